Background: an optimization exercise with open tools, aiming at a short achievable clock period and few clock cycles. Do not read the settings as production practice. At most, simulation tests tie the RTL to the original design; equivalence was not proved. The runs stand in the order in which they began. Some may have run side by side, so a run need not build on the results above it, and the first need not be the original design. The series may have gaps, and a smaller design here may also do less where the tests do not look. Only the layout flow was run in runs 8 to 12; the RTL was not checked for function there.

--- flow/design.v ---
module rbfsm_rx (
    input  wire        clk,
    input  wire        rst,
    input  wire        push_valid,
    input  wire [7:0]  push_data,
    output wire        push_ready,
    input  wire        cmd_valid,
    input  wire [7:0]  cmd_cap,
    output wire        busy,
    output reg         res_valid,
    output reg  [3:0]  res_code,
    output reg  [7:0]  res_val,
    output reg  [15:0] res_crc,
    output reg         dout_valid,
    output reg  [7:0]  dout_data,
    output wire [6:0]  rb_len,
    output reg  [15:0] corrupt_count
);
    localparam [7:0] DELIM = 8'h7E;
    localparam [7:0] ESCB  = 8'h7D;
    localparam [7:0] XORM  = 8'h20;
    localparam [3:0] RES_OK        = 4'h0;
    localparam [3:0] RES_TOO_SMALL = 4'h5;
    localparam [3:0] RES_NO_FRAME  = 4'h6;
    localparam [3:0] RES_CORRUPT   = 4'h7;
    localparam [2:0] S_IDLE = 3'd0;
    localparam [2:0] S_SKIP = 3'd1;
    localparam [2:0] S_SCAN = 3'd2;
    localparam [2:0] S_DEC  = 3'd3;
    localparam [2:0] S_FIN  = 3'd4;
    reg  [7:0] ring [0:63];
    reg  [6:0] wc;
    reg  [6:0] rc;
    wire [6:0] len = wc - rc;
    reg  [2:0]  state;
    reg  [7:0]  cap_q;      
    reg  [6:0]  scan_i;     
    reg  [6:0]  k;          
    reg  [6:0]  dlen;       
    reg         esc;        
    reg  [6:0]  j;          
    reg  [6:0]  nout;       
    reg  [7:0]  d1;         
    reg  [7:0]  d2;         
    reg  [15:0] crc;        
    assign busy       = (state != S_IDLE);
    assign push_ready = !busy && (len != 7'd64);
    assign rb_len     = len;
    wire       do_push  = push_valid && push_ready;
    wire       do_cmd   = cmd_valid && !busy;
    wire [6:0] scan_pos  = rc + scan_i;
    wire [7:0] head_byte = ring[rc[5:0]];
    wire [7:0] scan_byte = ring[scan_pos[5:0]];
    reg        emit;
    reg  [7:0] emit_byte;
    always @* begin
        emit      = 1'b0;
        emit_byte = head_byte;
        if (j == k) begin
            if (esc) begin
                emit      = 1'b1;
                emit_byte = DELIM ^ XORM;
            end
        end else if (esc) begin
            emit      = 1'b1;
            emit_byte = head_byte ^ XORM;
        end else if (head_byte != ESCB) begin
            emit      = 1'b1;
            emit_byte = head_byte;
        end
    end
    reg [15:0] crc_next;
    integer b;
    always @* begin
        crc_next = crc ^ {d2, 8'h00};
        for (b = 0; b < 8; b = b + 1) begin
            if (crc_next[15])
                crc_next = {crc_next[14:0], 1'b0} ^ 16'h1021;
            else
                crc_next = {crc_next[14:0], 1'b0};
        end
    end
    wire [15:0] rx_crc = (nout < 7'd2) ? {8'h00, d1} : {d1, d2};
    always @(posedge clk) begin
        if (do_push)
            ring[wc[5:0]] <= push_data;
    end
    always @(posedge clk) begin
        if (rst) begin
            wc            <= 7'd0;
            rc            <= 7'd0;
            state         <= S_IDLE;
            cap_q         <= 8'd0;
            scan_i        <= 7'd0;
            k             <= 7'd0;
            dlen          <= 7'd0;
            esc           <= 1'b0;
            j             <= 7'd0;
            nout          <= 7'd0;
            d1            <= 8'd0;
            d2            <= 8'd0;
            crc           <= 16'hFFFF;
            res_valid     <= 1'b0;
            res_code      <= 4'd0;
            res_val       <= 8'd0;
            res_crc       <= 16'd0;
            dout_valid    <= 1'b0;
            dout_data     <= 8'd0;
            corrupt_count <= 16'd0;
        end else begin
            res_valid  <= 1'b0;
            dout_valid <= 1'b0;
            if (do_push)
                wc <= wc + 7'd1;
            case (state)
            S_IDLE: begin
                if (do_cmd) begin
                    cap_q <= cmd_cap;
                    state <= S_SKIP;
                end
            end
            S_SKIP: begin
                if (len == 7'd0) begin
                    res_valid <= 1'b1;
                    res_code  <= RES_NO_FRAME;
                    res_val   <= 8'd0;
                    res_crc   <= 16'd0;
                    state     <= S_IDLE;
                end else if (head_byte == DELIM) begin
                    rc <= rc + 7'd1;
                end else begin
                    scan_i <= 7'd0;
                    dlen   <= 7'd0;
                    esc    <= 1'b0;
                    state  <= S_SCAN;
                end
            end
            S_SCAN: begin
                if (scan_i == len) begin
                    res_valid <= 1'b1;
                    res_code  <= RES_NO_FRAME;
                    res_val   <= 8'd0;
                    res_crc   <= 16'd0;
                    state     <= S_IDLE;
                end else if (scan_byte == DELIM) begin
                    k <= scan_i;
                    if ({1'b0, dlen} > cap_q) begin
                        res_valid <= 1'b1;
                        res_code  <= RES_TOO_SMALL;
                        res_val   <= 8'd0;
                        res_crc   <= 16'd0;
                        state     <= S_IDLE;
                    end else begin
                        j     <= 7'd0;
                        esc   <= 1'b0;
                        nout  <= 7'd0;
                        crc   <= 16'hFFFF;
                        state <= S_DEC;
                    end
                end else begin
                    scan_i <= scan_i + 7'd1;
                    if (esc) begin
                        esc <= 1'b0;
                    end else begin
                        dlen <= dlen + 7'd1;
                        if (scan_byte == ESCB)
                            esc <= 1'b1;
                    end
                end
            end
            S_DEC: begin
                rc <= rc + 7'd1;
                j  <= j + 7'd1;
                if (j != k) begin
                    if (esc)
                        esc <= 1'b0;
                    else if (head_byte == ESCB)
                        esc <= 1'b1;
                end
                if (emit) begin
                    dout_valid <= 1'b1;
                    dout_data  <= emit_byte;
                    d1         <= emit_byte;
                    d2         <= d1;
                    nout       <= nout + 7'd1;
                    if (nout >= 7'd2)
                        crc <= crc_next;
                end
                if (j == k)
                    state <= S_FIN;
            end
            S_FIN: begin
                res_valid <= 1'b1;
                res_crc   <= rx_crc;
                if (nout >= 7'd2 && crc == rx_crc) begin
                    res_code <= RES_OK;
                    res_val  <= {1'b0, nout - 7'd2};
                end else begin
                    res_code      <= RES_CORRUPT;
                    res_val       <= {1'b0, nout};
                    corrupt_count <= corrupt_count + 16'd1;
                end
                state <= S_IDLE;
            end
            default: state <= S_IDLE;
            endcase
        end
    end
endmodule
--- flow/run.sh ---
#!/bin/bash
# synth_recipe.tcl (not shown) runs the flow's synth.tcl, then flattens the netlist and writes it again
# the make line also repeats each setting of config.mk as NAME=value (left out here)
make -C /OpenROAD-flow-scripts/flow DESIGN_CONFIG=/design/flow/config.mk WORK_HOME=/design/flow/orfs CLKGATE_MAP_FILE= SYNTH_SCRIPT=/design/flow/synth_recipe.tcl finish
--- flow/config.mk ---
export PLATFORM = sky130hd
export DESIGN_NAME = rbfsm_rx
export DESIGN_NICKNAME = rbfsm_rx
export VERILOG_FILES = /design/flow/design.v
export SDC_FILE = /design/flow/constraint.sdc
export NUM_CORES = 4
export LEC_CHECK = 0
export CAP_MARGIN = 20
export CORE_MARGIN = 2
export CORE_UTILIZATION = 40
export SLEW_MARGIN = 20
--- flow/constraint.sdc ---
create_clock -name core_clock -period 8.0 [get_ports {clk}]
set_input_delay 1.6000 -clock core_clock [delete_from_list [all_inputs] [get_ports {clk}]]
set_output_delay 1.6000 -clock core_clock [all_outputs]
set_load 0.01 [all_outputs]
==> impl_results.md, run 1 <==
* Status: complete, no violations
* # clock sinks at 655
* Width of the chip at 284.7 um
* DP HPWL at 58290 um
* Top-count cell post-synth: edfxtp_1
* DRT Pass-1 Iters at 5
* GRT Overall Usage at 21.76%
* RSZ-0062 raised after global routing: false
* Adder-cell share of the synthesized area at 1.278%
* Met1 wire length at 35390 um
* Slew headroom at 22.11%
* Gpl congestion at 0.8728
* Max Used Layer: met5
* Avg Inst Size Synth at 14.12 um2
* RR Startpoint: scan_i[0]
* Clock period minus final worst setup slack at 5.709 ns
* Met3 wire length at 7431 um
* XOR/XNOR share of the synthesized area at 2.361%
* Combinational family with the most area after synthesis: multiplexers
* Global-route wire length before repair at 132800 um
* Largest net degree at the start of global routing at 101
* # nets final at 2328
* Yosys warns at 1
* Area share of and/or/nand/nor cells after synthesis at 9.771%
* Post-synthesis cell count at 2232
* Core area at 0.07772 mm2
* Setup TNS at 0 ns
* WL/cell at 26.40 um
* WP buf/inv at 2
* Post-synth ARST share at 0%
* Setup WS pre-CTS at 2.272 ns
* Synth area leader: edfxtp_1
* Post-Syn Area at 0.03153 mm2
* Initial antenna violation count at 2
* Max stage delay on crit path at 1.33 ns
* Die height at 284.7 um
* GRT overflow at 0
* Clock Skew at 0.03997 ns
* DRC Markers at 0
* Vias per inst at 6.086
* CP top delay family: compound AO/OA/AOI/OAI gates
* I/O Pins at 83
* H-tree depth at 3
* Final WL at 89070 um
* Register area share after synthesis at 57.85%
* Postcts setup bufs at 0
* Critical-path cell list: ha_4, inv_1, fa_4, buf_4, mux4_2, mux2_2, o21ai_0, a211oi_1, o22a_2, a21oi_1, nor2_1, mux2i_1
* P&R area growth vs syn at 12.77%
* Slew @ Worst Pin at 1.164 ns
* IO buf count at 80
* Critical path launch point: scan_i[0]
* CTS tree: done
* Mux cell area share after synthesis at 18.44%
* MaxCap Viol Count at 0
* Maximum clock rate at 175.2 MHz
* CP Data Arrival Time at 6.20 ns
* Antenna viol nets, final at 0
* Starting DRT DRC Count at 2146
* Post-synth EDFFs at 512
* Critical Path Sink Type: flop
* Final setup margin at 2.292 ns
* Post-synthesis register bit count at 655
* Setup violators final at 0
* Starting Density at 40.56%
* Share of post-route cells with drive strength above 1 at 17.32%
* Post-cts gate resize count at 0
* Die ar. at 0.08107 mm2
* Slew Limit Fails at 0
* Reg clk slew, reported paths at 0.06 ns
* Worst-path fanout max at 54
* Compound-gate portion of the synthesized area at 7.247%
* CP Launch Type: flop
* Hold Crit Start: cap_q[5]
* Core Rows at 102
* Top-area cell type share of the netlist area at 48.77%
* Main synth FF type: edfxtp_1
* Root Driver: clkbuf_16
* Synth top cells by count: edfxtp_1 (512), mux4_2 (209), nor2_1 (180)
* Cts hold-fix bufs at 0
* Clock latency at the later pin of the worst-skew pair at 0.64 ns
* Worst min path class: reg2reg
* Period utilization at 71.36%
* Slowest-stage cell, CP: fa_4
* Fillers at 6769
* CTS buffer count at 73
* Clk buf depth at 3
* Final Hold Fails at 0
* Vias at 20530
* Met2 Wirelength at 42790 um
* Post-synthesis cell type count at 91
* CP required at 8.49 ns
* WS Path Type: reg2reg
* Vias in the first global route at 20370
* Area contributors post-synth: edfxtp_1 (49%), mux4_2 (15%), dfxtp_1 (9.1%), mux2i_1 (2.8%), nor2_1 (2.1%)
-- layer usage --
layer / global-route usage [%] / vias up
met3: 4.832 / 197
met2: 35.43 / 993
met5: 0 / -
met4: 8.408 / 4
li1: - / 8850
met1: 28.47 / 10490
-- area by class of cell --
type	instances	area (um2)	area share, %
tap	1040	1301	3.660
inverter	62	232.7	0.6546
clock inverter	40	399.1	1.123
multi-input combinational	1381	12410	34.89
timing repair buffer	104	970.9	2.731
antenna	1	2.502	0.007039
clock buffer	91	1991	5.599
sequential	655	18250	51.33
-- flip-flops by register name, summed over array words and instances, names as in the netlist, 7 cells and up, named ones only --
signal,flops
ring,512
corrupt_count,16
crc,16
res_crc,16
cap_q,8
d1,8
d2,8
dlen,7
j,7
k,7
nout,7
rc,7
res_val,7
scan_i,7
wc,7
-- cell families (layout without fill, tap and decap cells) --
logic type               count (synthesis)  after routing
buffers and inverters                  197            297
XOR/XNOR                                81             81
other                                    1              3
AND/OR/NAND/NOR                        610            610
flip-flops                             655            655
AO/OA/AOI/OAI                          340            340
adder cells (fa/ha/maj)                 31             31
multiplexers                           317            317
-- stage by stage --
step	std cells	util (%)	instance area, um2	hold slack [ns]
2_1_floorplan	2233	-	31530	0.4361
3_3_place_gp	3242	42.63	33140	0.4489
3_5_place_dp	3242	42.64	33140	0.4524
6_report	3374	45.74	35550	0.4608
5_1_grt	3373	45.74	35550	0.4930
4_1_cts	3373	45.72	35530	0.4661
-- layout by cell type, fill, tap and decap left out, types with 42 or more instances in the layout --
| cell type | count |
|---|---|
| clkdlybuf4s50_1 | 71 |
| clkbuf_16 | 75 |
| inv_1 | 57 |
| nor2_1 | 179 |
| dfxtp_1 | 140 |
| nand3_1 | 42 |
| mux4_2 | 209 |
| mux2i_1 | 88 |
| a21oi_1 | 81 |
| edfxtp_1 | 512 |
| o21ai_0 | 59 |
| xnor2_1 | 50 |
| nand2_1 | 147 |
-- tightest hold or removal path: cells and delay by family, from the launching register on --
kind | cells | cell delay [ns]
compound gates | 1 | 0.05
flops | 1 | 0.31
simple gates | 1 | 0.05
-- final timing paths --
check | endpoint | slack (ns) | cells past startpoint
worst max register to register | crc[3] | 2.29 | 12
worst min register to register | cap_q[5] | 0.46 | 2
worst min-delay path | cap_q[5] | 0.46 | 2
worst max-delay path | crc[3] | 2.29 | 12
Testbench counts, summed over its fixed seeds: cycles 137,522.
Power of run 1 is not shown: the default activity estimate is doubtful for this run.
==> inputs of run 2 (changes only) <==
==> flow/design.v (replaced) <==
module rbfsm_rx (
    input  wire        clk,
    input  wire        rst,
    input  wire        push_valid,
    input  wire [7:0]  push_data,
    output wire        push_ready,
    input  wire        cmd_valid,
    input  wire [7:0]  cmd_cap,
    output wire        busy,
    output reg         res_valid,
    output reg  [3:0]  res_code,
    output reg  [7:0]  res_val,
    output reg  [15:0] res_crc,
    output reg         dout_valid,
    output reg  [7:0]  dout_data,
    output wire [6:0]  rb_len,
    output reg  [15:0] corrupt_count
);
    localparam [7:0] DELIM = 8'h7E;
    localparam [7:0] ESCB  = 8'h7D;
    localparam [7:0] XORM  = 8'h20;
    localparam [3:0] RES_OK        = 4'h0;
    localparam [3:0] RES_TOO_SMALL = 4'h5;
    localparam [3:0] RES_NO_FRAME  = 4'h6;
    localparam [3:0] RES_CORRUPT   = 4'h7;
    localparam integer DN = 64;    
    localparam integer FN = 32;    
    localparam integer FW = 22;    
    reg  [6:0]  wc;         
    reg  [6:0]  len;        
    reg         pr_q;       
    reg         st_str;     
    reg         st_wait;    
    reg  [7:0]  cap_q;
    reg  [5:0]  rem;        
    reg         pv_q;
    reg  [7:0]  pd_q;
    reg  [6:0]  pp_q;       
    reg         open;       
    reg         esc;        
    reg  [6:0]  pL;         
    reg  [7:0]  d1, d2;     
    reg  [15:0] crc;        
    reg  [6:0]  pstart;     
    reg  [8*DN-1:0] dq;
    reg  [6:0]  dcnt;       
    reg         hoff;       
    reg  [FW*FN-1:0] fq;
    reg  [5:0]  fcnt;       
    reg         fstale;     
    reg  [5:0]  live;       
    reg         hf;         
    assign busy       = st_str | st_wait;
    assign push_ready = pr_q;
    assign rb_len     = len;
    wire       isE_q = (pd_q == DELIM);
    wire       isD_q = (pd_q == ESCB);
    wire       term  = pv_q && isE_q && open;                  
    wire       emit  = pv_q && (isE_q ? esc : (esc || !isD_q));
    wire [7:0] dval  = isE_q ? (DELIM ^ XORM) : (esc ? (pd_q ^ XORM) : pd_q);
    function [15:0] crc_byte(input [15:0] c, input [7:0] b);
        integer i;
        reg [15:0] x;
        begin
            x = c ^ {b, 8'h00};
            for (i = 0; i < 8; i = i + 1)
                x = x[15] ? ({x[14:0], 1'b0} ^ 16'h1021) : {x[14:0], 1'b0};
            crc_byte = x;
        end
    endfunction
    wire [15:0] crc_u = crc_byte(crc, d2);
    wire [15:0] cr2   = (pL >= 7'd2) ? crc_u : crc;
    wire        okc   = esc ? ((pL >= 7'd1) && (cr2 == {DELIM ^ XORM, d1}))
                            : ((pL >= 7'd2) && (crc == {d1, d2}));
    wire [6:0]  Lc    = pL + {6'd0, esc};
    wire [FW-1:0] fnew = {okc, Lc, pstart, pp_q + 7'd1};
    wire [FW-1:0] hfr = fstale ? fq[2*FW-1:FW] : fq[FW-1:0];
    wire        h_ok = hfr[21];
    wire [6:0]  h_L  = hfr[20:14];
    wire [6:0]  h_S  = hfr[13:7];
    wire [6:0]  h_E  = hfr[6:0];
    wire [7:0]  dh0  = hoff ? dq[15:8] : dq[7:0];    
    wire [7:0]  dh1  = dq[15:8];                     
    wire wait_case = term && !hf;         
    wire acc   = !st_str && !st_wait && cmd_valid;
    wire go    = (acc && !wait_case) || st_wait;
    wire fits  = st_wait ? ({1'b0, h_L} <= cap_q) : ({1'b0, h_L} <= cmd_cap);
    wire nofr  = !hf;
    wire cons  = go && hf && fits;                  
    wire one   = (h_L == 7'd1);
    wire fpop_a = cons && one;                      
    wire fpop_s = st_str && (rem == 6'd1);          
    wire fpop  = fpop_a || fpop_s;
    wire [6:0] t_nf  = open ? pstart : ((pv_q && !isE_q) ? pp_q : wc);
    wire [6:0] len_nf = wc - t_nf;
    wire [6:0] len_s  = wc - h_S;
    wire [6:0] len_e  = wc - h_E;
    wire [6:0] dw = dcnt - {6'd0, hoff};
    wire [5:0] fw = fcnt - {5'd0, fstale};
    wire       fwe = term;
    integer i;
    always @(posedge clk) begin
        for (i = 0; i < DN; i = i + 1) begin
            if (emit && dw == i)
                dq[8*i +: 8] <= dval;
            else if (hoff)
                dq[8*i +: 8] <= (i == DN-1) ? 8'h00 : dq[8*(i+1) +: 8];
        end
        for (i = 0; i < FN; i = i + 1) begin
            if (fwe && fw == i)
                fq[FW*i +: FW] <= fnew;
            else if (fstale)
                fq[FW*i +: FW] <= (i == FN-1) ? {FW{1'b0}} : fq[FW*(i+1) +: FW];
        end
    end
    always @(posedge clk) begin
        if (rst) begin
            wc            <= 7'd0;
            len           <= 7'd0;
            pr_q          <= 1'b1;
            st_str        <= 1'b0;
            st_wait       <= 1'b0;
            cap_q         <= 8'd0;
            rem           <= 6'd0;
            pv_q          <= 1'b0;
            pd_q          <= 8'd0;
            pp_q          <= 7'd0;
            open          <= 1'b0;
            esc           <= 1'b0;
            pL            <= 7'd0;
            d1            <= 8'd0;
            d2            <= 8'd0;
            crc           <= 16'hFFFF;
            pstart        <= 7'd0;
            dcnt          <= 7'd0;
            hoff          <= 1'b0;
            fcnt          <= 6'd0;
            fstale        <= 1'b0;
            live          <= 6'd0;
            hf            <= 1'b0;
            res_valid     <= 1'b0;
            res_code      <= 4'd0;
            res_val       <= 8'd0;
            res_crc       <= 16'd0;
            dout_valid    <= 1'b0;
            dout_data     <= 8'd0;
            corrupt_count <= 16'd0;
        end else begin
            res_valid  <= 1'b0;
            dout_valid <= 1'b0;
            pv_q <= push_valid && pr_q;
            pd_q <= push_data;
            pp_q <= wc;
            if (push_valid && pr_q) begin
                wc   <= wc + 7'd1;
                len  <= len + 7'd1;
                pr_q <= (len != 7'd63);
            end
            if (pv_q) begin
                if (isE_q) begin
                    if (open) begin
                        open <= 1'b0;
                        esc  <= 1'b0;
                        pL   <= 7'd0;
                        crc  <= 16'hFFFF;
                    end
                end else begin
                    if (!open) begin
                        open   <= 1'b1;
                        pstart <= pp_q;
                    end
                    if (esc || !isD_q) begin
                        esc <= 1'b0;
                        pL  <= pL + 7'd1;
                        d1  <= dval;
                        d2  <= d1;
                        if (pL >= 7'd2)
                            crc <= crc_u;
                    end else begin
                        esc <= 1'b1;
                    end
                end
            end
            dcnt   <= dw + {6'd0, emit};
            hoff   <= cons || st_str;
            fcnt   <= fw + {5'd0, fwe};
            fstale <= fpop;
            live   <= live + {5'd0, fwe} - {5'd0, fpop};
            hf     <= fwe || (fpop ? (live != 6'd1) : hf);
            if (acc && wait_case) begin
                st_wait <= 1'b1;
                cap_q   <= cmd_cap;
                pr_q    <= 1'b0;
            end
            if (go) begin
                st_wait <= 1'b0;
                if (nofr) begin
                    res_valid <= 1'b1;
                    res_code  <= RES_NO_FRAME;
                    len       <= len_nf;
                    pr_q      <= (len_nf != 7'd64);
                end else if (!fits) begin
                    res_valid <= 1'b1;
                    res_code  <= RES_TOO_SMALL;
                    len       <= len_s;
                    pr_q      <= (len_s != 7'd64);
                end else begin
                    dout_valid <= 1'b1;
                    dout_data  <= dh0;
                    if (one) begin
                        res_valid     <= 1'b1;
                        res_code      <= RES_CORRUPT;
                        res_val       <= 8'd1;
                        res_crc       <= {8'h00, dh0};
                        corrupt_count <= corrupt_count + 16'd1;
                        len           <= len_e;
                        pr_q          <= 1'b1;
                    end else begin
                        st_str <= 1'b1;
                        rem    <= h_L[5:0] - 6'd1;
                        pr_q   <= 1'b0;
                    end
                end
            end
            if (st_str) begin
                dout_valid <= 1'b1;
                dout_data  <= dh1;
                rem        <= rem - 6'd1;
                if (rem == 6'd1) begin
                    st_str    <= 1'b0;
                    res_valid <= 1'b1;
                    res_crc   <= {dh1, dout_data};
                    len       <= len_e;
                    pr_q      <= 1'b1;
                    if (h_ok) begin
                        res_code <= RES_OK;
                        res_val  <= {1'b0, h_L - 7'd2};
                    end else begin
                        res_code      <= RES_CORRUPT;
                        res_val       <= {1'b0, h_L};
                        corrupt_count <= corrupt_count + 16'd1;
                    end
                end
            end
        end
    end
endmodule
--- a/flow/config.mk
+++ b/flow/config.mk
@@ -7,2 +7,3 @@
 export LEC_CHECK = 0
+export ABC_CLOCK_PERIOD_IN_PS = 2500
 export CAP_MARGIN = 20
@@ -10,2 +11,3 @@
 export CORE_UTILIZATION = 40
+export SETUP_SLACK_MARGIN = 5
 export SLEW_MARGIN = 20
==> impl_results.md, run 2 <==
* Status: complete, no violations
* Post-Layout Cell Count at 7288 (+120%)
* DRC Markers at 0 (unchanged)
* Max reg flops at 704 (+38%)
* Starting Density at 40.15% (-0.41 points)
* Top-count cell post-synth: edfxtp_1
* P&R area growth vs syn at 23.10%
* Core area at 0.1535 mm2 (+98%)
* Yosys warns at 1 (unchanged)
* Avg Inst Size Synth at 12.85 um2 (-9.0%)
* Slew headroom at 26.65% (+4.5 points)
* IO buf count at 82 (+2.5%)
* Cells after DPL at 6645 (+100%)
* CP Launch Type: input port
* Vias at 39560 (+93%)
* R2R cell count at 14 (+2)
* Post-Syn Area at 0.06163 mm2 (+95%)
* Critical Path Sink Type: flop
* WS Path Type: in2reg
* CP top delay family: adder cells
* CTS buffer count at 146 (+100%)
* CP required at 8.63 ns (+0.14 ns)
* CTS tree: done
* Worst hold stages at 2 (unchanged)
* Main synth FF type: edfxtp_1
* Root Driver: clkbuf_16
* Clock Skew at 0.02620 ns (-0.01377 ns)
* Width of the chip at 396.5 um (+39%)
* Die height at 396.5 um (+39%)
* Setup TNS at 0 ns (unchanged)
* Max stage delay on crit path at 0.35 ns (-0.98 ns)
* Largest net degree at the start of global routing at 66 (-35%)
* GRT Overall Usage at 18.35% (-3.4 points)
* Reg-to-Reg End: fq[606]
* Starting DRT DRC Count at 3662 (+71%)
* # clock sinks at 1387 (+110%)
* Global-route wire length before repair at 225700 um (+70%)
* Die ar. at 0.1572 mm2 (+94%)
* MaxCap Viol Count at 0 (unchanged)
* Initial antenna violation count at 3 (+1)
* Maximum clock rate at 299.1 MHz (+71%)
* Critical-path cell list: buf_8, inv_12, ha_4, nor2b_1, o211ai_1, a21oi_2, o21bai_4, nand3_4, nand2_4, ha_4, inv_2, ha_4, fa_2, a21oi_2, nor2_1, nor2_1, xor2_1, nor2_1
* WP buf/inv at 3 (+1)
* Hold EP: res_code[3]
* Synth area leader: edfxtp_1
* WL/cell at 21.89 um (-17%)
* Slowest-stage cell, CP: fa_2
* Post-synthesis cell type count at 77 (-15%)
* CP Data Arrival Time at 3.98 ns (-2.22 ns)
* Slew Limit Fails at 0 (unchanged)
* RSZ-0062 raised after global routing: true
* Clock latency at the later pin of the worst-skew pair at 0.79 ns (+0.15 ns)
* Core Rows at 144 (+41%)
* Register area share after synthesis at 64.32% (+6.5 points)
* Share of post-route cells with drive strength above 1 at 36.42% (+19 points)
* Post-synthesis register bit count at 1387 (+110%)
* Commonest non-fill, non-tap cell in the layout: edfxtp_1
* Fillers at 13000 (+92%)
* RR Startpoint: fstale
* Biggest regs: fq (704), dq (512)
* Vias in the first global route at 37390 (+84%)
* Final Hold Fails at 0 (unchanged)
* Final WL at 159600 um (+79%)
* Gpl congestion at 0.8300 (-4.9%)
* Synth top cells by count: edfxtp_1 (1186), nand2_1 (841), mux2_2 (718)
* Post-synth ARST share at 0% (unchanged)
* Most frequent cells in the layout: edfxtp_1 (1186), nand2_1 (777), mux2_2 (707), o21ai_0 (267), buf_4 (215)
* Antenna viol nets, final at 0 (unchanged)
* Reg2Reg Setup Slack at 4.73 ns (+2.44 ns)
* Reg clk slew, reported paths at 0.06 ns (about the same)
* I/O Pins at 83 (unchanged)
* Worst-path fanout max at 2 (-96%)
* H-tree depth at 4 (+1)
* Area contributors post-synth: edfxtp_1 (58%), mux2_2 (13%), dfxtp_1 (6.5%), nand2_1 (5.1%), o21ai_0 (2.4%)
* Top-area cell type share of the netlist area at 57.79% (+9.0 points)
* Setup violators final at 0 (unchanged)
* Hold Crit Start: res_code[3]
* DRT Pass-1 Iters at 8 (+3)
* # nets final at 5209 (+120%)
* Period utilization at 41.80% (-30 points)
* Vias per inst at 5.429 (-11%)
* Final hold slack at 0.4538 ns (-0.007008 ns)
* DP HPWL at 82830 um (+42%)
* Fin util at 49.42% (+3.7 points)
* Slew @ Worst Pin at 1.100 ns (-0.06387 ns)
* Post-synthesis cell count at 4795 (+110%)
* Post-synth EDFFs at 1186 (+130%)
* Clock period minus final worst setup slack at 3.344 ns (-2.365 ns)
* GRT overflow at 0 (unchanged)
* Clk buf depth at 3 (unchanged)
* Worst min path class: reg2reg
-- run 2: logic make-up (layout without fill, tap and decap cells) --
logic type	after synthesis	in the layout	share of synthesized area [%]
and+or+nand+nor	1469	1566	10.62
DFF	1387	1387	64.32
muxes	769	769	13.96
AOI/OAI and AO/OA	570	570	5.269
buffers and inverters	404	753	2.562
xor gates and xnor gates	129	129	1.868
adders and majority gates	67	67	1.409
other	0	3	0
-- run 2: through the flow --
stage | worst slack (ns) | instance area [um2]
after floorplan | 3.962 | 62050
after global placement | 2.275 | 64730
after detailed placement | 2.279 | 64760
after CTS | 4.647 | 72050
after global routing | 4.560 | 75860
final | 4.656 | 75870
-- run 2: worst max path at each step --
stage / from / end / slack, ns / depth (start not counted)
floorplan: cmd_cap[1] / live[4] / 3.96 / 18
global placement: cmd_cap[1] / live[5] / 2.28 / 18
detailed placement: cmd_cap[1] / live[5] / 2.28 / 18
CTS: fstale / live[4] / 4.65 / 18
global route: fstale / live[4] / 4.56 / 17
finish: cmd_cap[1] / live[4] / 4.66 / 18
-- run 2: routing by layer --
metal	GRT usage (%)	vias to the layer above	part of all wire (%)
met5	0	-	0.0044
met2	28.92	1270	47
met1	26.06	19880	44
li1	-	18170	-
met4	4.814	2	2.2
met3	3.358	238	6.8
-- run 2: tightest hold or removal path: stages, from the launching register on --
cell,delay (ns)
dfxtp_1,0.32
inv_1,0.05
a211oi_1,0.03
-- run 2: what timing repair did --
item | 4_1_cts | 5_1_grt
resized for setup | 666 | 346
hold buffers | 0 | 0
pin swaps | 71 | 88
cloned | 40 | 117
setup buffers | 116 | 100
setup endpoints to repair | 2558 | 1762
-- run 2: final cells by class --
class,instances,area (um2),share of cell area (%)
Antenna cell,3,7.507,0.009895
Sequential cell,1387,39770,52.42
Clock buffer,204,4013,5.289
Tap cell,2044,2557,3.371
Timing Repair Buffer,422,4788,6.312
Inverter,64,266.5,0.3513
Multi-Input combinational cell,3101,23930,31.54
Clock inverter,63,530.5,0.6993
Testbench counts for the RTL of run 2, summed over its fixed seeds: cycles 73,718.
Power of run 2 is not shown: the default activity estimate is doubtful for this run.
==> inputs of run 3 (changes only) <==
--- a/flow/design.v
+++ b/flow/design.v
@@ -37,2 +37,4 @@
     reg  [7:0]  pd_q;
+    reg         isE_q;      
+    reg         isD_q;      
     reg  [6:0]  pp_q;       
@@ -45,6 +47,6 @@
     reg  [8*DN-1:0] dq;
-    reg  [6:0]  dcnt;       
+    reg  [DN:0] doh;        
     reg         hoff;       
     reg  [FW*FN-1:0] fq;
-    reg  [5:0]  fcnt;       
+    reg  [FN:0] foh;        
     reg         fstale;     
@@ -55,4 +57,2 @@
     assign rb_len     = len;
-    wire       isE_q = (pd_q == DELIM);
-    wire       isD_q = (pd_q == ESCB);
     wire       term  = pv_q && isE_q && open;                  
@@ -84,11 +84,17 @@
     wire wait_case = term && !hf;         
-    wire acc   = !st_str && !st_wait && cmd_valid;
+    wire idle  = !st_str && !st_wait;
+    wire acc   = idle && cmd_valid;
     wire go    = (acc && !wait_case) || st_wait;
-    wire fits  = st_wait ? ({1'b0, h_L} <= cap_q) : ({1'b0, h_L} <= cmd_cap);
+    wire one   = (h_L == 7'd1);
+    wire fits_in = (|cmd_cap[7:6]) || (cmd_cap[5:0] >= h_L[5:0]);
+    wire fits_q  = (|cap_q[7:6])   || (cap_q[5:0]   >= h_L[5:0]);
+    wire nz_in   = |cmd_cap;
+    wire fits  = st_wait ? fits_q : fits_in;
+    wire nz    = st_wait ? (|cap_q) : nz_in;        
     wire nofr  = !hf;
     wire cons  = go && hf && fits;                  
-    wire one   = (h_L == 7'd1);
-    wire fpop_a = cons && one;                      
-    wire fpop_s = st_str && (rem == 6'd1);          
-    wire fpop  = fpop_a || fpop_s;
+    wire fpop_a = go && hf && one && nz;            
+    wire last_s = st_str && (rem == 6'd1);          
+    wire fpop  = fpop_a || last_s;
+    wire cc_inc = fpop_a || (last_s && !h_ok);
     wire [6:0] t_nf  = open ? pstart : ((pv_q && !isE_q) ? pp_q : wc);
@@ -97,5 +103,5 @@
     wire [6:0] len_e  = wc - h_E;
-    wire [6:0] dw = dcnt - {6'd0, hoff};
-    wire [5:0] fw = fcnt - {5'd0, fstale};
-    wire       fwe = term;
+    wire [DN-1:0] dws = hoff   ? doh[DN:1] : doh[DN-1:0];
+    wire [FN-1:0] fws = fstale ? foh[FN:1] : foh[FN-1:0];
+    wire          fwe = term;
     integer i;
@@ -103,3 +109,3 @@
         for (i = 0; i < DN; i = i + 1) begin
-            if (emit && dw == i)
+            if (emit && dws[i])
                 dq[8*i +: 8] <= dval;
@@ -109,3 +115,3 @@
         for (i = 0; i < FN; i = i + 1) begin
-            if (fwe && fw == i)
+            if (fwe && fws[i])
                 fq[FW*i +: FW] <= fnew;
@@ -115,2 +121,7 @@
     end
+    wire [DN:0] doh_n = (emit == hoff) ? doh : (emit ? {doh[DN-1:0], 1'b0} : {1'b0, doh[DN:1]});
+    wire [FN:0] foh_n = (fwe == fstale) ? foh : (fwe ? {foh[FN-1:0], 1'b0} : {1'b0, foh[FN:1]});
+    wire [5:0]  live_w = live + {5'd0, fwe};
+    wire [5:0]  live_p = live_w - 6'd1;
+    wire [15:0] cc_p1  = corrupt_count + 16'd1;
     always @(posedge clk) begin
@@ -126,2 +137,4 @@
             pd_q          <= 8'd0;
+            isE_q         <= 1'b0;
+            isD_q         <= 1'b0;
             pp_q          <= 7'd0;
@@ -134,5 +147,5 @@
             pstart        <= 7'd0;
-            dcnt          <= 7'd0;
+            doh           <= {{DN{1'b0}}, 1'b1};
             hoff          <= 1'b0;
-            fcnt          <= 6'd0;
+            foh           <= {{FN{1'b0}}, 1'b1};
             fstale        <= 1'b0;
@@ -150,5 +163,7 @@
             dout_valid <= 1'b0;
-            pv_q <= push_valid && pr_q;
-            pd_q <= push_data;
-            pp_q <= wc;
+            pv_q  <= push_valid && pr_q;
+            pd_q  <= push_data;
+            isE_q <= (push_data == DELIM);
+            isD_q <= (push_data == ESCB);
+            pp_q  <= wc;
             if (push_valid && pr_q) begin
@@ -183,8 +198,10 @@
             end
-            dcnt   <= dw + {6'd0, emit};
+            doh    <= doh_n;
             hoff   <= cons || st_str;
-            fcnt   <= fw + {5'd0, fwe};
+            foh    <= foh_n;
             fstale <= fpop;
-            live   <= live + {5'd0, fwe} - {5'd0, fpop};
+            live   <= fpop ? live_p : live_w;
             hf     <= fwe || (fpop ? (live != 6'd1) : hf);
+            if (cc_inc)
+                corrupt_count <= cc_p1;
             if (acc && wait_case) begin
@@ -195,30 +212,23 @@
             if (go) begin
-                st_wait <= 1'b0;
-                if (nofr) begin
-                    res_valid <= 1'b1;
-                    res_code  <= RES_NO_FRAME;
-                    len       <= len_nf;
-                    pr_q      <= (len_nf != 7'd64);
-                end else if (!fits) begin
-                    res_valid <= 1'b1;
-                    res_code  <= RES_TOO_SMALL;
-                    len       <= len_s;
-                    pr_q      <= (len_s != 7'd64);
-                end else begin
-                    dout_valid <= 1'b1;
-                    dout_data  <= dh0;
-                    if (one) begin
-                        res_valid     <= 1'b1;
-                        res_code      <= RES_CORRUPT;
-                        res_val       <= 8'd1;
-                        res_crc       <= {8'h00, dh0};
-                        corrupt_count <= corrupt_count + 16'd1;
-                        len           <= len_e;
-                        pr_q          <= 1'b1;
-                    end else begin
-                        st_str <= 1'b1;
-                        rem    <= h_L[5:0] - 6'd1;
-                        pr_q   <= 1'b0;
-                    end
-                end
+                st_wait    <= 1'b0;
+                res_valid  <= nofr || !fits || one;
+                res_code   <= nofr ? RES_NO_FRAME : (fits ? RES_CORRUPT : RES_TOO_SMALL);
+                res_val    <= 8'd1;
+                res_crc    <= {8'h00, dh0};
+                dout_valid <= hf && fits;
+                dout_data  <= dh0;
+                rem        <= h_L[5:0] - 6'd1;
+                st_str     <= hf && fits && !one;
+                if (nofr)
+                    len <= len_nf;
+                else if (one && nz)
+                    len <= len_e;
+                else
+                    len <= len_s;        
+                if (nofr)
+                    pr_q <= (len_nf != 7'd64);
+                else if (one && nz)
+                    pr_q <= 1'b1;
+                else
+                    pr_q <= !fits && (len_s != 7'd64);
             end
@@ -234,10 +244,4 @@
                     pr_q      <= 1'b1;
-                    if (h_ok) begin
-                        res_code <= RES_OK;
-                        res_val  <= {1'b0, h_L - 7'd2};
-                    end else begin
-                        res_code      <= RES_CORRUPT;
-                        res_val       <= {1'b0, h_L};
-                        corrupt_count <= corrupt_count + 16'd1;
-                    end
+                    res_code  <= h_ok ? RES_OK : RES_CORRUPT;
+                    res_val   <= h_ok ? {1'b0, h_L - 7'd2} : {1'b0, h_L};
                 end
==> impl_results.md, run 3 <==
* Core area at 0.1587 mm2 (+3.4%)
* Final WL at 137700 um (-14%)
* P&R area growth vs syn at 12.55%
* MaxCap Viol Count at 0 (unchanged)
* Area contributors post-synth: edfxtp_1 (56%), dfxtp_1 (9.0%), mux2_2 (6.5%), nand2_1 (4.6%), o21ai_0 (4.4%)
* Worst min path class: reg2reg
* Register area share after synthesis at 64.53% (+0.22 points)
* GRT Overall Usage at 16.72% (-1.6 points)
* Slew headroom at 29.74% (+3.1 points)
* Core Rows at 146 (+1.4%)
* Final Hold Fails at 0 (unchanged)
* CP top delay family: flip-flops
* Hold Crit Start: res_val[5]
* H-tree depth at 4 (unchanged)
* Vias per inst at 5.324 (-1.9%)
* Cts hold-fix bufs at 0 (unchanged)
* Die height at 404.4 um (+2.0%)
* Top-area cell type share of the netlist area at 55.54% (-2.2 points)
* Hold EP: res_val[5]
* Antenna viol nets, final at 0 (unchanged)
* Gpl congestion at 0.8274 (-0.31%)
* Avg Inst Size Synth at 11.76 um2 (-8.5%)
* Slowest-stage cell, CP: dfxtp_4
* DP HPWL at 78940 um (-4.7%)
* DRT Pass-1 Iters at 8 (unchanged)
* Critical path launch point: st_wait
* Reg2Reg Setup Slack at 5.12 ns (+0.39 ns)
* I/O Pins at 83 (unchanged)
* Status: complete, no violations
* Post-synth ARST share at 0% (unchanged)
* Post-Syn Area at 0.06412 mm2 (+4.0%)
* CTS buffer count at 153 (+4.8%)
* Reg clk slew, reported paths at 0.06 ns (about the same)
* Post-synthesis register bit count at 1474 (+6.3%)
* Maximum clock rate at 331.0 MHz (+11%)
* Setup TNS at 0 ns (unchanged)
* Synth area leader: edfxtp_1
* Clock latency at the later pin of the worst-skew pair at 0.79 ns (about the same)
* Worst hold stages at 2 (unchanged)
* Max reg flops at 704 (unchanged)
* DRC Markers at 0 (unchanged)
* Max stage delay on crit path at 0.36 ns (about the same)
* CP required at 6.40 ns (-2.23 ns)
* CTS tree: done
* WP buf/inv at 2 (-1)
* GRT overflow at 0 (unchanged)
* Critical-path cell list: nor2_4, inv_2, buf_6
* CP Data Arrival Time at 1.42 ns (-2.56 ns)
* IO buf count at 82 (unchanged)
* Top-count cell post-synth: edfxtp_1
* Root Driver: clkbuf_16
* Share of post-route cells with drive strength above 1 at 17.19% (-19 points)
* Width of the chip at 404.4 um (+2.0%)
* Initial antenna violation count at 1 (-2)
* Largest net degree at the start of global routing at 96 (+45%)
* Setup violators final at 0 (unchanged)
* # clock sinks at 1474 (+6.3%)
* Die ar. at 0.1635 mm2 (+4.0%)
* R2R cell count at 12 (-2)
* Critical Path Sink Type: primary output
* RSZ-0062 raised after global routing: true
* Starting DRT DRC Count at 2958 (-19%)
* Clock period minus final worst setup slack at 3.021 ns (-0.3227 ns)
* WS Path Type: reg2out
* Post-synthesis cell count at 5452 (+14%)
* # nets final at 5466 (+4.9%)
* RR Startpoint: pp_q[0]
* Biggest regs: fq (704), dq (512), doh (65)
* WL/cell at 18.13 um (-17%)
* Slew Limit Fails at 0 (unchanged)
* Worst-path fanout max at 2 (unchanged)
* Post-synthesis cell type count at 71 (-7.8%)
* Slew @ Worst Pin at 1.049 ns (-0.05150 ns)
* Starting Density at 40.39% (+0.25 points)
* Post-synth EDFFs at 1186 (unchanged)
* Commonest non-fill, non-tap cell in the layout: edfxtp_1
* Vias in the first global route at 40200 (+7.5%)
* CP Launch Type: flop
* Synth top cells by count: edfxtp_1 (1186), nand2_1 (785), o21ai_0 (569)
* Reg-to-Reg End: pr_q
* Global-route wire length before repair at 221800 um (-1.7%)
* Main synth FF type: edfxtp_1
* Clock Skew at 0.03406 ns (+0.007856 ns)
* Vias at 40430 (+2.2%)
* Clk buf depth at 3 (unchanged)
* Most frequent cells in the layout: edfxtp_1 (1186), nand2_1 (781), o21ai_0 (568), a21oi_1 (505), nor2_1 (422)
* Yosys warns at 1 (unchanged)
* Period utilization at 37.76% (-4.0 points)
[run 3: cell types whose count changed after synthesis, sizes merged, moves of 29 or more]
cell	delta
mux2	-351
o21ai	+268
a21oi	+361
dfxtp	+87
a21o	+30
mux2i	+74
nand2	-56
clkbuf	+69
or2	-29
a22oi	+96
nor2	+224
[run 3: area by class of cell]
| class | instances | area, um2 |
|---|---|---|
| clock inverters | 76 | 614.3 |
| well taps | 2072 | 2592 |
| repair buffers | 204 | 1710 |
| diodes | 1 | 2.502 |
| clock buffers | 205 | 4159 |
| fillers | 14240 | 86570 |
| multi-input cells | 3505 | 21390 |
| flip-flops and latches | 1474 | 41480 |
| inverters | 57 | 214.0 |
[run 3: what timing repair did]
action / in CTS / in global routing
resized for setup: 350 / 24
cloned: 4 / 2
hold endpoints to repair: 0 / 0
endpoints found under the setup margin: 1786 / 296
setup buffers: 30 / 11
pin swaps: 5 / 6
[run 3: cell families (layout without fill, tap and decap cells)]
kind of cell | Yosys count | count (layout) | synth area share (%)
AOI/OAI and AO/OA | 1325 | 1325 | 11.39
buffers and inverters | 476 | 542 | 2.866
muxes | 492 | 492 | 8.580
xor gates and xnor gates | 120 | 120 | 1.772
and+or+nand+nor | 1514 | 1517 | 9.827
adders and majority gates | 51 | 51 | 1.030
other | 0 | 1 | 0
DFF | 1474 | 1474 | 64.53
[run 3: how the worst max path moves through the flow]
stage	endpoint	cells after the start	slack (ns)
3_3_place_gp	corrupt_count[15]	8	3.77
6_report	busy	3	4.98
4_1_cts	busy	3	4.92
5_1_grt	busy	3	4.91
2_1_floorplan	pr_q	14	4.95
3_5_place_dp	corrupt_count[15]	8	3.70
[run 3: through the flow]
| step | std cells | hold WS (ns) | instance area [um2] | utilization [%] | worst slack [ns] |
|---|---|---|---|---|---|
| final | 7594 | 0.4679 | 72170 | 45.46 | 4.979 |
| after global routing | 7593 | 0.4843 | 72170 | 45.46 | 4.914 |
| after CTS | 7580 | 0.4685 | 72000 | 45.35 | 4.917 |
| after detailed placement | 7265 | 0.4645 | 66850 | 42.11 | 3.704 |
| after global placement | 7264 | 0.4555 | 66810 | 42.09 | 3.769 |
| after floorplan | 5452 | 0.4319 | 64160 | - | 4.946 |
[run 3: metal layers]
metal,wire [um],GRT usage [%],part of all wire (%),up-vias
met2,62700,26.48,46,713
li1,-,-,-,19560
met5,0,0,0,-
met4,2625,4.563,1.9,0
met1,66390,23.96,48,19980
met3,5931,2.474,4.3,183
[run 3: tightest hold or removal path: cells and delay by family (launching register included)]
kind | cells | cell delay [ns]
flip-flops | 1 | 0.31
AND/OR/NAND/NOR | 1 | 0.06
AO/OA/AOI/OAI | 1 | 0.05
Testbench counts for the RTL of run 3, summed over its fixed seeds: cycles 73,718.
Power of run 3 is not shown: the default activity estimate is doubtful for this run.
==> inputs of run 4 (changes only) <==
--- a/flow/design.v
+++ b/flow/design.v
@@ -33,2 +33,3 @@
     reg         st_wait;    
+    reg         busy_q;     
     reg  [7:0]  cap_q;
@@ -54,3 +55,3 @@
     reg         hf;         
-    assign busy       = st_str | st_wait;
+    assign busy       = busy_q;
     assign push_ready = pr_q;
@@ -133,2 +134,3 @@
             st_wait       <= 1'b0;
+            busy_q        <= 1'b0;
             cap_q         <= 8'd0;
@@ -208,2 +210,3 @@
                 st_wait <= 1'b1;
+                busy_q  <= 1'b1;
                 cap_q   <= cmd_cap;
@@ -221,2 +224,3 @@
                 st_str     <= hf && fits && !one;
+                busy_q     <= hf && fits && !one;
                 if (nofr)
@@ -240,2 +244,3 @@
                     st_str    <= 1'b0;
+                    busy_q    <= 1'b0;
                     res_valid <= 1'b1;
--- a/flow/config.mk
+++ b/flow/config.mk
@@ -10,3 +10,3 @@
 export CORE_MARGIN = 2
-export CORE_UTILIZATION = 40
+export CORE_UTILIZATION = 50
 export SETUP_SLACK_MARGIN = 5
==> impl_results.md, run 4 <==
* # nets final at 5467 (+0.018%)
* Reg2Reg Setup Slack at 5.11 ns (about the same)
* Setup TNS at 0 ns (unchanged)
* Clk buf depth at 3 (unchanged)
* Share of post-route cells with drive strength above 1 at 17.08% (-0.11 points)
* Final WL at 137200 um (-0.35%)
* Root Driver: clkbuf_16
* Area contributors post-synth: edfxtp_1 (55%), dfxtp_1 (9.0%), mux2_2 (6.5%), nand2_1 (4.5%), o21ai_0 (4.4%)
* Post-synthesis cell type count at 79 (+11%)
* Post-synth ARST share at 0% (unchanged)
* Die height at 362.9 um (-10%)
* Worst min path class: reg2reg
* WP buf/inv at 1 (-1)
* Hold Crit Start: dout_data[6]
* Max Used Layer: met4
* Cts hold-fix bufs at 0 (unchanged)
* Met2 Wirelength at 66710 um (+6.4%)
* Reg-to-Reg End: fq[478]
* Initial antenna violation count at 2 (+1)
* Slew Limit Fails at 0 (unchanged)
* Antenna viol nets, final at 0 (unchanged)
* GRT overflow at 0 (unchanged)
* Period utilization at 36.88% (-0.89 points)
* Setup violators final at 0 (unchanged)
* Most frequent cells in the layout: edfxtp_1 (1186), nand2_1 (770), o21ai_0 (564), a21oi_1 (511), nor2_1 (483)
* Starting Density at 50.45% (+10 points)
* Worst Setup EP: res_val[5]
* GRT Overall Usage at 20.73% (+4.0 points)
* Reg clk slew, reported paths at 0.06 ns (about the same)
* Avg Inst Size Synth at 11.82 um2 (+0.48%)
* Slew @ Worst Pin at 1.182 ns (+0.1330 ns)
* CP Data Arrival Time at 1.35 ns (-0.07 ns)
* Vias at 40170 (-0.66%)
* DRC Markers at 0 (unchanged)
* Met3 wire length at 5043 um (-15%)
* CP Launch Type: flop
* DP HPWL at 81490 um (+3.2%)
* Biggest regs: fq (704), dq (512), doh (65)
* Width of the chip at 362.9 um (-10%)
* Clock Skew at 0.02050 ns (-0.01355 ns)
* Starting DRT DRC Count at 2668 (-9.8%)
* Gpl congestion at 0.8469 (+2.4%)
* DRT Pass-1 Iters at 7 (-1)
* Maximum clock rate at 339.0 MHz (+2.4%)
* WS Path Type: reg2out
* Top-count cell post-synth: edfxtp_1
* CP top delay family: flip-flops
* Met1 wire length at 63260 um (-4.7%)
* Slowest-stage cell, CP: dfxtp_1
* Post-synthesis cell count at 5451 (-0.018%)
* P&R area growth vs syn at 11.34%
* Total number of cells along the worst setup path at 1 (-2)
* WL/cell at 19.10 um (+5.4%)
* Vias per inst at 5.592 (+5.0%)
* Post-Syn Area at 0.06442 mm2 (+0.46%)
* Global-route wire length before repair at 220300 um (-0.68%)
* Critical-path cell list: clkdlybuf4s15_2
* Die ar. at 0.1317 mm2 (-19%)
* Core Rows at 131 (-10%)
* Critical path launch point: res_val[5]
* Commonest non-fill, non-tap cell in the layout: edfxtp_1
* Clock latency at the later pin of the worst-skew pair at 0.78 ns (about the same)
* CTS tree: done
* MaxCap Viol Count at 0 (unchanged)
* I/O Pins at 83 (unchanged)
* Synth area leader: edfxtp_1
* Yosys warns at 1 (unchanged)
* Antenna diodes at 0 (-1)
* Synth top cells by count: edfxtp_1 (1186), nand2_1 (774), o21ai_0 (567)
* Vias in the first global route at 39630 (-1.4%)
* IO buf count at 82 (unchanged)
* Main synth FF type: edfxtp_1
* # clock sinks at 1475 (+0.068%)
* CP required at 6.40 ns (about the same)
* Slew headroom at 20.83% (-8.9 points)
* Max stage delay on crit path at 0.35 ns (about the same)
* Critical Path Sink Type: primary output
* RR Startpoint: esc
* Status: complete, no violations
* Post-synthesis register bit count at 1475 (+0.068%)
* Post-synth EDFFs at 1186 (unchanged)
* CTS buffer count at 156 (+2.0%)
* H-tree depth at 4 (unchanged)
* Core area at 0.1277 mm2 (-20%)
* Clock period minus final worst setup slack at 2.950 ns (-0.07090 ns)
* R2R cell count at 5 (-7)
* RSZ-0062 raised after global routing: false
* Worst-path fanout max at 2 (unchanged)
* Top-area cell type share of the netlist area at 55.29% (-0.25 points)
* Register area share after synthesis at 64.27% (-0.26 points)
* Max reg flops at 704 (unchanged)
* Final Hold Fails at 0 (unchanged)
* Largest net degree at the start of global routing at 182 (+90%)
* Fillers at 10690 (-25%)
[run 4: how the worst min path moves through the flow]
stage | to | slack [ns] | cells after the start
3_5_place_dp | res_crc[5] | 0.46 | 2
5_1_grt | res_crc[2] | 0.49 | 2
4_1_cts | res_crc[6] | 0.47 | 2
3_3_place_gp | res_val[4] | 0.46 | 2
2_1_floorplan | d1[7] | 0.43 | 2
6_report | res_crc[6] | 0.47 | 2
[run 4: area by class of cell]
cell class	instances	area, um2	area share [%]
Clock buffer	210	4273	5.958
Clock inverter	73	596.8	0.8322
Inverter	29	118.9	0.1657
Multi-Input combinational cell	3530	21370	29.80
Sequential cell	1475	41480	57.84
Tap cell	1662	2079	2.900
Timing Repair Buffer	204	1792	2.498
[run 4: worst min-delay path: stages (launching register included)]
cell and delay [ns]:
dfxtp_1 0.31, nand2_1 0.06, a21oi_1 0.05
[run 4: kinds of logic (layout without fill, tap and decap cells)]
logic type                 Yosys count  after routing  share of synthesized area, %
AOI/OAI and AO/OA                 1352           1352                         11.72
buffers and inverters              448            516                         3.356
adders and majority gates           51             51                         1.026
and+or+nand+nor                   1540           1542                         9.941
xor gates and xnor gates           119            119                         1.723
DFF                               1475           1475                         64.27
muxes                              466            466                         7.968
[run 4: layer usage]
metal  up-vias  global-route usage (%)
met3       165                   3.195
met5         -                       0
met4         0                   4.971
met1     19870                   28.31
met2       572                   34.84
li1      19560                       -
[run 4: timing repair]
item,CTS,global route
setup buffers,19,17
endpoints found under the setup margin,1102,405
pin swaps,5,15
endpoints found under the hold margin,0,0
resized for setup,280,40
cloned,3,2
[run 4: stage by stage]
step | worst slack (ns) | hold WS [ns] | instances | area (um2) | utilization, %
floorplan | 4.991 | 0.4319 | 5451 | 64470 | -
global placement | 4.024 | 0.4558 | 6857 | 66240 | 51.88
detailed placement | 3.966 | 0.4619 | 6859 | 66280 | 51.91
CTS | 4.918 | 0.4702 | 7164 | 71420 | 55.94
global route | 5.001 | 0.4854 | 7183 | 71720 | 56.17
finish | 5.050 | 0.4670 | 7183 | 71720 | 56.17
Testbench counts for the RTL of run 4, summed over its fixed seeds: cycles 73,718.
Power of run 4 is not shown: the default activity estimate is doubtful for this run.
==> inputs of run 5 (changes only) <==
==> flow/flow/run.sh (new file) <==
#!/bin/bash
set -o pipefail
sed -e 's/SETUP_SLACK_MARGIN=[0-9.]*/SETUP_SLACK_MARGIN=5.8/' \
    -e 's/"\${@:-finish}"/BUFFER_PORTS_ARGS="-buffer_cell sky130_fd_sc_hd__buf_4" "${@:-finish}"/' standard.sh > standard_m.sh
bash standard_m.sh > standard.log 2>&1
==> flow/standard.sh (new file) <==
#!/bin/bash
# synth_recipe.tcl (not shown) runs the flow's synth.tcl, then flattens the netlist and writes it again
# the make line also repeats each setting of config.mk as NAME=value (left out here)
make -C /OpenROAD-flow-scripts/flow DESIGN_CONFIG=/design/flow/config.mk WORK_HOME=/design/flow/orfs CLKGATE_MAP_FILE= SYNTH_SCRIPT=/design/flow/synth_recipe.tcl "${@:-finish}"
--- a/flow/config.mk
+++ b/flow/config.mk
@@ -10,3 +10,5 @@
 export CORE_MARGIN = 2
-export CORE_UTILIZATION = 50
+export CORE_UTILIZATION = 55
+export CTS_CLUSTER_DIAMETER = 60
+export CTS_CLUSTER_SIZE = 30
 export SETUP_SLACK_MARGIN = 5
removed: flow/run.sh
==> impl_results.md, run 5 <==
* Status: complete, no violations
* Period utilization at 35.56% (-1.3 points)
* Die ar. at 0.1199 mm2 (-9.0%)
* Clk buf depth at 3 (unchanged)
* WP buf/inv at 1 (unchanged)
* Slowest-stage cell, CP: dfxtp_4
* Biggest regs: fq (704), dq (512), doh (65)
* Root Driver: clkbuf_16
* Setup WS pre-CTS at 4.184 ns (+0.2175 ns)
* Post-synth ARST share at 0% (unchanged)
* Clock latency at the later pin of the worst-skew pair at 0.78 ns (about the same)
* Critical-path cell list: buf_6
* Gpl congestion at 0.8249 (-2.6%)
* Core Rows at 125 (-4.6%)
* Max stage delay on crit path at 0.36 ns (about the same)
* WS Path Type: reg2out
* Die height at 346.2 um (-4.6%)
* P&R area growth vs syn at 19.59%
* Most frequent cells in the layout: edfxtp_1 (1186), nand2_1 (694), o21ai_0 (548), a21oi_1 (490), nor2_1 (462)
* Initial antenna violation count at 0 (-2)
* Reg clk slew, reported paths at 0.06 ns (about the same)
* Commonest non-fill, non-tap cell in the layout: edfxtp_1
* Compound-gate portion of the synthesized area at 11.72% (unchanged)
* Setup violators final at 0 (unchanged)
* Area contributors post-synth: edfxtp_1 (55%), dfxtp_1 (9.0%), mux2_2 (6.5%), nand2_1 (4.5%), o21ai_0 (4.4%)
* Synth area leader: edfxtp_1
* Critical Path Sink Type: primary output
* Synth top cells by count: edfxtp_1 (1186), nand2_1 (774), o21ai_0 (567)
* Width of the chip at 346.2 um (-4.6%)
* Vias at 41920 (+4.4%)
* Slew Limit Fails at 0 (unchanged)
* Register area share after synthesis at 64.27% (unchanged)
* Area share of and/or/nand/nor cells after synthesis at 9.941% (unchanged)
* CP Data Arrival Time at 1.24 ns (-0.11 ns)
* Top-area cell type share of the netlist area at 55.29% (unchanged)
* Vias per inst at 5.771 (+3.2%)
* Cts hold-fix bufs at 0 (unchanged)
* Avg Inst Size Synth at 11.82 um2 (unchanged)
* Fin area at 0.07703 mm2 (+7.4%)
* Starting DRT DRC Count at 3357 (+26%)
* Yosys warns at 1 (unchanged)
* DP HPWL at 82780 um (+1.6%)
* Worst min path class: reg2reg
* MaxCap Viol Count at 0 (unchanged)
* Share of post-route cells with drive strength above 1 at 27.30% (+10 points)
* Post-synthesis cell count at 5451 (unchanged)
* Final WL at 153200 um (+12%)
* Worst-path fanout max at 2 (unchanged)
* DRT Pass-1 Iters at 6 (-1)
* Cell Area, Placed at 0.06609 mm2 (-0.30%)
* Antenna viol nets, final at 0 (unchanged)
* Post-synthesis cell type count at 79 (unchanged)
* CTS tree: done
* CP Launch Type: flop
* I/O Pins at 83 (unchanged)
* CP required at 6.40 ns (about the same)
* Slew headroom at 41.56% (+21 points)
* Maximum clock rate at 351.5 MHz (+3.7%)
* H-tree depth at 4 (unchanged)
* CTS buffer count at 132 (-15%)
* Largest net degree at the start of global routing at 96 (-47%)
* IO buf count at 82 (unchanged)
* Clock period minus final worst setup slack at 2.845 ns (-0.1055 ns)
* Post-synthesis register bit count at 1475 (unchanged)
* XOR/XNOR share of the synthesized area at 1.723% (unchanged)
* GRT overflow at 0 (unchanged)
* Adder-cell share of the synthesized area at 1.026% (unchanged)
* Combinational family with the most area after synthesis: compound AO/OA/AOI/OAI gates
* Post-Syn Area at 0.06442 mm2 (unchanged)
* RSZ-0062 raised after global routing: true
* # nets final at 5707 (+4.4%)
* Antenna diodes at 0 (unchanged)
* # clock sinks at 1475 (unchanged)
* Main synth FF type: edfxtp_1
* Mux cell area share after synthesis at 7.968% (unchanged)
* Slew @ Worst Pin at 0.8767 ns (-0.3051 ns)
* DRC Markers at 0 (unchanged)
* Final Hold Fails at 0 (unchanged)
* Clock Skew at 0.02480 ns (+0.004295 ns)
* Top-count cell post-synth: edfxtp_1
* Vias in the first global route at 40700 (+2.7%)
* Setup TNS at 0 ns (unchanged)
* Global-route wire length before repair at 233100 um (+5.8%)
* Final setup margin at 5.155 ns (+0.1055 ns)
* Starting Density at 55.43% (+5.0 points)
* CP top delay family: flip-flops
* WL/cell at 21.09 um (+10%)
* Max reg flops at 704 (unchanged)
* Core area at 0.1162 mm2 (-9.0%)
* Post-synth EDFFs at 1186 (unchanged)
* GRT Overall Usage at 24.54% (+3.8 points)
-- run 5: metrics by stage --
stage,std cells,utilization (%),hold slack [ns]
2_1_floorplan,5451,-,0.4292
3_3_place_gp,6713,56.84,0.4518
3_5_place_dp,6714,56.87,0.4610
4_1_cts,7149,64.25,0.4662
5_1_grt,7264,66.29,0.4727
6_report,7264,66.29,0.4706
-- run 5: final timing paths --
kind	end	depth (start not counted)	slack, ns	start
max	push_ready	1	5.16	pr_q
min	res_val[1]	2	0.47	res_val[1]
max reg2reg	len[6]	15	5.18	isE_q
min reg2reg	res_val[1]	2	0.47	res_val[1]
-- run 5: layout make-up --
cell class	count	area, um2
Sequential cell	1475	41560
Fill cell	8670	39170
Multi-Input combinational cell	3548	23420
Timing Repair Buffer	449	5379
Clock buffer	154	3649
Tap cell	1524	1907
Clock inverter	84	952.2
Inverter	29	157.7
Timing Repair inverter	1	11.26
-- run 5: worst register-to-register path: stages (launching register included) --
cell and delay [ns]:
dfxtp_4 0.37, inv_8 0.07, nand2_8 0.07, mux2i_1 0.12, o21ai_1 0.15, ha_1 0.15
inv_1 0.06, fa_2 0.35, a21o_1 0.18, a21oi_2 0.15, o21ai_1 0.09, a21oi_2 0.13
xor2_1 0.17, nor2_1 0.07, or3_1 0.33, o211a_1 0.22
-- run 5: cell families after synthesis --
group / after synthesis
and+or+nand+nor: 1540
xor gates and xnor gates: 119
muxes: 466
buffers and inverters: 448
AOI/OAI and AO/OA: 1352
adders and majority gates: 51
DFF: 1475
-- run 5: what timing repair did --
item,4_1_cts,5_1_grt
gates cloned,35,29
setup buffers,162,86
endpoints found under the hold margin,0,0
endpoints found under the setup margin,2707,741
pin swaps,77,73
resized for setup,552,233
-- run 5: per-layer routing --
metal	GRT usage (%)	wire length, um
met1	32.88	66700
met2	42.01	76330
met3	3.352	6459
met4	6.720	3690
met5	0	0
Power of run 5 is not shown: the default activity estimate is doubtful for this run.
==> inputs of run 6 (changes only) <==
--- a/flow/config.mk
+++ b/flow/config.mk
@@ -10,5 +10,3 @@
 export CORE_MARGIN = 2
-export CORE_UTILIZATION = 55
-export CTS_CLUSTER_DIAMETER = 60
-export CTS_CLUSTER_SIZE = 30
+export CORE_UTILIZATION = 50
 export SETUP_SLACK_MARGIN = 5
==> impl_results.md, run 6 <==
* Commonest non-fill, non-tap cell in the layout: edfxtp_1
* Initial antenna violation count at 1 (+1)
* DRT Pass-1 Iters at 5 (-1)
* Maximum clock rate at 348.9 MHz (-0.76%)
* Slew headroom at 43.03% (+1.5 points)
* CTS tree: done
* Slew Limit Fails at 0 (unchanged)
* Period utilization at 35.83% (+0.27 points)
* Setup TNS at 0 ns (unchanged)
* Post-synthesis register bit count at 1475 (unchanged)
* Post-synth ARST share at 0% (unchanged)
* Max reg flops at 704 (unchanged)
* Post-synthesis cell type count at 79 (unchanged)
* Width of the chip at 362.9 um (+4.8%)
* Root Driver: clkbuf_16
* Clock latency at the later pin of the worst-skew pair at 0.78 ns (about the same)
* Starting DRT DRC Count at 3239 (-3.5%)
* GRT overflow at 0 (unchanged)
* Main synth FF type: edfxtp_1
* Most Crowded Layer GR: met2
* Worst min path class: reg2reg
* Cts hold-fix bufs at 0 (unchanged)
* Share of post-route cells with drive strength above 1 at 26.92% (-0.38 points)
* Critical-path cell list: buf_6
* WS Path Type: reg2out
* Worst-path fanout max at 1 (-1)
* CP required at 6.40 ns (about the same)
* Starting Density at 50.45% (-5.0 points)
* Die height at 362.9 um (+4.8%)
* Post-synthesis cell count at 5451 (unchanged)
* Largest net degree at the start of global routing at 86 (-10%)
* Vias per inst at 5.727 (-0.77%)
* Final WL at 156300 um (+2.0%)
* Critical Path Sink Type: primary output
* Slew @ Worst Pin at 0.8545 ns (-0.02211 ns)
* Synth area leader: edfxtp_1
* CTS buffer count at 157 (+19%)
* Synth top cells by count: edfxtp_1 (1186), nand2_1 (774), o21ai_0 (567)
* Vias in the first global route at 40680 (-0.059%)
* Register area share after synthesis at 64.27% (unchanged)
* Final Hold Fails at 0 (unchanged)
* M1 GR Usage at 28.95% (-3.9 points)
* Biggest regs: fq (704), dq (512), doh (65)
* Global-route wire length before repair at 228400 um (-2.0%)
* Post-Syn Area at 0.06442 mm2 (unchanged)
* Area contributors post-synth: edfxtp_1 (55%), dfxtp_1 (9.0%), mux2_2 (6.5%), nand2_1 (4.5%), o21ai_0 (4.4%)
* I/O Pins at 83 (unchanged)
* Core area at 0.1277 mm2 (+9.9%)
* Most frequent cells in the layout: edfxtp_1 (1186), nand2_1 (714), o21ai_0 (549), a21oi_1 (487), nor2_1 (464)
* Max stage delay on crit path at 0.38 ns (+0.02 ns)
* Yosys warns at 1 (unchanged)
* Core Rows at 131 (+4.8%)
* Clock Skew at 0.02445 ns (-0.0003523 ns)
* Gpl congestion at 0.8230 (-0.23%)
* Met2 global-route usage at 36.59% (-5.4 points)
* Clock period minus final worst setup slack at 2.867 ns (+0.02175 ns)
* Die ar. at 0.1317 mm2 (+9.9%)
* # nets final at 5728 (+0.37%)
* CP Launch Type: flop
* Vias at 42630 (+1.7%)
* Slowest-stage cell, CP: dfxtp_4
* Top-count cell post-synth: edfxtp_1
* Clk buf depth at 3 (unchanged)
* RSZ-0062 raised after global routing: true
* Top-area cell type share of the netlist area at 55.29% (unchanged)
* Setup violators final at 0 (unchanged)
* CP top delay family: flip-flops
* Post-synth EDFFs at 1186 (unchanged)
* # clock sinks at 1475 (unchanged)
* Met3 usage at 3.490% (+0.14 points)
* MaxCap Viol Count at 0 (unchanged)
* H-tree depth at 4 (unchanged)
* Status: complete, no violations
* DP HPWL at 81810 um (-1.2%)
* Antenna viol nets, final at 0 (unchanged)
* WP buf/inv at 1 (unchanged)
* WL/cell at 20.99 um (-0.46%)
* IO buf count at 82 (unchanged)
* P&R area growth vs syn at 21.27%
* DRC Markers at 0 (unchanged)
* GRT Overall Usage at 21.82% (-2.7 points)
* Reg clk slew, reported paths at 0.06 ns (about the same)
* Avg Inst Size Synth at 11.82 um2 (unchanged)
* CP Data Arrival Time at 1.27 ns (+0.03 ns)
==> run 6: cell counts after synthesis <==
No cell type changed its count.
==> run 6: timing repair <==
action | in CTS | in global routing
endpoints found under the setup margin | 2541 | 1067
setup buffers | 124 | 111
cloned | 22 | 50
pin swaps | 73 | 91
gates resized for setup | 425 | 455
==> run 6: metrics by stage <==
stage / hold WS, ns / setup slack, ns / cell area [um2] / util [%] / cells
final: 0.4702 / 5.133 / 78110 / 61.18 / 7444
after global routing: 0.4884 / 5.045 / 78110 / 61.18 / 7443
after CTS: 0.4743 / 5.076 / 74140 / 58.07 / 7282
after global placement: 0.4578 / 4.250 / 66250 / 51.88 / 6852
after floorplan: 0.4292 / 5.068 / 65090 / - / 5451
after detailed placement: 0.4618 / 4.200 / 66270 / 51.90 / 6853
==> run 6: path summary, 6_finish.rpt <==
kind | endpoint | slack (ns) | startpoint | cells past startpoint
setup / recovery | dout_valid | 5.13 | dout_valid | 1
hold / removal | res_val[4] | 0.47 | res_val[4] | 2
setup reg to reg | len[6] | 5.16 | isE_q | 15
hold reg to reg | res_val[4] | 0.47 | res_val[4] | 2
==> run 6: area by class of cell <==
class                   count  area [um2]
fillers                  9949       49570
flip-flops and latches   1475       41590
multi-input cells        3546       23720
repair buffers            448        5578
clock buffers             235        4568
well taps                1662        2079
clock inverters            48       441.7
inverters                  29       141.4
diodes                      1       2.502
==> run 6: logic make-up (layout without fill, tap and decap cells) <==
| logic type | count (synthesis) | after routing | synth area share, % |
|---|---|---|---|
| AO/OA/AOI/OAI | 1352 | 1353 | 11.72 |
| XOR/XNOR | 119 | 119 | 1.723 |
| adder cells (fa/ha/maj) | 51 | 51 | 1.026 |
| buffers and inverters | 448 | 760 | 3.356 |
| flip-flops | 1475 | 1475 | 64.27 |
| multiplexers | 466 | 466 | 7.968 |
| other | 0 | 1 | 0 |
| AND/OR/NAND/NOR | 1540 | 1557 | 9.941 |
==> run 6: per-layer routing <==
layer,share of wire (%),vias up
li1,-,20140
met1,44,21190
met2,48,1023
met3,5.1,275
met4,2.7,0
met5,0,-
==> run 6: worst min-delay path, cell delays in order, from the launching register on <==
cell and delay [ns]:
dfxtp_2 0.32, nand3_1 0.06, a21oi_1 0.05
Power of run 6 is not shown: the default activity estimate is doubtful for this run.
==> inputs of run 7 (changes only) <==
==> flow/flow/run.sh (replaced) <==
#!/bin/bash
set -o pipefail
sed 's/SETUP_SLACK_MARGIN=[0-9.]*/SETUP_SLACK_MARGIN=5.6/' standard.sh > standard_m.sh
bash standard_m.sh > standard.log 2>&1
==> impl_results.md, run 7 <==
* Yosys warns at 1 (unchanged)
* GRT overflow at 0 (unchanged)
* Post-synthesis cell count at 5451 (unchanged)
* Critical Path Sink Type: primary output
* Setup WS pre-CTS at 3.927 ns (-0.2733 ns)
* Die ar. at 0.1317 mm2 (unchanged)
* Largest net degree at the start of global routing at 93 (+8.1%)
* Area contributors post-synth: edfxtp_1 (55%), dfxtp_1 (9.0%), mux2_2 (6.5%), nand2_1 (4.5%), o21ai_0 (4.4%)
* Slew headroom at 37.54% (-5.5 points)
* Met3 wire length at 4892 um (-38%)
* CP Data Arrival Time at 1.26 ns (about the same)
* # clock sinks at 1475 (unchanged)
* Cells after DPL at 6855 (+0.029%)
* Global-route wire length before repair at 222800 um (-2.4%)
* Multi-input gate area at 0.02259 mm2 (-4.7%)
* Cts hold-fix bufs at 0 (unchanged)
* Clk buf depth at 3 (unchanged)
* Final Hold Fails at 0 (unchanged)
* H-tree depth at 4 (unchanged)
* IO buf count at 82 (unchanged)
* Final setup margin at 5.135 ns (+0.001730 ns)
* CTS tree: done
* Max stage delay on crit path at 0.38 ns (about the same)
* Vias in the first global route at 40390 (-0.71%)
* Maximum clock rate at 349.1 MHz (about the same)
* CTS buffer count at 154 (-1.9%)
* Post-synthesis cell type count at 79 (unchanged)
* DP HPWL at 81290 um (-0.64%)
* Antenna viol nets, final at 0 (unchanged)
* Met2 Wirelength at 70600 um (-6.8%)
* CP top delay family: flip-flops
* Vias per inst at 5.616 (-1.9%)
* Max reg flops at 704 (unchanged)
* WS Path Type: reg2out
* Vias at 41260 (-3.2%)
* Share of post-route cells with drive strength above 1 at 24.57% (-2.3 points)
* Critical-path cell list: buf_6
* Commonest non-fill, non-tap cell in the layout: edfxtp_1
* Root Driver: clkbuf_16
* Register Area at 0.04158 mm2 (about the same)
* P&R area growth vs syn at 16.62%
* Antenna diodes at 0 (-1)
* Post-Layout Cell Count at 7348 (-1.3%)
* Setup violators final at 0 (unchanged)
* GRT Overall Usage at 20.98% (-0.85 points)
* Slew @ Worst Pin at 0.9357 ns (+0.08115 ns)
* Register area share after synthesis at 64.27% (unchanged)
* I/O Pins at 83 (unchanged)
* Max Used Layer: met4
* RSZ-0062 raised after global routing: true
* Final WL at 143300 um (-8.3%)
* Core area at 0.1277 mm2 (unchanged)
* MaxCap Viol Count at 0 (unchanged)
* Die height at 362.9 um (unchanged)
* # nets final at 5634 (-1.6%)
* Slew Limit Fails at 0 (unchanged)
* Synth area leader: edfxtp_1
* Biggest regs: fq (704), dq (512), doh (65)
* Slowest-stage cell, CP: dfxtp_4
* Post-synth EDFFs at 1186 (unchanged)
* WL/cell at 19.50 um (-7.1%)
* Post-synth ARST share at 0% (unchanged)
* Gpl congestion at 0.8288 (+0.70%)
* Most frequent cells in the layout: edfxtp_1 (1186), nand2_1 (704), o21ai_0 (547), a21oi_1 (497), nor2_1 (480)
* Starting DRT DRC Count at 2792 (-14%)
* Reg2Reg Setup Slack at 5.19 ns (+0.03 ns)
* Initial antenna violation count at 1 (unchanged)
* DRC Markers at 0 (unchanged)
* Setup TNS at 0 ns (unchanged)
* Starting Density at 50.45% (unchanged)
* CP required at 6.40 ns (about the same)
* WP buf/inv at 1 (unchanged)
* Main synth FF type: edfxtp_1
* Top-count cell post-synth: edfxtp_1
* Avg Inst Size Synth at 11.82 um2 (unchanged)
* Period utilization at 35.81% (about the same)
* Core Rows at 131 (unchanged)
* Reg clk slew, reported paths at 0.06 ns (about the same)
* Clock Skew at 0.01600 ns (-0.008451 ns)
* Final hold slack at 0.4720 ns (+0.001838 ns)
* Top-area cell type share of the netlist area at 55.29% (unchanged)
* Met1 wire length at 64970 um (-4.9%)
* Post-synthesis register bit count at 1475 (unchanged)
* Clock latency at the later pin of the worst-skew pair at 0.77 ns (about the same)
* Post-Syn Area at 0.06442 mm2 (unchanged)
* Worst min path class: reg2reg
* Clock period minus final worst setup slack at 2.865 ns (-0.001730 ns)
* Fillers at 10270 (+3.2%)
* Status: complete, no violations
* CP Launch Type: flop
* DRT Pass-1 Iters at 5 (unchanged)
* Worst-path fanout max at 4 (+3)
* Synth top cells by count: edfxtp_1 (1186), nand2_1 (774), o21ai_0 (567)
* Width of the chip at 362.9 um (unchanged)
[run 7: changes by cell type in the layout (fill, tap and decap cells not counted), sizes merged, moves of 2 or more]
| cell | previous run | this run |
|---|---|---|
| buf | 405 | 339 |
| bufbuf | 5 | 1 |
| clkbuf | 273 | 229 |
| clkdlybuf4s50 | 0 | 9 |
| clkinv | 37 | 48 |
| dlygate4sd2 | 0 | 4 |
| nor2 | 528 | 522 |
| or2 | 10 | 8 |
[run 7: per-stage QoR]
step / area, um2 / util (%)
6_report: 75120 / 58.83
5_1_grt: 75120 / 58.83
4_1_cts: 73560 / 57.61
3_5_place_dp: 66380 / 51.99
3_3_place_gp: 66370 / 51.98
2_1_floorplan: 64780 / -
[run 7: worst paths after layout]
check / from / cells past startpoint / to
max: len[3] / 1 / rb_len[3]
min: res_crc[11] / 2 / res_crc[11]
max reg2reg: isE_q / 15 / len[6]
min reg2reg: res_crc[11] / 2 / res_crc[11]
[run 7: cells by family (layout without fill, tap and decap cells)]
group,Yosys count,count (layout),share of synthesized area (%)
multiplexers,466,466,7.968
AO/OA/AOI/OAI,1352,1352,11.72
flip-flops,1475,1475,64.27
buffers and inverters,448,675,3.356
XOR/XNOR,119,119,1.723
adder cells (fa/ha/maj),51,51,1.026
AND/OR/NAND/NOR,1540,1548,9.941
[run 7: layer usage]
layer	track usage, %	vias up
met3	2.983	187
met1	28.74	20450
met2	35.00	707
li1	-	19920
met5	0	-
met4	5.801	0
[run 7: layout make-up]
type	instances	area share, %
flip-flops and latches	1475	55.35
multi-input cells	3536	30.08
clock buffers	217	5.746
repair buffers	367	5.160
well taps	1662	2.768
clock inverters	62	0.7245
inverters	29	0.1782
[run 7: timing repair]
| action | in CTS | in global routing |
|---|---|---|
| pin swaps | 61 | 83 |
| gates resized for setup | 664 | 188 |
| setup endpoints to repair | 2644 | 862 |
| setup buffers | 122 | 67 |
| gates cloned | 11 | 14 |
Power of run 7 is not shown: the default activity estimate is doubtful for this run.
==> inputs of run 8 (changes only) <==
--- a/flow/design.v
+++ b/flow/design.v
@@ -170,7 +170,2 @@
             pp_q  <= wc;
-            if (push_valid && pr_q) begin
-                wc   <= wc + 7'd1;
-                len  <= len + 7'd1;
-                pr_q <= (len != 7'd63);
-            end
             if (pv_q) begin
@@ -253,2 +248,7 @@
             end
+            if (push_valid && pr_q) begin
+                wc   <= wc + 7'd1;
+                len  <= len + 7'd1;
+                pr_q <= (len != 7'd63);
+            end
         end
==> flow/flow/run.sh (replaced) <==
#!/bin/bash
set -o pipefail
sed -e 's/SETUP_SLACK_MARGIN=[0-9.]*/SETUP_SLACK_MARGIN=5.8/' \
    -e 's/"\${@:-finish}"/BUFFER_PORTS_ARGS="-buffer_cell sky130_fd_sc_hd__buf_4" "${@:-finish}"/' standard.sh > standard_m.sh
bash standard_m.sh > standard.log 2>&1
--- a/flow/config.mk
+++ b/flow/config.mk
@@ -10,3 +10,5 @@
 export CORE_MARGIN = 2
-export CORE_UTILIZATION = 50
+export CORE_UTILIZATION = 55
+export CTS_CLUSTER_DIAMETER = 80
+export CTS_CLUSTER_SIZE = 30
 export SETUP_SLACK_MARGIN = 5
==> impl_results.md, run 8 <==
* Status: complete, no violations
* DRT Pass-1 Iters at 5 (unchanged)
* Core Rows at 125 (-4.6%)
* Final WL at 139700 um (-2.5%)
* Root Driver: clkbuf_16
* H-tree depth at 2 (-2)
* Initial antenna violation count at 6 (+5)
* CP Data Arrival Time at 3.49 ns (+2.23 ns)
* DRC Markers at 0 (unchanged)
* Post-synthesis cell type count at 83 (+5.1%)
* GRT Overall Usage at 22.50% (+1.5 points)
* Final Hold Fails at 0 (unchanged)
* Reg clk slew, reported paths at 0.11 ns (+0.05 ns)
* Avg Inst Size Synth at 11.79 um2 (-0.21%)
* Commonest non-fill, non-tap cell in the layout: edfxtp_1
* Core area at 0.1159 mm2 (-9.2%)
* Post-Syn Area at 0.06408 mm2 (-0.52%)
* MaxCap Viol Count at 0 (unchanged)
* GRT overflow at 0 (unchanged)
* Die height at 345.3 um (-4.8%)
* Clk buf depth at 3 (unchanged)
* RSZ-0062 raised after global routing: true
* CP required at 8.63 ns (+2.23 ns)
* Slew Limit Fails at 0 (unchanged)
* Vias in the first global route at 38370 (-5.0%)
* Vias at 40130 (-2.7%)
* Starting DRT DRC Count at 3288 (+18%)
* P&R area growth vs syn at 12.49%
* DP HPWL at 78550 um (-3.4%)
* Width of the chip at 345.3 um (-4.8%)
* Share of post-route cells with drive strength above 1 at 23.82% (-0.74 points)
* I/O Pins at 83 (unchanged)
* Post-synthesis cell count at 5434 (-0.31%)
* Clock Skew at 0.01862 ns (+0.002622 ns)
* Post-synth EDFFs at 1186 (unchanged)
* Main synth FF type: edfxtp_1
* Post-synth ARST share at 0% (unchanged)
* Worst-path fanout max at 5 (+1)
* # clock sinks at 1475 (unchanged)
* Most frequent cells in the layout: edfxtp_1 (1186), nand2_1 (689), o21ai_0 (552), a21oi_1 (493), nor2_1 (440)
* CTS buffer count at 61 (-60%)
* Fin util at 62.20% (+3.4 points)
* Critical Path Sink Type: flop
* Synth area leader: edfxtp_1
* Synth top cells by count: edfxtp_1 (1186), nand2_1 (771), o21ai_0 (568)
* Setup TNS at 0 ns (unchanged)
* WS Path Type: in2reg
* Worst min path class: reg2reg
* WL/cell at 19.98 um (+2.5%)
* Period utilization at 35.73% (-0.077 points)
* Biggest regs: fq (704), dq (512), doh (65)
* CP Launch Type: input port
* Slew @ Worst Pin at 1.020 ns (+0.08447 ns)
* Global-route wire length before repair at 216600 um (-2.8%)
* IO buf count at 82 (unchanged)
* Area contributors post-synth: edfxtp_1 (56%), dfxtp_1 (9.0%), mux2_2 (7.1%), nand2_1 (4.5%), o21ai_0 (4.4%)
* Maximum clock rate at 349.8 MHz (+0.22%)
* # nets final at 5485 (-2.6%)
* Vias per inst at 5.741 (+2.2%)
* Antenna viol nets, final at 0 (unchanged)
* Largest net degree at the start of global routing at 111 (+19%)
* Max reg flops at 704 (unchanged)
* Slew headroom at 31.27% (-6.3 points)
* Clock period minus final worst setup slack at 2.859 ns (-0.006150 ns)
* Top-count cell post-synth: edfxtp_1
* Starting Density at 55.30% (+4.8 points)
* Clock latency at the later pin of the worst-skew pair at 0.73 ns (-0.04 ns)
* CTS tree: done
* Post-synthesis register bit count at 1475 (unchanged)
* Setup violators final at 0 (unchanged)
* Register area share after synthesis at 64.60% (+0.33 points)
* Gpl congestion at 0.8214 (-0.89%)
* Yosys warns at 1 (unchanged)
* Top-area cell type share of the netlist area at 55.58% (+0.29 points)
* Die ar. at 0.1193 mm2 (-9.5%)
==> run 8: cell types whose count changed in the layout (fill, tap and decap cells not counted), moves of 15 or more <==
cell	delta
clkinv_1	-30
nand2_1	-15
xnor2_1	+22
clkbuf_1	-26
mux2_4	+29
a21oi_2	-23
buf_4	-32
nor2_1	-40
clkbuf_16	-90
==> run 8: kinds of logic after synthesis <==
kind of cell               synth area share (%)
AOI/OAI and AO/OA                         11.42
DFF                                       64.60
xor gates and xnor gates                  1.710
muxes                                     8.575
adders and majority gates                 1.031
and+or+nand+nor                           9.944
buffers and inverters                     2.718
==> run 8: metal layers <==
layer	global-route usage [%]	share of wire, %	vias up	wire, um
met3	3.120	5.2	127	7220
met4	4.484	1.5	6	2131
met5	0	0.029	-	41
met1	32.97	47	19650	65810
met2	36.11	46	835	64480
li1	-	-	19520	-
==> run 8: area by class of cell <==
class / instances / area [um2]
multi-input cells: 3514 / 22730
fillers: 9090 / 43800
flip-flops and latches: 1475 / 41580
diodes: 1 / 2.502
clock inverters: 28 / 311.5
clock buffers: 86 / 1707
well taps: 1524 / 1907
inverters: 26 / 116.4
repair buffers: 336 / 3732
==> run 8: worst max-delay path, stage by stage <==
cell	delay, ns
buf_12	0.10
or4_4	0.53
nor4_4	0.26
or4_4	0.26
mux2i_1	0.09
a2111o_1	0.38
a311oi_1	0.26
==> run 8: per-stage QoR <==
| stage | setup slack (ns) | std cells | hold WS (ns) | area, um2 |
|---|---|---|---|---|
| final | 5.141 | 6990 | 0.4741 | 72090 |
| after detailed placement | 3.903 | 6695 | 0.4589 | 66250 |
| after global placement | 3.901 | 6694 | 0.4477 | 66230 |
| after global routing | 5.106 | 6989 | 0.4913 | 72090 |
| after floorplan | 4.603 | 5434 | 0.4292 | 64880 |
| after CTS | 5.100 | 6925 | 0.4770 | 70670 |
==> run 8: worst paths after layout <==
check | startpoint | endpoint | slack [ns] | cells after the start
worst max-delay path | cmd_cap[0] | len[3] | 5.14 | 7
worst min-delay path | res_val[4] | res_val[4] | 0.47 | 2
worst max register to register | fstale | len[3] | 5.27 | 9
worst min register to register | res_val[4] | res_val[4] | 0.47 | 2
==> run 8: what timing repair did <==
action,in CTS,in global routing
hold buffers,0,0
setup buffers,110,50
endpoints found under the setup margin,2705,816
resized for setup,433,158
pin swaps,40,52
gates cloned,6,14
Power of run 8 is not shown: the default activity estimate is doubtful for this run.
==> inputs of run 9 (changes only) <==
--- a/flow/design.v
+++ b/flow/design.v
@@ -32,3 +32,3 @@
     reg         st_str;     
-    reg         st_wait;    
+    reg         st_dec;     
     reg         busy_q;     
@@ -85,17 +85,15 @@
     wire wait_case = term && !hf;         
-    wire idle  = !st_str && !st_wait;
-    wire acc   = idle && cmd_valid;
-    wire go    = (acc && !wait_case) || st_wait;
-    wire one   = (h_L == 7'd1);
+    wire idle   = !busy_q;
+    wire acc    = idle && cmd_valid;
+    wire one    = (h_L == 7'd1);
     wire fits_in = (|cmd_cap[7:6]) || (cmd_cap[5:0] >= h_L[5:0]);
     wire fits_q  = (|cap_q[7:6])   || (cap_q[5:0]   >= h_L[5:0]);
-    wire nz_in   = |cmd_cap;
-    wire fits  = st_wait ? fits_q : fits_in;
-    wire nz    = st_wait ? (|cap_q) : nz_in;        
-    wire nofr  = !hf;
-    wire cons  = go && hf && fits;                  
-    wire fpop_a = go && hf && one && nz;            
+    wire nofr_a = !hf && !wait_case;                
+    wire str_a  = acc && hf && !one && fits_in;     
+    wire str_d  = st_dec && hf && !one && fits_q;   
+    wire one_d  = st_dec && hf && one && fits_q;    
     wire last_s = st_str && (rem == 6'd1);          
-    wire fpop  = fpop_a || last_s;
-    wire cc_inc = fpop_a || (last_s && !h_ok);
+    wire fpop   = one_d || last_s;
+    wire cc_inc = one_d || (last_s && !h_ok);
+    wire cons   = str_a || str_d || one_d;          
     wire [6:0] t_nf  = open ? pstart : ((pv_q && !isE_q) ? pp_q : wc);
@@ -133,3 +131,3 @@
             st_str        <= 1'b0;
-            st_wait       <= 1'b0;
+            st_dec        <= 1'b0;
             busy_q        <= 1'b0;
@@ -203,32 +201,43 @@
                 corrupt_count <= cc_p1;
-            if (acc && wait_case) begin
-                st_wait <= 1'b1;
-                busy_q  <= 1'b1;
-                cap_q   <= cmd_cap;
-                pr_q    <= 1'b0;
-            end
-            if (go) begin
-                st_wait    <= 1'b0;
-                res_valid  <= nofr || !fits || one;
-                res_code   <= nofr ? RES_NO_FRAME : (fits ? RES_CORRUPT : RES_TOO_SMALL);
+            if (idle)
+                cap_q <= cmd_cap;
+            if (acc) begin
+                res_valid <= nofr_a;
+                res_code  <= RES_NO_FRAME;
+                busy_q    <= !nofr_a;
+                len       <= hf ? len_s : len_nf;       
+                pr_q      <= nofr_a && (len_nf != 7'd64);
+                st_dec    <= !nofr_a && !str_a;
+            end
+            if (st_dec) begin
+                st_dec <= 1'b0;
+                if (!hf) begin
+                    res_valid <= 1'b1;
+                    res_code  <= RES_NO_FRAME;
+                    busy_q    <= 1'b0;
+                    len       <= len_nf;
+                    pr_q      <= (len_nf != 7'd64);
+                end else if (!fits_q) begin
+                    res_valid <= 1'b1;
+                    res_code  <= RES_TOO_SMALL;
+                    busy_q    <= 1'b0;
+                    len       <= len_s;
+                    pr_q      <= (len_s != 7'd64);
+                end else if (one) begin
+                    res_valid <= 1'b1;
+                    res_code  <= RES_CORRUPT;
+                    busy_q    <= 1'b0;
+                    len       <= len_e;
+                    pr_q      <= 1'b1;
+                end
+            end
+            if (str_a || str_d || one_d) begin
+                dout_valid <= 1'b1;
+                dout_data  <= dh0;
                 res_val    <= 8'd1;
                 res_crc    <= {8'h00, dh0};
-                dout_valid <= hf && fits;
-                dout_data  <= dh0;
                 rem        <= h_L[5:0] - 6'd1;
-                st_str     <= hf && fits && !one;
-                busy_q     <= hf && fits && !one;
-                if (nofr)
-                    len <= len_nf;
-                else if (one && nz)
-                    len <= len_e;
-                else
-                    len <= len_s;        
-                if (nofr)
-                    pr_q <= (len_nf != 7'd64);
-                else if (one && nz)
-                    pr_q <= 1'b1;
-                else
-                    pr_q <= !fits && (len_s != 7'd64);
-            end
+            end
+            if (str_a || str_d)
+                st_str <= 1'b1;
             if (st_str) begin
==> impl_results.md, run 9 <==
* Status: complete, no violations
* Root Driver: clkbuf_16
* Avg Inst Size Synth at 11.78 um2 (-0.14%)
* Width of the chip at 346.1 um (+0.22%)
* R2R cell count at 13 (+4)
* Register area share after synthesis at 64.29% (-0.32 points)
* Largest net degree at the start of global routing at 79 (-29%)
* P&R area growth vs syn at 16.85%
* DRC Markers at 0 (unchanged)
* Main synth FF type: edfxtp_1
* CTS buffer count at 68 (+11%)
* Top-area cell type share of the netlist area at 55.33% (-0.25 points)
* # clock sinks at 1474 (-0.068%)
* CP Launch Type: input port
* CTS tree: done
* I/O Pins at 83 (unchanged)
* Critical Path Sink Type: flop
* Share of post-route cells with drive strength above 1 at 27.81% (+4.0 points)
* Setup TNS at 0 ns (unchanged)
* DRT Pass-1 Iters at 5 (unchanged)
* Clock latency at the later pin of the worst-skew pair at 0.69 ns (-0.04 ns)
* Cts hold-fix bufs at 0 (unchanged)
* Maximum clock rate at 337.0 MHz (-3.7%)
* # nets final at 5595 (+2.0%)
* Max reg flops at 704 (unchanged)
* Starting Density at 55.39% (+0.097 points)
* Biggest regs: fq (704), dq (512), doh (65)
* Clk buf depth at 3 (unchanged)
* Hold Crit Start: res_code[3]
* Yosys warns at 1 (unchanged)
* IO buf count at 82 (unchanged)
* Synth area leader: edfxtp_1
* Commonest non-fill, non-tap cell in the layout: edfxtp_1
* Vias per inst at 5.844 (+1.8%)
* Final WL at 148300 um (+6.2%)
* Hold EP: res_code[3]
* Worst-path fanout max at 5 (unchanged)
* WS Path Type: in2reg
* Vias in the first global route at 39960 (+4.1%)
* Final Hold Fails at 0 (unchanged)
* Gpl congestion at 0.8125 (-1.1%)
* Most frequent cells in the layout: edfxtp_1 (1186), nand2_1 (699), o21ai_0 (543), nor2_1 (447), a21oi_1 (379)
* GRT overflow at 0 (unchanged)
* Worst hold stages at 2 (unchanged)
* Post-synth EDFFs at 1186 (unchanged)
* Initial antenna violation count at 0 (-6)
* MaxCap Viol Count at 0 (unchanged)
* CP required at 8.60 ns (-0.03 ns)
* Vias at 41480 (+3.4%)
* Starting DRT DRC Count at 2883 (-12%)
* Die ar. at 0.1198 mm2 (+0.44%)
* CP Data Arrival Time at 3.57 ns (+0.08 ns)
* Multi-input gate area at 0.02413 mm2 (+6.1%)
* Clock Skew at 0.02889 ns (+0.01027 ns)
* Clock period minus final worst setup slack at 2.967 ns (+0.1086 ns)
* Antenna diodes at 0 (-1)
* GRT Overall Usage at 23.23% (+0.73 points)
* Core area at 0.1162 mm2 (+0.27%)
* Fillers at 8848 (-2.7%)
* Reg-to-Reg End: rem[0]
* RR Startpoint: fstale
* Top-count cell post-synth: edfxtp_1
* Global-route wire length before repair at 224600 um (+3.7%)
* Reg clk slew, reported paths at 0.10 ns (about the same)
* Post-synthesis cell count at 5466 (+0.59%)
* Period utilization at 37.09% (+1.4 points)
* Post-synth ARST share at 0% (unchanged)
* Core Rows at 125 (unchanged)
* Post-synthesis cell type count at 80 (-3.6%)
* Setup violators final at 0 (unchanged)
* Die height at 346.1 um (+0.22%)
* Slew Limit Fails at 0 (unchanged)
* Slew @ Worst Pin at 0.8799 ns (-0.1403 ns)
* DP HPWL at 83460 um (+6.3%)
* Register Area at 0.04156 mm2 (about the same)
* Slew headroom at 41.28% (+10 points)
* RSZ-0062 raised after global routing: true
* Worst min path class: reg2reg
* Synth top cells by count: edfxtp_1 (1186), nand2_1 (774), o21ai_0 (557)
* Antenna viol nets, final at 0 (unchanged)
* Post-synthesis register bit count at 1474 (-0.068%)
* H-tree depth at 3 (+1)
* Area contributors post-synth: edfxtp_1 (55%), dfxtp_1 (9.0%), mux2_2 (7.0%), nand2_1 (4.5%), o21ai_0 (4.3%)
* Post-Syn Area at 0.06437 mm2 (+0.45%)
* Reg2Reg Setup Slack at 5.08 ns (-0.19 ns)
* WL/cell at 20.90 um (+4.6%)
==> run 9: layout make-up <==
class	instances	area share [%]
Sequential cell	1474	55.25
Tap cell	1524	2.535
Timing Repair inverter	1	0.01164
Multi-Input combinational cell	3549	32.08
Clock inverter	35	0.6039
Clock buffer	85	2.502
Timing Repair Buffer	406	6.882
Inverter	24	0.1364
==> run 9: per-layer routing <==
metal  part of all wire, %  global-route usage [%]
met4                   1.5                   4.278
met1                    45                   32.47
met2                    50                   39.68
met3                   3.3                   2.616
met5                     0                       0
==> run 9: how the worst max path moves through the flow <==
stage | from | endpoint | slack, ns
CTS | cmd_cap[5] | rem[1] | 5.16
detailed placement | open | live[5] | 4.04
global route | fstale | rem[0] | 5.00
global placement | cmd_cap[0] | rem[5] | 3.71
finish | cmd_cap[5] | rem[0] | 5.03
floorplan | cmd_cap[5] | rem[0] | 4.66
==> run 9: critical path, stage by stage <==
cell      delay, ns
buf_6          0.10
ha_4           0.20
a2111o_1       0.42
nor2_2         0.20
o21ai_4        0.11
buf_12         0.15
a32o_2         0.30
buf_12         0.15
nand3_1        0.12
a21oi_1        0.08
nor3_1         0.13
==> run 9: logic make-up after synthesis <==
| kind of cell | Yosys count | synth area share [%] |
|---|---|---|
| and+or+nand+nor | 1545 | 10.10 |
| DFF | 1474 | 64.29 |
| AOI/OAI and AO/OA | 1326 | 11.54 |
| muxes | 493 | 8.493 |
| buffers and inverters | 455 | 2.768 |
| xor gates and xnor gates | 122 | 1.784 |
| adders and majority gates | 51 | 1.026 |
==> run 9: metrics by stage <==
stage / std cells / cell area (um2) / util, % / worst slack (ns) / hold WS [ns]
after floorplan: 5466 / 65710 / - / 4.660 / 0.4386
after global placement: 6722 / 66870 / 57.54 / 3.707 / 0.4269
after detailed placement: 6723 / 66900 / 57.57 / 4.041 / 0.4381
after CTS: 6992 / 72450 / 62.35 / 5.158 / 0.4526
after global routing: 7098 / 75210 / 64.73 / 5.001 / 0.4634
final: 7098 / 75210 / 64.73 / 5.033 / 0.4595
==> run 9: timing repair <==
action,CTS,global route
cloned,20,36
setup buffers,129,70
setup endpoints to repair,2678,1499
pin swaps,95,74
gates resized for setup,538,267
hold endpoints to repair,0,0
Power of run 9 is not shown: the default activity estimate is doubtful for this run.
==> inputs of run 10 (changes only) <==
--- a/flow/config.mk
+++ b/flow/config.mk
@@ -10,5 +10,3 @@
 export CORE_MARGIN = 2
-export CORE_UTILIZATION = 55
-export CTS_CLUSTER_DIAMETER = 80
-export CTS_CLUSTER_SIZE = 30
+export CORE_UTILIZATION = 50
 export SETUP_SLACK_MARGIN = 5
==> impl_results.md, run 10 <==
* Register Area at 0.04155 mm2 (about the same)
* Met2 Wirelength at 81870 um (+10%)
* Post-synth EDFFs at 1186 (unchanged)
* Die ar. at 0.1316 mm2 (+9.9%)
* Post-Syn Area at 0.06437 mm2 (unchanged)
* Share of post-route cells with drive strength above 1 at 38.10% (+10 points)
* Worst-path fanout max at 5 (unchanged)
* CTS buffer count at 156 (+130%)
* Post-synthesis register bit count at 1474 (unchanged)
* Post-synthesis cell count at 5466 (unchanged)
* Max reg flops at 704 (unchanged)
* CP required at 8.68 ns (+0.08 ns)
* Largest net degree at the start of global routing at 76 (-3.8%)
* Final Hold Fails at 0 (unchanged)
* Starting Density at 50.41% (-5.0 points)
* DP HPWL at 82520 um (-1.1%)
* Top-area cell type share of the netlist area at 55.33% (unchanged)
* Clock period minus final worst setup slack at 2.967 ns (-0.00001000 ns)
* Root Driver: clkbuf_16
* Met3 wire length at 6835 um (+41%)
* DRT Pass-1 Iters at 5 (unchanged)
* CTS tree: done
* Core Rows at 131 (+4.8%)
* Clk buf depth at 3 (unchanged)
* H-tree depth at 4 (+1)
* Met1 wire length at 69810 um (+4.0%)
* Starting DRT DRC Count at 3226 (+12%)
* Synth area leader: edfxtp_1
* I/O Pins at 83 (unchanged)
* Top-count cell post-synth: edfxtp_1
* Final hold slack at 0.5057 ns (+0.04620 ns)
* Register area share after synthesis at 64.29% (unchanged)
* Slew headroom at 42.30% (+1.0 points)
* Fin util at 65.48% (+0.75 points)
* Cts hold-fix bufs at 0 (unchanged)
* Main synth FF type: edfxtp_1
* Max Used Layer: met4
* Core area at 0.1277 mm2 (+9.9%)
* DRC Markers at 0 (unchanged)
* MaxCap Viol Count at 0 (unchanged)
* Slew Limit Fails at 0 (unchanged)
* Antenna viol nets, final at 0 (unchanged)
* # nets final at 5849 (+4.5%)
* Period utilization at 37.09% (about the same)
* Avg Inst Size Synth at 11.78 um2 (unchanged)
* Slew @ Worst Pin at 0.8643 ns (-0.01563 ns)
* Worst min path class: reg2reg
* Yosys warns at 1 (unchanged)
* Status: complete, no violations
* WL/cell at 21.60 um (+3.4%)
* Setup violators final at 0 (unchanged)
* Most frequent cells in the layout: edfxtp_1 (1186), nand2_1 (655), o21ai_0 (531), a21oi_2 (316), nor2_1 (299)
* Vias in the first global route at 42880 (+7.3%)
* Area contributors post-synth: edfxtp_1 (55%), dfxtp_1 (9.0%), mux2_2 (7.0%), nand2_1 (4.5%), o21ai_0 (4.3%)
* GRT overflow at 0 (unchanged)
* Maximum clock rate at 337.0 MHz (about the same)
* # clock sinks at 1474 (unchanged)
* Global-route wire length before repair at 243600 um (+8.5%)
* CP Launch Type: flop
* Vias at 43610 (+5.1%)
* Setup TNS at 0 ns (unchanged)
* Gpl congestion at 0.8287 (+2.0%)
* Clock latency at the later pin of the worst-skew pair at 0.80 ns (+0.11 ns)
* Biggest regs: fq (704), dq (512), doh (65)
* Final WL at 163400 um (+10%)
* Fillers at 9229 (+4.3%)
* Commonest non-fill, non-tap cell in the layout: edfxtp_1
* Multi-input gate area at 0.02697 mm2 (+12%)
* Initial antenna violation count at 1 (+1)
* Die height at 362.8 um (+4.8%)
* Post-synth ARST share at 0% (unchanged)
* IO buf count at 82 (unchanged)
* CP Data Arrival Time at 3.65 ns (+0.08 ns)
* WS Path Type: reg2reg
* Vias per inst at 5.763 (-1.4%)
* RSZ-0062 raised after global routing: true
* P&R area growth vs syn at 29.89%
* GRT Overall Usage at 23.30% (+0.067 points)
* Antenna diodes at 0 (unchanged)
* Post-synthesis cell type count at 80 (unchanged)
* Clock Skew at 0.02635 ns (-0.002541 ns)
* Synth top cells by count: edfxtp_1 (1186), nand2_1 (774), o21ai_0 (557)
* Reg clk slew, reported paths at 0.06 ns (-0.04 ns)
* Critical Path Sink Type: flop
* Width of the chip at 362.8 um (+4.8%)
-- run 10: path summary, 6_finish.rpt --
path                 start  endpoint  slack [ns]  cells after the start
hold / removal    cap_q[7]  cap_q[7]        0.51                      2
hold reg to reg   cap_q[7]  cap_q[7]        0.51                      2
setup / recovery     isE_q    len[4]        5.03                     14
setup reg to reg     isE_q    len[4]        5.03                     14
-- run 10: per-layer routing --
metal	GRT usage, %	vias to the layer above
met2	38.87	882
met1	30.98	21980
li1	-	20450
met5	0	-
met4	7.575	0
met3	3.957	298
-- run 10: per-stage QoR --
stage | cells | setup slack (ns) | area, um2
finish | 7567 | 5.033 | 83610
global route | 7567 | 4.887 | 83610
CTS | 7442 | 5.058 | 78990
detailed placement | 6862 | 4.077 | 67080
global placement | 6859 | 3.732 | 67030
floorplan | 5466 | 4.660 | 65710
-- run 10: kinds of logic (layout without fill, tap and decap cells) --
group	after synthesis	after routing	synth area share (%)
XOR/XNOR	122	122	1.784
flip-flops	1474	1474	64.29
buffers and inverters	455	880	2.768
AO/OA/AOI/OAI	1326	1331	11.54
multiplexers	493	493	8.493
adder cells (fa/ha/maj)	51	51	1.026
AND/OR/NAND/NOR	1545	1554	10.10
-- run 10: final cells by class --
class / count / area share (%)
Sequential cell: 1474 / 49.70
Multi-Input combinational cell: 3551 / 32.26
Timing Repair Buffer: 570 / 9.476
Clock buffer: 212 / 5.108
Tap cell: 1662 / 2.487
Clock inverter: 73 / 0.8246
Inverter: 24 / 0.1227
Timing Repair inverter: 1 / 0.01945
-- run 10: critical path: stages (launching register included) --
cell      delay, ns
dfxtp_2        0.32
buf_12         0.13
nand2b_4       0.18
mux2i_1        0.13
o21ai_1        0.18
ha_2           0.21
inv_2          0.04
fa_2           0.38
a21o_1         0.18
a21oi_2        0.17
xnor2_2        0.11
nor2_2         0.16
a211oi_2       0.05
o32a_1         0.37
a221oi_2       0.24
-- run 10: what timing repair did --
item / CTS / global route
setup endpoints to repair: 2689 / 2394
resized for setup: 956 / 816
gates cloned: 77 / 33
pin swaps: 144 / 225
setup buffers: 218 / 92
Power of run 10 is not shown: the default activity estimate is doubtful for this run.
==> inputs of run 11 (changes only) <==
--- a/flow/design.v
+++ b/flow/design.v
@@ -233,4 +233,3 @@
             end
-            if (str_a || str_d || one_d) begin
-                dout_valid <= 1'b1;
+            if (idle || st_dec) begin
                 dout_data  <= dh0;
@@ -240,2 +239,4 @@
             end
+            if (str_a || str_d || one_d)
+                dout_valid <= 1'b1;
             if (str_a || str_d)
--- a/flow/config.mk
+++ b/flow/config.mk
@@ -10,3 +10,5 @@
 export CORE_MARGIN = 2
-export CORE_UTILIZATION = 50
+export CORE_UTILIZATION = 55
+export CTS_CLUSTER_DIAMETER = 80
+export CTS_CLUSTER_SIZE = 30
 export SETUP_SLACK_MARGIN = 5
==> impl_results.md, run 11 <==
* Final Hold Fails at 0 (unchanged)
* Area contributors post-synth: edfxtp_1 (55%), dfxtp_1 (9.0%), mux2_2 (6.9%), nand2_1 (4.5%), o21ai_0 (4.5%)
* # nets final at 5589 (-4.4%)
* Post-synth EDFFs at 1186 (unchanged)
* Root Driver: clkbuf_16
* CTS buffer count at 66 (-58%)
* Cts hold-fix bufs at 0 (unchanged)
* Core area at 0.1160 mm2 (-9.1%)
* Top-count cell post-synth: edfxtp_1
* R2R cell count at 9 (-5)
* Share of post-route cells with drive strength above 1 at 26.67% (-11 points)
* DP HPWL at 82230 um (-0.36%)
* DRT Pass-1 Iters at 6 (+1)
* Clock latency at the later pin of the worst-skew pair at 0.69 ns (-0.11 ns)
* CTS tree: done
* Hold EP: d1[0]
* Top-area cell type share of the netlist area at 55.48% (+0.15 points)
* Post-synthesis cell count at 5473 (+0.13%)
* Vias in the first global route at 39370 (-8.2%)
* Commonest non-fill, non-tap cell in the layout: edfxtp_1
* Vias per inst at 5.927 (+2.8%)
* P&R area growth vs syn at 17.17%
* Post-Layout Cell Count at 7089 (-6.3%)
* Clock Skew at 0.03978 ns (+0.01343 ns)
* Initial antenna violation count at 7 (+6)
* Post-synthesis cell type count at 69 (-14%)
* # clock sinks at 1474 (unchanged)
* Reg2Reg Setup Slack at 4.88 ns (-0.15 ns)
* CP Launch Type: flop
* Period utilization at 38.99% (+1.9 points)
* Maximum clock rate at 320.6 MHz (-4.9%)
* Width of the chip at 345.6 um (-4.7%)
* Gpl congestion at 0.8244 (-0.52%)
* WS Path Type: reg2reg
* RSZ-0062 raised after global routing: true
* GRT overflow at 0 (unchanged)
* Final hold slack at 0.4667 ns (-0.03899 ns)
* Register area share after synthesis at 64.46% (+0.17 points)
* Starting Density at 55.32% (+4.9 points)
* Biggest regs: fq (704), dq (512), doh (65)
* WL/cell at 22.06 um (+2.1%)
* Slew Limit Fails at 0 (unchanged)
* Fillers at 8795 (-4.7%)
* Max reg flops at 704 (unchanged)
* Largest net degree at the start of global routing at 71 (-6.6%)
* Critical Path Sink Type: flop
* Synth area leader: edfxtp_1
* Avg Inst Size Synth at 11.73 um2 (-0.40%)
* Final WL at 156400 um (-4.3%)
* DRC Markers at 0 (unchanged)
* Slew headroom at 29.64% (-13 points)
* Vias at 42020 (-3.6%)
* Clock period minus final worst setup slack at 3.119 ns (+0.1521 ns)
* MaxCap Viol Count at 0 (unchanged)
* Most frequent cells in the layout: edfxtp_1 (1186), nand2_1 (680), o21ai_0 (557), a21oi_1 (421), nor2_1 (419)
* Worst min path class: reg2reg
* H-tree depth at 3 (-1)
* Starting DRT DRC Count at 3795 (+18%)
* Main synth FF type: edfxtp_1
* Multi-input gate area at 0.02430 mm2 (-9.9%)
* Setup violators final at 0 (unchanged)
* CP Data Arrival Time at 3.67 ns (+0.02 ns)
* Post-Syn Area at 0.06419 mm2 (-0.27%)
* Cells after DPL at 6728 (-2.0%)
* Post-synth ARST share at 0% (unchanged)
* Reg-to-Reg End: fq[395]
* Yosys warns at 1 (unchanged)
* Fin area at 0.07522 mm2 (-10%)
* Setup TNS at 0 ns (unchanged)
* Hold Crit Start: pd_q[0]
* Die height at 345.6 um (-4.7%)
* Core Rows at 125 (-4.6%)
* Status: complete, no violations
* Slew @ Worst Pin at 1.050 ns (+0.1859 ns)
* GRT Overall Usage at 25.01% (+1.7 points)
* I/O Pins at 83 (unchanged)
* Reg clk slew, reported paths at 0.11 ns (+0.05 ns)
* RR Startpoint: pL[6]
* IO buf count at 82 (unchanged)
* Worst hold stages at 2 (unchanged)
* Antenna viol nets, final at 0 (unchanged)
* Register Area at 0.04155 mm2 (about the same)
* Worst-path fanout max at 8 (+3)
* CP required at 8.55 ns (-0.13 ns)
* Cell Area, Placed at 0.06669 mm2 (-0.58%)
* Synth top cells by count: edfxtp_1 (1186), nand2_1 (769), o21ai_0 (573)
* Global-route wire length before repair at 235500 um (-3.3%)
* Clk buf depth at 3 (unchanged)
* Die ar. at 0.1195 mm2 (-9.2%)
* Post-synthesis register bit count at 1474 (unchanged)
-- run 11: logic make-up (layout without fill, tap and decap cells) --
logic type	count (synthesis)	count (layout)	share of synthesized area, %
adder cells (fa/ha/maj)	51	51	1.029
other	0	1	0
flip-flops	1474	1474	64.46
AO/OA/AOI/OAI	1373	1377	11.88
multiplexers	501	501	8.603
buffers and inverters	457	534	2.731
AND/OR/NAND/NOR	1514	1524	9.847
XOR/XNOR	103	103	1.448
-- run 11: repair_timing --
item | 4_1_cts | 5_1_grt
resized for setup | 581 | 299
setup buffers | 124 | 60
endpoints found under the setup margin | 2666 | 1671
gates cloned | 35 | 27
pin swaps | 38 | 76
-- run 11: critical path: stages, from the launching register on --
cell and delay (ns):
dfxtp_4 0.36, or4_4 0.53, or4_4 0.50, mux2i_2 0.19, xnor2_1 0.15, a2111o_1 0.43
o31ai_4 0.27, buf_12 0.19, buf_16 0.17, mux2_2 0.18
-- run 11: routing by layer --
layer	global-route usage [%]	wire length [um]
met1	38.08	74450
met2	38.70	70120
met3	3.383	8895
met4	4.910	2895
met5	0	11
-- run 11: worst max-delay path by stage --
stage	slack, ns	depth (start not counted)	from	end
final	4.88	9	pL[6]	fq[395]
after detailed placement	4.18	8	fstale	corrupt_count[1]
after global placement	4.24	8	fstale	corrupt_count[1]
after floorplan	5.13	10	pL[2]	fq[307]
after CTS	4.85	8	pL[6]	fq[395]
after global routing	4.82	9	pL[6]	fq[395]
-- run 11: metrics by stage --
| stage | setup WS (ns) | util, % |
|---|---|---|
| finish | 4.881 | 64.82 |
| detailed placement | 4.175 | 57.47 |
| global placement | 4.236 | 57.44 |
| global route | 4.821 | 64.81 |
| floorplan | 5.133 | - |
| CTS | 4.846 | 62.70 |
-- run 11: cell type report --
| type | instances | area share, % |
|---|---|---|
| Clock buffer | 86 | 2.522 |
| Sequential cell | 1474 | 55.24 |
| Multi-Input combinational cell | 3556 | 32.30 |
| Inverter | 28 | 0.1530 |
| Tap cell | 1524 | 2.535 |
| Timing Repair Buffer | 392 | 6.815 |
| Clock inverter | 28 | 0.4308 |
| Antenna cell | 1 | 0.003327 |
Power of run 11 is not shown: the default activity estimate is doubtful for this run.
==> inputs of run 12 (changes only) <==
--- a/flow/config.mk
+++ b/flow/config.mk
@@ -10,5 +10,6 @@
 export CORE_MARGIN = 2
-export CORE_UTILIZATION = 55
+export CORE_UTILIZATION = 65
 export CTS_CLUSTER_DIAMETER = 80
 export CTS_CLUSTER_SIZE = 30
+export PLACE_DENSITY = 0.7
 export SETUP_SLACK_MARGIN = 5
==> impl_results.md, run 12 <==
* Starting DRT DRC Count at 5022 (+32%)
* Max reg flops at 704 (unchanged)
* Clock latency at the later pin of the worst-skew pair at 0.74 ns (+0.05 ns)
* Post-Layout Cell Count at 6850 (-3.4%)
* Slew Limit Fails at 0 (unchanged)
* CP Data Arrival Time at 3.75 ns (+0.08 ns)
* Hold EP: res_val[2]
* DRC Markers at 0 (unchanged)
* RR Startpoint: pL[6]
* Share of post-route cells with drive strength above 1 at 25.31% (-1.4 points)
* Clock Skew at 0.04715 ns (+0.007373 ns)
* Most frequent cells in the layout: edfxtp_1 (1186), nand2_1 (703), o21ai_0 (556), a21oi_1 (419), nor2_1 (411)
* Avg Inst Size Synth at 11.73 um2 (unchanged)
* Starting Density at 65.42% (+10 points)
* Reg clk slew, reported paths at 0.12 ns (about the same)
* Root Driver: clkbuf_16
* Worst-path fanout max at 8 (unchanged)
* Gpl congestion at 0.9012 (+9.3%)
* Status: complete, no violations
* Register area share after synthesis at 64.46% (unchanged)
* Setup WS pre-CTS at 3.884 ns (-0.2911 ns)
* Post-Syn Area at 0.06419 mm2 (unchanged)
* Vias per inst at 6.247 (+5.4%)
* Synth top cells by count: edfxtp_1 (1186), nand2_1 (769), o21ai_0 (573)
* Slew headroom at 42.00% (+12 points)
* Width of the chip at 318.3 um (-7.9%)
* CTS buffer count at 58 (-12%)
* # nets final at 5588 (-0.018%)
* Post-synthesis register bit count at 1474 (unchanged)
* Biggest regs: fq (704), dq (512), doh (65)
* GRT overflow at 0 (unchanged)
* Worst min path class: reg2reg
* Top cell by count, worst path: or4_4
* Main synth FF type: edfxtp_1
* Synth area leader: edfxtp_1
* Die height at 318.3 um (-7.9%)
* Initial antenna violation count at 1 (-6)
* Fillers at 6180 (-30%)
* Die ar. at 0.1013 mm2 (-15%)
* Antenna viol nets, final at 0 (unchanged)
* WS Path Type: reg2reg
* CTS tree: done
* Register Area at 0.04155 mm2 (about the same)
* DRT Pass-1 Iters at 6 (unchanged)
* Cells after DPL at 6492 (-3.5%)
* Period utilization at 39.50% (+0.51 points)
* Setup violators final at 0 (unchanged)
* Final setup margin at 4.840 ns (-0.04048 ns)
* WL/cell at 22.63 um (+2.6%)
* Core Rows at 115 (-8.0%)
* Slowest-stage cell, CP: or4_4
* P&R area growth vs syn at 15.46%
* Final WL at 155000 um (-0.87%)
* Yosys warns at 1 (unchanged)
* Clock period minus final worst setup slack at 3.160 ns (+0.04048 ns)
* Final Hold Fails at 0 (unchanged)
* Post-synth ARST share at 0% (unchanged)
* I/O Pins at 83 (unchanged)
* Top-count cell post-synth: edfxtp_1
* Critical Path Sink Type: flop
* Area contributors post-synth: edfxtp_1 (55%), dfxtp_1 (9.0%), mux2_2 (6.9%), nand2_1 (4.5%), o21ai_0 (4.5%)
* MaxCap Viol Count at 0 (unchanged)
* Worst hold stages at 2 (unchanged)
* GRT Overall Usage at 28.71% (+3.7 points)
* Top-area cell type share of the netlist area at 55.48% (unchanged)
* # clock sinks at 1474 (unchanged)
* Reg-to-Reg End: fq[43]
* Max stage delay on crit path at 0.54 ns (about the same)
* Setup TNS at 0 ns (unchanged)
* Vias in the first global route at 39190 (-0.46%)
* Slew @ Worst Pin at 0.8700 ns (-0.1802 ns)
* IO buf count at 82 (unchanged)
* Post-synthesis cell count at 5473 (unchanged)
* Maximum clock rate at 316.5 MHz (-1.3%)
* Global-route wire length before repair at 229900 um (-2.4%)
* Core area at 0.09813 mm2 (-15%)
* Vias at 42800 (+1.8%)
* Hold Crit Start: res_val[2]
* CP Launch Type: flop
* Multi-input gate area at 0.02397 mm2 (-1.4%)
* Post-synthesis cell type count at 69 (unchanged)
* Commonest non-fill, non-tap cell in the layout: edfxtp_1
* CP required at 8.59 ns (+0.04 ns)
* R2R cell count at 9 (unchanged)
* Post-synth EDFFs at 1186 (unchanged)
* H-tree depth at 2 (-1)
* Clk buf depth at 3 (unchanged)
* Critical-path cell list: or4_4, or4_4, mux2i_2, xnor2_1, a2111o_1, o31ai_4, buf_12, clkbuf_16, mux2_4
* Reg2Reg Setup Slack at 4.84 ns (-0.04 ns)
* RSZ-0062 raised after global routing: true
* DP HPWL at 81930 um (-0.36%)
* Largest net degree at the start of global routing at 72 (+1.4%)
==> run 12: cell counts after synthesis <==
Identical to the previous run, type by type.
==> run 12: timing repair <==
action,CTS,global route
hold buffers,0,0
setup buffers,120,70
pin swaps,37,66
resized for setup,503,286
cloned,27,35
endpoints found under the hold margin,0,0
setup endpoints to repair,2677,1046
==> run 12: per-stage QoR <==
stage / hold WS, ns / cell area [um2] / util [%]
2_1_floorplan: 0.4292 / 65530 / -
3_3_place_gp: 0.4543 / 66380 / 67.65
3_5_place_dp: 0.4600 / 66390 / 67.65
4_1_cts: 0.4732 / 71530 / 72.89
5_1_grt: 0.5010 / 74120 / 75.53
6_report: 0.4767 / 74120 / 75.53
==> run 12: worst max path at each step <==
stage,slack [ns],to,start
after floorplan,5.13,fq[307],pL[2]
after global placement,3.98,live[5],open
after detailed placement,3.88,live[5],open
after CTS,4.87,fq[241],pL[6]
after global routing,4.78,fq[43],pL[6]
final,4.84,fq[43],pL[6]
==> run 12: kinds of logic (layout without fill, tap and decap cells) <==
kind of cell | Yosys count | count (layout) | share of synthesized area, %
other | 0 | 1 | 0
XOR/XNOR | 103 | 103 | 1.448
buffers and inverters | 457 | 529 | 2.731
flip-flops | 1474 | 1474 | 64.46
AO/OA/AOI/OAI | 1373 | 1377 | 11.88
adder cells (fa/ha/maj) | 51 | 51 | 1.029
AND/OR/NAND/NOR | 1514 | 1527 | 9.847
multiplexers | 501 | 501 | 8.603
==> run 12: area by class of cell <==
| type | instances | share of cell area, % |
|---|---|---|
| tap | 1287 | 2.173 |
| sequential | 1474 | 56.06 |
| clock inverter | 15 | 0.2752 |
| timing repair buffer | 395 | 6.822 |
| antenna | 1 | 0.003376 |
| timing repair inverter | 1 | 0.01182 |
| inverter | 28 | 0.1739 |
| multi-input combinational | 3559 | 32.34 |
| clock buffer | 90 | 2.151 |
==> run 12: metal layers <==
layer / vias up / wire length [um] / track usage (%) / part of all wire (%)
met5: - / 0 / 0 / 0
li1: 19890 / - / - / -
met1: 20930 / 69740 / 45.24 / 45
met4: 0 / 3402 / 5.613 / 2.2
met3: 210 / 12600 / 3.517 / 8.1
met2: 1761 / 69270 / 43.45 / 45
==> run 12: critical path: cells and delay by family (launching register included) <==
kind                      cells  cell delay, ns
buffers and inverters         2            0.41
xor gates and xnor gates      1            0.15
DFF                           1            0.37
AOI/OAI and AO/OA             2            0.67
and+or+nand+nor               2            1.05
muxes                         2            0.36
Power of run 12 is not shown: the default activity estimate is doubtful for this run.
==> inputs of run 13 (changes only) <==
--- a/flow/design.v
+++ b/flow/design.v
@@ -33,2 +33,6 @@
     reg         st_dec;     
+    reg         st_wait;    
+    reg         fits_r;     
+    reg         one_r;      
+    reg         rem1;       
     reg         busy_q;     
@@ -44,2 +48,4 @@
     reg  [6:0]  pL;         
+    reg         pge1;       
+    reg         pge2;       
     reg  [7:0]  d1, d2;     
@@ -72,5 +78,5 @@
     wire [15:0] crc_u = crc_byte(crc, d2);
-    wire [15:0] cr2   = (pL >= 7'd2) ? crc_u : crc;
-    wire        okc   = esc ? ((pL >= 7'd1) && (cr2 == {DELIM ^ XORM, d1}))
-                            : ((pL >= 7'd2) && (crc == {d1, d2}));
+    wire [15:0] cr2   = pge2 ? crc_u : crc;
+    wire        okc   = esc ? (pge1 && (cr2 == {DELIM ^ XORM, d1}))
+                            : (pge2 && (crc == {d1, d2}));
     wire [6:0]  Lc    = pL + {6'd0, esc};
@@ -92,5 +98,5 @@
     wire str_a  = acc && hf && !one && fits_in;     
-    wire str_d  = st_dec && hf && !one && fits_q;   
-    wire one_d  = st_dec && hf && one && fits_q;    
-    wire last_s = st_str && (rem == 6'd1);          
+    wire str_d  = st_dec && fits_r && !one_r;       
+    wire one_d  = st_dec && fits_r && one_r;        
+    wire last_s = st_str && rem1;                   
     wire fpop   = one_d || last_s;
@@ -100,2 +106,5 @@
     wire [6:0] len_nf = wc - t_nf;
+    wire [6:0] w64    = wc ^ 7'h40;
+    wire       full_nf = (len == 7'd64) &&
+                         (open ? (pstart == w64) : (pv_q && !isE_q && (pp_q == w64)));
     wire [6:0] len_s  = wc - h_S;
@@ -132,2 +141,6 @@
             st_dec        <= 1'b0;
+            st_wait       <= 1'b0;
+            fits_r        <= 1'b0;
+            one_r         <= 1'b0;
+            rem1          <= 1'b0;
             busy_q        <= 1'b0;
@@ -143,2 +156,4 @@
             pL            <= 7'd0;
+            pge1          <= 1'b0;
+            pge2          <= 1'b0;
             d1            <= 8'd0;
@@ -174,2 +189,4 @@
                         pL   <= 7'd0;
+                        pge1 <= 1'b0;
+                        pge2 <= 1'b0;
                         crc  <= 16'hFFFF;
@@ -183,6 +200,8 @@
                         esc <= 1'b0;
-                        pL  <= pL + 7'd1;
-                        d1  <= dval;
-                        d2  <= d1;
-                        if (pL >= 7'd2)
+                        pL   <= pL + 7'd1;
+                        pge1 <= 1'b1;
+                        pge2 <= pge1;
+                        d1   <= dval;
+                        d2   <= d1;
+                        if (pge2)
                             crc <= crc_u;
@@ -208,4 +227,11 @@
                 len       <= hf ? len_s : len_nf;       
-                pr_q      <= nofr_a && (len_nf != 7'd64);
-                st_dec    <= !nofr_a && !str_a;
+                pr_q      <= nofr_a && !full_nf;
+                st_wait   <= wait_case;
+                st_dec    <= hf && !str_a;
+            end
+            fits_r <= st_wait ? fits_q : fits_in;
+            one_r  <= one;
+            if (st_wait) begin
+                st_wait <= 1'b0;
+                st_dec  <= 1'b1;
             end
@@ -213,9 +239,3 @@
                 st_dec <= 1'b0;
-                if (!hf) begin
-                    res_valid <= 1'b1;
-                    res_code  <= RES_NO_FRAME;
-                    busy_q    <= 1'b0;
-                    len       <= len_nf;
-                    pr_q      <= (len_nf != 7'd64);
-                end else if (!fits_q) begin
+                if (!fits_r) begin
                     res_valid <= 1'b1;
@@ -225,3 +245,3 @@
                     pr_q      <= (len_s != 7'd64);
-                end else if (one) begin
+                end else if (one_r) begin
                     res_valid <= 1'b1;
@@ -238,2 +258,3 @@
                 rem        <= h_L[5:0] - 6'd1;
+                rem1       <= (h_L[5:0] == 6'd2);
             end
@@ -247,3 +268,4 @@
                 rem        <= rem - 6'd1;
-                if (rem == 6'd1) begin
+                rem1       <= (rem == 6'd2);
+                if (rem1) begin
                     st_str    <= 1'b0;
--- a/flow/config.mk
+++ b/flow/config.mk
@@ -10,6 +10,3 @@
 export CORE_MARGIN = 2
-export CORE_UTILIZATION = 65
-export CTS_CLUSTER_DIAMETER = 80
-export CTS_CLUSTER_SIZE = 30
-export PLACE_DENSITY = 0.7
+export CORE_UTILIZATION = 50
 export SETUP_SLACK_MARGIN = 5
==> impl_results.md, run 13 <==
* Status: complete, no violations
* Hold Crit Start: res_val[7]
* Clock Skew at 0.02791 ns (-0.01925 ns)
* Critical-path cell list: buf_12, buf_6
* Post-synth EDFFs at 1186 (unchanged)
* Top-count cell post-synth: edfxtp_1
* Gpl congestion at 0.8298 (-7.9%)
* Synth area leader: edfxtp_1
* Post-Syn Area at 0.06408 mm2 (-0.18%)
* Main synth FF type: edfxtp_1
* Biggest regs: fq (704), dq (512), doh (65)
* Post-synthesis register bit count at 1480 (+0.41%)
* Post-synth ARST share at 0% (unchanged)
* GRT overflow at 0 (unchanged)
* Die ar. at 0.1310 mm2 (+29%)
* Synth top cells by count: edfxtp_1 (1186), nand2_1 (767), o21ai_0 (585)
* Register area share after synthesis at 64.76% (+0.30 points)
* Reg clk slew, reported paths at 0.06 ns (-0.06 ns)
* Critical path launch point: dout_valid
* Vias in the first global route at 41990 (+7.2%)
* Final WL at 166200 um (+7.2%)
* Worst min path class: reg2reg
* Global-route wire length before repair at 246100 um (+7.1%)
* Period utilization at 37.44% (-2.1 points)
* Antenna viol nets, final at 0 (unchanged)
* Worst-path fanout max at 3 (-5)
* Slowest-stage cell, CP: dfxtp_4
* # nets final at 5824 (+4.2%)
* Setup violators final at 0 (unchanged)
* Largest net degree at the start of global routing at 100 (+39%)
* Reg2Reg Setup Slack at 5.29 ns (+0.45 ns)
* Core area at 0.1274 mm2 (+30%)
* Max reg flops at 704 (unchanged)
* Top-area cell type share of the netlist area at 55.58% (+0.10 points)
* RSZ-0062 raised after global routing: true
* CP Data Arrival Time at 1.40 ns (-2.35 ns)
* Clk buf depth at 3 (unchanged)
* CP Launch Type: flop
* Vias at 43660 (+2.0%)
* CTS tree: done
* Cells after DPL at 6831 (+5.2%)
* Starting DRT DRC Count at 3771 (-25%)
* Max stage delay on crit path at 0.38 ns (-0.16 ns)
* MaxCap Viol Count at 0 (unchanged)
* Yosys warns at 1 (unchanged)
* IO buf count at 82 (unchanged)
* WL/cell at 22.01 um (-2.7%)
* Maximum clock rate at 333.8 MHz (+5.5%)
* CTS buffer count at 157 (+170%)
* DRT Pass-1 Iters at 6 (unchanged)
* WS Path Type: reg2out
* CP required at 6.40 ns (-2.19 ns)
* Cts hold-fix bufs at 0 (unchanged)
* I/O Pins at 83 (unchanged)
* Fin util at 64.50% (-11 points)
* H-tree depth at 4 (+2)
* Critical Path Sink Type: primary output
* Setup TNS at 0 ns (unchanged)
* DP HPWL at 80690 um (-1.5%)
* Hold EP: res_val[7]
* Clock latency at the later pin of the worst-skew pair at 0.78 ns (+0.04 ns)
* DRC Markers at 0 (unchanged)
* Share of post-route cells with drive strength above 1 at 34.53% (+9.2 points)
* Die height at 362.0 um (+14%)
* Reg-to-Reg End: len[6]
* Commonest non-fill, non-tap cell in the layout: edfxtp_1
* GRT Overall Usage at 23.92% (-4.8 points)
* # clock sinks at 1480 (+0.41%)
* R2R cell count at 12 (+3)
* P&R area growth vs syn at 28.19%
* Avg Inst Size Synth at 11.77 um2 (+0.37%)
* Worst hold stages at 1 (-1)
* Slew headroom at 29.51% (-12 points)
* Vias per inst at 5.783 (-7.4%)
* Most frequent cells in the layout: edfxtp_1 (1186), nand2_1 (668), o21ai_0 (561), nor2_1 (311), a21oi_1 (254)
* Root Driver: clkbuf_16
* RR Startpoint: fstale
* Starting Density at 50.31% (-15 points)
* Clock period minus final worst setup slack at 2.995 ns (-0.1645 ns)
* Core Rows at 131 (+14%)
* Initial antenna violation count at 5 (+4)
* Post-synthesis cell count at 5443 (-0.55%)
* Slew @ Worst Pin at 1.057 ns (+0.1873 ns)
* Slew Limit Fails at 0 (unchanged)
* Area contributors post-synth: edfxtp_1 (56%), dfxtp_1 (9.2%), mux2_2 (6.6%), o21ai_0 (4.6%), nand2_1 (4.5%)
* Post-synthesis cell type count at 64 (-7.2%)
* Width of the chip at 362.0 um (+14%)
* Post-Layout Cell Count at 7550 (+10%)
* Final Hold Fails at 0 (unchanged)
[run 13: changes by cell type after synthesis, moves of 13 or more]
cell      change
nand3_1      -31
a21oi_1      -24
buf_2        +23
mux2_2       -22
clkbuf_1     -20
mux2_1       +19
nor2_1       +19
xor2_1       +16
o31ai_1      -13
[run 13: cells by family after synthesis]
kind of cell | synth area share (%)
adder cells (fa/ha/maj) | 0.9529
buffers and inverters | 2.786
AO/OA/AOI/OAI | 11.79
AND/OR/NAND/NOR | 9.538
XOR/XNOR | 1.697
multiplexers | 8.472
flip-flops | 64.76
[run 13: worst max path at each step]
stage	endpoint	slack (ns)
3_5_place_dp	live[4]	3.77
5_1_grt	dout_valid	4.96
3_3_place_gp	live[4]	3.84
6_report	dout_valid	5.00
4_1_cts	dout_valid	4.95
2_1_floorplan	st_str	5.06
[run 13: area by class of cell]
cell class              instances  area [um2]
diodes                          1       2.502
clock buffers                 213        4359
clock inverters                76       546.8
fillers                      9236       45220
inverters                      28       146.4
multi-input cells            3512       25760
flip-flops and latches       1480       41690
well taps                    1662        2079
repair buffers                577        7546
repair inverters                1       8.758
[run 13: what timing repair did]
item	in CTS	in global routing
gates cloned	52	28
setup buffers	232	117
resized for setup	912	499
endpoints found under the hold margin	0	0
setup endpoints to repair	2695	1777
pin swaps	102	148
[run 13: stage by stage]
step / setup WS [ns] / hold WS [ns] / instance area, um2
floorplan: 5.058 / 0.4393 / 65760
global placement: 3.844 / 0.4522 / 67040
detailed placement: 3.772 / 0.4690 / 67050
CTS: 4.951 / 0.4801 / 78560
global route: 4.963 / 0.4886 / 82140
finish: 5.005 / 0.4750 / 82140
[run 13: layer usage]
layer / global-route usage [%] / vias up / share of wire (%)
li1: - / 20390 / -
met1: 34.93 / 21700 / 46
met2: 36.79 / 1301 / 45
met3: 4.351 / 269 / 6.7
met4: 6.609 / 4 / 2.5
met5: 0 / - / 0.013
[run 13: worst max-delay path: cells and delay by family (launching register included)]
family	cells	cell delay [ns]
flip-flops	1	0.38
buffers and inverters	2	0.24
Testbench counts for the RTL of run 13, summed over its fixed seeds: cycles 73,805.
Power of run 13 is not shown: the default activity estimate is doubtful for this run.
==> inputs of run 14 (changes only) <==
--- a/flow/config.mk
+++ b/flow/config.mk
@@ -10,3 +10,5 @@
 export CORE_MARGIN = 2
-export CORE_UTILIZATION = 50
+export CORE_UTILIZATION = 55
+export CTS_CLUSTER_DIAMETER = 80
+export CTS_CLUSTER_SIZE = 30
 export SETUP_SLACK_MARGIN = 5
==> impl_results.md, run 14 <==
* Core Rows at 125 (-4.6%)
* Fillers at 8638 (-6.5%)
* Post-synth EDFFs at 1186 (unchanged)
* DRT Pass-1 Iters at 7 (+1)
* I/O Pins at 83 (unchanged)
* Slew Limit Fails at 0 (unchanged)
* Clock Skew at 0.03444 ns (+0.006531 ns)
* Width of the chip at 345.3 um (-4.6%)
* Biggest regs: fq (704), dq (512), doh (65)
* Slew @ Worst Pin at 1.133 ns (+0.07564 ns)
* Most frequent cells in the layout: edfxtp_1 (1186), nand2_1 (691), o21ai_0 (562), nor2_1 (437), mux2_2 (360)
* CP Launch Type: flop
* Vias per inst at 5.870 (+1.5%)
* Worst hold stages at 2 (+1)
* Synth area leader: edfxtp_1
* Die height at 345.3 um (-4.6%)
* Share of post-route cells with drive strength above 1 at 27.98% (-6.6 points)
* GRT Overall Usage at 24.17% (+0.25 points)
* Starting DRT DRC Count at 3571 (-5.3%)
* WL/cell at 21.62 um (-1.8%)
* # nets final at 5603 (-3.8%)
* Reg-to-Reg End: len[4]
* Setup violators final at 0 (unchanged)
* Worst min path class: reg2reg
* Initial antenna violation count at 6 (+1)
* Gpl congestion at 0.8201 (-1.2%)
* Starting Density at 55.29% (+5.0 points)
* GRT overflow at 0 (unchanged)
* IO buf count at 82 (unchanged)
* Clock latency at the later pin of the worst-skew pair at 0.70 ns (-0.08 ns)
* P&R area growth vs syn at 18.18%
* Clock period minus final worst setup slack at 2.789 ns (-0.2068 ns)
* Synth top cells by count: edfxtp_1 (1186), nand2_1 (767), o21ai_0 (585)
* Reg clk slew, reported paths at 0.12 ns (+0.06 ns)
* Core area at 0.1159 mm2 (-9.0%)
* Slew headroom at 24.47% (-5.0 points)
* R2R cell count at 12 (unchanged)
* Vias at 41740 (-4.4%)
* Largest net degree at the start of global routing at 114 (+14%)
* Global-route wire length before repair at 228600 um (-7.1%)
* Post-synth ARST share at 0% (unchanged)
* Post-synthesis cell count at 5443 (unchanged)
* CP Data Arrival Time at 1.19 ns (-0.21 ns)
* Period utilization at 34.86% (-2.6 points)
* Top-area cell type share of the netlist area at 55.58% (unchanged)
* RSZ-0062 raised after global routing: true
* Root Driver: clkbuf_16
* # clock sinks at 1480 (unchanged)
* Max stage delay on crit path at 0.38 ns (about the same)
* DP HPWL at 78430 um (-2.8%)
* Slowest-stage cell, CP: dfxtp_4
* Critical-path cell list: buf_6
* Hold EP: d1[0]
* Antenna viol nets, final at 0 (unchanged)
* H-tree depth at 3 (-1)
* Main synth FF type: edfxtp_1
* Setup TNS at 0 ns (unchanged)
* WP buf/inv at 1 (-1)
* Final Hold Fails at 0 (unchanged)
* Post-synthesis cell type count at 64 (unchanged)
* Max reg flops at 704 (unchanged)
* RR Startpoint: fstale
* Hold Crit Start: pd_q[0]
* Post-synthesis register bit count at 1480 (unchanged)
* CTS tree: done
* Post-Syn Area at 0.06408 mm2 (unchanged)
* CP required at 6.40 ns (about the same)
* Vias in the first global route at 38950 (-7.2%)
* Top-count cell post-synth: edfxtp_1
* WS Path Type: reg2out
* Yosys warns at 1 (unchanged)
* Status: complete, no violations
* MaxCap Viol Count at 0 (unchanged)
* Critical Path Sink Type: primary output
* Maximum clock rate at 358.6 MHz (+7.4%)
* DRC Markers at 0 (unchanged)
* CTS buffer count at 69 (-56%)
* Clk buf depth at 3 (unchanged)
* Register area share after synthesis at 64.76% (unchanged)
* Reg2Reg Setup Slack at 5.32 ns (+0.03 ns)
* CP top delay family: flip-flops
* Area contributors post-synth: edfxtp_1 (56%), dfxtp_1 (9.2%), mux2_2 (6.6%), o21ai_0 (4.6%), nand2_1 (4.5%)
* Worst-path fanout max at 3 (unchanged)
* Commonest non-fill, non-tap cell in the layout: edfxtp_1
* Die ar. at 0.1193 mm2 (-9.0%)
* Avg Inst Size Synth at 11.77 um2 (unchanged)
* Final WL at 153700 um (-7.5%)
run 14: worst max path at each step:
stage,end,from,cells past startpoint
floorplan,st_str,cmd_cap[0],10
global placement,foh[17],isE_q,6
detailed placement,fq[688],isE_q,4
CTS,rb_len[1],len[1],1
global route,dout_data[1],dout_data[1],1
finish,dout_data[1],dout_data[1],1
run 14: worst register-to-register path, delay by kind of cell, from the launching register on:
kind	cells	cell delay, ns
AOI/OAI and AO/OA	5	0.78
xor gates and xnor gates	1	0.14
adders and majority gates	2	0.56
buffers and inverters	2	0.28
DFF	1	0.42
muxes	1	0.35
and+or+nand+nor	1	0.05
run 14: timing repair:
item / CTS / global route
gates resized for setup: 533 / 247
setup endpoints to repair: 2668 / 1489
cloned: 37 / 33
pin swaps: 56 / 61
setup buffers: 129 / 101
hold buffers: 0 / 0
run 14: area by class of cell:
class / instances / area [um2] / area share, %
Sequential cell: 1480 / 41680 / 55.03
Antenna cell: 1 / 2.502 / 0.003304
Inverter: 28 / 131.4 / 0.1735
Tap cell: 1524 / 1907 / 2.518
Clock inverter: 36 / 422.9 / 0.5584
Clock buffer: 86 / 1907 / 2.518
Multi-Input combinational cell: 3523 / 24150 / 31.89
Timing Repair Buffer: 434 / 5534 / 7.308
run 14: cell families (layout without fill, tap and decap cells):
family / count (synthesis) / in the layout / share of synthesized area, %
flip-flops: 1480 / 1480 / 64.76
AO/OA/AOI/OAI: 1358 / 1373 / 11.79
multiplexers: 492 / 492 / 8.472
XOR/XNOR: 119 / 120 / 1.697
adder cells (fa/ha/maj): 47 / 47 / 0.9529
buffers and inverters: 461 / 584 / 2.786
AND/OR/NAND/NOR: 1486 / 1491 / 9.538
other: 0 / 1 / 0
run 14: per-layer routing:
metal  global-route usage [%]  up-vias  wire [um]
met5                        0        -         22
li1                         -    19830          -
met2                    37.51     1008      69600
met4                    4.556        4       2807
met3                    3.082      165       8573
met1                    36.90    20730      72720
run 14: through the flow:
step | area [um2] | std cells | hold slack (ns) | utilization (%) | setup slack (ns)
global route | 75730 | 7112 | 0.4917 | 65.35 | 5.160
global placement | 66840 | 6689 | 0.4502 | 57.68 | 4.198
CTS | 72830 | 6977 | 0.4832 | 62.85 | 5.164
floorplan | 65760 | 5443 | 0.4393 | - | 5.058
finish | 75730 | 7112 | 0.4783 | 65.35 | 5.211
detailed placement | 66840 | 6689 | 0.4589 | 57.68 | 4.106
Power of run 14 is not shown: the default activity estimate is doubtful for this run.
==> inputs of run 15 (changes only) <==
--- a/flow/config.mk
+++ b/flow/config.mk
@@ -10,5 +10,5 @@
 export CORE_MARGIN = 2
-export CORE_UTILIZATION = 55
-export CTS_CLUSTER_DIAMETER = 80
-export CTS_CLUSTER_SIZE = 30
+export CORE_UTILIZATION = 60
+export CTS_CLUSTER_DIAMETER = 60
+export CTS_CLUSTER_SIZE = 25
 export SETUP_SLACK_MARGIN = 5
==> impl_results.md, run 15 <==
* CP required at 6.40 ns (about the same)
* Antenna viol nets, final at 0 (unchanged)
* Met2 Wirelength at 64090 um (-7.9%)
* Avg Inst Size Synth at 11.77 um2 (unchanged)
* WS Path Type: reg2out
* Clock period minus final worst setup slack at 2.815 ns (+0.02659 ns)
* DP HPWL at 77210 um (-1.6%)
* Final WL at 143300 um (-6.8%)
* Slowest-stage cell, CP: dfxtp_4
* Vias at 41370 (-0.89%)
* IO buf count at 82 (unchanged)
* Starting DRT DRC Count at 3547 (-0.67%)
* H-tree depth at 3 (unchanged)
* CP top delay family: flip-flops
* Post-synth ARST share at 0% (unchanged)
* # clock sinks at 1480 (unchanged)
* Share of post-route cells with drive strength above 1 at 27.45% (-0.53 points)
* Slew @ Worst Pin at 0.9557 ns (-0.1772 ns)
* WL/cell at 20.54 um (-5.0%)
* P&R area growth vs syn at 17.18%
* Register area share after synthesis at 64.76% (unchanged)
* Main synth FF type: edfxtp_1
* Synth top cells by count: edfxtp_1 (1186), nand2_1 (767), o21ai_0 (585)
* Post-synthesis cell type count at 64 (unchanged)
* WP buf/inv at 1 (unchanged)
* Multi-input gate area at 0.02328 mm2 (-3.6%)
* Max reg flops at 704 (unchanged)
* Yosys warns at 1 (unchanged)
* Top-count cell post-synth: edfxtp_1
* Vias per inst at 5.931 (+1.1%)
* Clock Skew at 0.04151 ns (+0.007072 ns)
* Reg clk slew, reported paths at 0.09 ns (-0.03 ns)
* Met3 wire length at 9250 um (+7.9%)
* Final Hold Fails at 0 (unchanged)
* Worst-path fanout max at 2 (-1)
* Post-synthesis cell count at 5443 (unchanged)
* Global-route wire length before repair at 222000 um (-2.9%)
* Post-Syn Area at 0.06408 mm2 (unchanged)
* Setup violators final at 0 (unchanged)
* Most frequent cells in the layout: edfxtp_1 (1186), nand2_1 (692), o21ai_0 (566), nor2_1 (437), mux2_2 (358)
* Core area at 0.1056 mm2 (-8.9%)
* Post-synthesis register bit count at 1480 (unchanged)
* Biggest regs: fq (704), dq (512), doh (65)
* Status: complete, no violations
* Core Rows at 119 (-4.8%)
* Width of the chip at 330.8 um (-4.2%)
* # nets final at 5546 (-1.0%)
* CP Data Arrival Time at 1.22 ns (+0.03 ns)
* Critical Path Sink Type: primary output
* Critical-path cell list: buf_6
* Max stage delay on crit path at 0.39 ns (about the same)
* Post-synth EDFFs at 1186 (unchanged)
* Met1 wire length at 67020 um (-7.8%)
* Worst min path class: reg2reg
* MaxCap Viol Count at 0 (unchanged)
* Fin area at 0.07509 mm2 (-0.85%)
* Initial antenna violation count at 9 (+3)
* Cell Area, Placed at 0.06670 mm2 (-0.21%)
* Setup TNS at 0 ns (unchanged)
* Area contributors post-synth: edfxtp_1 (56%), dfxtp_1 (9.2%), mux2_2 (6.6%), o21ai_0 (4.6%), nand2_1 (4.5%)
* RSZ-0062 raised after global routing: true
* Root Driver: clkbuf_16
* Top-area cell type share of the netlist area at 55.58% (unchanged)
* Gpl congestion at 0.8677 (+5.8%)
* Slew headroom at 36.29% (+12 points)
* CTS tree: done
* Max Used Layer: met5
* GRT Overall Usage at 25.62% (+1.4 points)
* Clk buf depth at 3 (unchanged)
* Synth area leader: edfxtp_1
* Largest net degree at the start of global routing at 88 (-23%)
* Register Area at 0.04168 mm2 (about the same)
* DRT Pass-1 Iters at 9 (+2)
* I/O Pins at 83 (unchanged)
* Clock latency at the later pin of the worst-skew pair at 0.74 ns (+0.04 ns)
* Die height at 330.8 um (-4.2%)
* Fillers at 7207 (-17%)
* Die ar. at 0.1094 mm2 (-8.2%)
* CTS buffer count at 116 (+68%)
* Starting Density at 60.70% (+5.4 points)
* Vias in the first global route at 39390 (+1.1%)
* Commonest non-fill, non-tap cell in the layout: edfxtp_1
* Maximum clock rate at 355.2 MHz (-0.94%)
* DRC Markers at 0 (unchanged)
* Slew Limit Fails at 0 (unchanged)
* CP Launch Type: flop
* GRT overflow at 0 (unchanged)
* Period utilization at 35.19% (+0.33 points)
==> run 15: timing repair <==
action | CTS | global route
endpoints found under the setup margin | 2680 | 1235
setup buffers | 138 | 37
hold buffers | 0 | 0
pin swaps | 63 | 37
gates cloned | 13 | 8
resized for setup | 428 | 187
==> run 15: metal layers <==
layer	up-vias	global-route usage [%]
met1	20310	38.33
met3	193	4.827
li1	19750	-
met2	1109	39.11
met5	-	0
met4	2	5.833
==> run 15: worst paths after layout <==
check	to	depth (start not counted)	slack, ns	start
setup / recovery	dout_valid	1	5.18	dout_valid
setup reg to reg	fq[527]	11	5.35	d2[1]
hold reg to reg	res_val[7]	1	0.48	res_val[7]
hold / removal	res_val[7]	1	0.48	res_val[7]
==> run 15: layout make-up <==
class / instances / area share (%)
flip-flops and latches: 1480 / 55.51
multi-input cells: 3506 / 31.01
repair buffers: 347 / 5.324
clock buffers: 126 / 4.029
well taps: 1391 / 2.318
clock inverters: 95 / 1.635
inverters: 28 / 0.1683
diodes: 2 / 0.006665
==> run 15: through the flow <==
step / hold slack, ns / utilization, % / std cells / worst slack (ns)
finish: 0.4839 / 71.13 / 6975 / 5.185
global route: 0.4918 / 71.13 / 6973 / 5.145
CTS: 0.4808 / 69.90 / 6928 / 5.150
detailed placement: 0.4610 / 63.19 / 6556 / 4.251
global placement: 0.4513 / 63.16 / 6555 / 4.128
floorplan: 0.4393 / - / 5443 / 5.058
==> run 15: kinds of logic after synthesis <==
family | after synthesis | share of synthesized area [%]
fa+ha+maj | 47 | 0.9529
mux | 492 | 8.472
compound gates | 1358 | 11.79
flops | 1480 | 64.76
simple gates | 1486 | 9.538
xor+xnor | 119 | 1.697
buf+inv | 461 | 2.786
Power of run 15 is not shown: the default activity estimate is doubtful for this run.

## afterwards: timing with drivers on the ports
How much do the figures lean on ideal ports? The routed layouts below were timed once more, with nothing changed but the port constraints. Step 1 assumes that a clkbuf_16 drives the clock port and a buf_2 every other input. Step 2 adds t to the input delays and takes it off the output delays; t is the mean of the earliest and latest rising clock arrival at the registers after step 1. Input paths then give back, and output paths get back, about the clock's delay inside the block. Three values: ideal ports, drivers, drivers and shift; two values: the first two.
run | t (ns) | setup WS [ns] | slew at the worst register clock pin (ns) | worst slew at a driven data input, ns | cell pins on the clock port's net
run 1 | 0.677 | 2.292 / 2.292 / 2.292 | 0.07 / 0.07 | 0.07 | 1
run 2 | 0.863 | 4.656 / 4.685 / 3.822 | 0.06 / 0.06 | 0.09 | 1
run 3 | 0.850 | 4.979 / 4.904 / 4.213 | 0.07 / 0.07 | 0.12 | 1
run 4 | 0.831 | 5.050 / 4.979 / 4.257 | 0.06 / 0.06 | 0.06 | 1
run 5 | 0.831 | 5.155 / 5.086 / 4.655 | 0.09 / 0.09 | 0.07 | 1
run 6 | 0.837 | 5.133 / 5.061 / 4.590 | 0.07 / 0.07 | 0.07 | 1
run 7 | 0.837 | 5.135 / 5.061 / 4.508 | 0.07 / 0.07 | 0.07 | 1
run 8 | 0.790 | 5.141 / 5.106 / 4.371 | 0.12 / 0.12 | 0.14 | 1
run 9 | 0.741 | 5.033 / 5.072 / 4.331 | 0.12 / 0.12 | 0.15 | 1
run 10 | 0.850 | 5.033 / 5.033 / 4.303 | 0.07 / 0.07 | 0.06 | 1
run 11 | 0.745 | 4.881 / 4.881 / 4.761 | 0.12 / 0.12 | 0.15 | 1
run 12 | 0.795 | 4.840 / 4.840 / 4.840 | 0.12 / 0.12 | 0.17 | 1
run 13 | 0.835 | 5.005 / 4.935 / 4.725 | 0.07 / 0.07 | 0.21 | 1
run 14 | 0.754 | 5.211 / 5.141 / 4.756 | 0.12 / 0.12 | 0.20 | 1
run 15 | 0.786 | 5.185 / 5.117 / 4.752 | 0.10 / 0.10 | 0.11 | 1
After both steps every run listed still meets setup and hold. For run 2, which loses most, drivers alone change the setup slack by +0.029 ns; drivers and shift together by -0.834 ns.
